Context: an optimization exercise on an open-source flow, tuned for small area, a short achievable clock period and few clock cycles. The choices shown serve that exercise and are no tape-out recipe.
Function was checked by simulation only, so behaviour that the tests miss may differ from the original.
Runs are listed by start time; runs that overlapped did not see each other's results, and the first one shown may already differ from the original design.
The series may have gaps, and a smaller design here may also do less where the tests do not look.
No activity file was given, so power comes from the tool's default toggle rates.

File: flow/config.mk
export PLATFORM = sky130hd
export DESIGN_NAME = frisc_core
export DESIGN_NICKNAME = frisc_core
export VERILOG_FILES = /design/flow/design.v
export SDC_FILE = /design/flow/constraint.sdc
export NUM_CORES = 4
export LEC_CHECK = 0
export CAP_MARGIN = 20
export CORE_MARGIN = 2
export CORE_UTILIZATION = 30
export SLEW_MARGIN = 20
File: flow/constraint.sdc
create_clock -name core_clock -period 8.0 [get_ports {clk}]
set_input_delay 1.6000 -clock core_clock [delete_from_list [all_inputs] [get_ports {clk}]]
set_output_delay 1.6000 -clock core_clock [all_outputs]
set_load 0.01 [all_outputs]
File: flow/design.v
module frisc_core (
    input  wire        clk,
    input  wire        rst,         
    output wire        mem_req,
    output wire        mem_we,
    output wire [31:0] mem_addr,    
    output wire [3:0]  mem_be,
    output wire [31:0] mem_wdata,
    input  wire        mem_ack,
    input  wire [31:0] mem_rdata,
    input  wire [2:0]  irq,         
    input  wire        nmi,         
    output wire        nmi_ack,
    output wire        halted,
    output wire        faulted
);
    localparam [2:0] S_RUN   = 3'd0,    
                     S_MEM   = 3'd1,    
                     S_IPUSH = 3'd2,    
                     S_IVEC  = 3'd3,    
                     S_FIX   = 3'd4,    
                     S_HALT  = 3'd5,
                     S_FAULT = 3'd6;
    localparam [2:0] K_LOAD = 3'd0, K_STORE = 3'd1, K_PUSH = 3'd2, K_POP = 3'd3,
                     K_CALL = 3'd4, K_RET = 3'd5;
    reg [2:0]  state;
    reg [31:2] pc;
    reg [31:0] regs [0:7];
    reg        fl_c, fl_v, fl_n, fl_z;
    reg        gie;
    reg [2:0]  eint;
    reg        iif;
    reg        poll_en;             
    reg        pend;                
    reg        int_nmi;             
    reg        nmi_ack_q;
    reg [31:0] addr_q;              
    reg [2:0]  kind_q;
    reg [1:0]  size_q;              
    reg [2:0]  rd_q;
    wire [7:0] sr_low = {eint, gie, fl_z, fl_n, fl_v, fl_c};
    wire [31:0] w     = mem_rdata;
    wire [4:0]  op    = w[31:27];
    wire        fn    = w[26];
    wire [2:0]  f_rd  = w[25:23];
    wire [2:0]  f_rs1 = w[22:20];
    wire [2:0]  f_rs2 = w[19:17];
    wire [3:0]  cond  = w[25:22];
    wire        srd   = w[21];
    wire        srs   = w[20];
    wire [31:0] imm   = {{12{w[19]}}, w[19:0]};
    wire is_move  = (op == 5'b00000);
    wire is_alu   = (op >= 5'b00001) && (op <= 5'b01101);
    wire is_cmp   = (op == 5'b01101);
    wire is_logic = (op == 5'b00001) || (op == 5'b00010) || (op == 5'b00011);
    wire is_arith = (op[4:2] == 3'b001) || is_cmp;
    wire is_sub   = (op == 5'b00110) || (op == 5'b00111) || is_cmp;
    wire is_shift = (op[4:3] == 2'b01) && !is_cmp && (op[2:1] != 2'b11);
    wire is_pop   = (op == 5'b10000);
    wire is_push  = (op == 5'b10001);
    wire is_ls    = (op[4:3] == 2'b10) && (op[2:1] != 2'b00);
    wire is_jp    = (op == 5'b11000);
    wire is_call  = (op == 5'b11001);
    wire is_jr    = (op == 5'b11010);
    wire is_ret   = (op == 5'b11011);
    wire is_halt  = (op == 5'b11111);
    wire is_ctl   = is_jp || is_call || is_jr || is_ret || is_halt;
    wire op_undef = (op == 5'b01110) || (op == 5'b01111) || (op == 5'b11100) ||
                    (op == 5'b11101) || (op == 5'b11110);
    wire illegal  = op_undef || (is_ctl && cond == 4'b1111);
    reg cond_ok;
    always @(*) begin
        case (cond)
            4'd0:    cond_ok = 1'b1;
            4'd1:    cond_ok = fl_n;
            4'd2:    cond_ok = !fl_n;
            4'd3:    cond_ok = fl_c;
            4'd4:    cond_ok = !fl_c;
            4'd5:    cond_ok = fl_v;
            4'd6:    cond_ok = !fl_v;
            4'd7:    cond_ok = fl_z;
            4'd8:    cond_ok = !fl_z;
            4'd9:    cond_ok = fl_c || fl_z;
            4'd10:   cond_ok = !fl_c && !fl_z;
            4'd11:   cond_ok = fl_n ^ fl_v;
            4'd12:   cond_ok = (fl_n ^ fl_v) || fl_z;
            4'd13:   cond_ok = (fl_n == fl_v);
            4'd14:   cond_ok = (fl_n == fl_v) && !fl_z;
            default: cond_ok = 1'b0;
        endcase
    end
    wire        run     = (state == S_RUN);
    wire [2:0]  sel_b   = run ? f_rs2 : rd_q;
    wire [31:0] rf_a    = regs[f_rs1];
    wire [31:0] rf_b    = regs[sel_b];
    wire [31:2] pc4     = pc + 30'd1;
    wire        a_zero  = (is_ls && !fn) || is_call;
    wire [31:0] op_a    = is_jr ? {pc4, 2'b00} : (a_zero ? 32'd0 : rf_a);
    wire [31:0] op_b    = ((fn && !(is_move && srd)) || is_jr || is_ls) ? imm : rf_b;
    wire        cin     = (op == 5'b00101) ? fl_c :
                          (op == 5'b00111) ? !fl_c :
                          (is_sub);
    wire [31:0] b_add   = is_sub ? ~op_b : op_b;
    wire [32:0] sum     = {1'b0, op_a} + {1'b0, b_add} + {32'd0, cin};
    wire        add_c   = is_sub ? !sum[32] : sum[32];
    wire        add_v   = (op_a[31] == b_add[31]) && (sum[31] != op_a[31]);
    wire [4:0]  amt     = op_b[4:0];
    wire        sh_left = (op == 5'b01000) || (op == 5'b01010);    
    wire        sh_rot  = (op == 5'b01000) || (op == 5'b01001);
    wire [4:0]  ramt    = sh_left ? (5'd0 - amt) : amt;
    wire [31:0] rot1    = ramt[0] ? {op_a[0],    op_a[31:1]}  : op_a;
    wire [31:0] rot2    = ramt[1] ? {rot1[1:0],  rot1[31:2]}  : rot1;
    wire [31:0] rot3    = ramt[2] ? {rot2[3:0],  rot2[31:4]}  : rot2;
    wire [31:0] rot4    = ramt[3] ? {rot3[7:0],  rot3[31:8]}  : rot3;
    wire [31:0] rot     = ramt[4] ? {rot4[15:0], rot4[31:16]} : rot4;
    wire [31:0] mask    = sh_left ? (32'hFFFF_FFFF << amt) : (32'hFFFF_FFFF >> amt);
    wire        fill    = (op == 5'b01100) && op_a[31];            
    wire [31:0] sh_r    = sh_rot ? rot : ((rot & mask) | ({32{fill}} & ~mask));
    wire        sh_c    = (amt != 5'd0) && (sh_left ? rot[0] : rot[31]);
    reg  [31:0] res;
    always @(*) begin
        case (1'b1)
            is_move:  res = srs ? {24'd0, sr_low} : op_b;
            is_shift: res = sh_r;
            is_arith: res = sum[31:0];
            default:  case (op[1:0])
                          2'b01:   res = op_a | op_b;
                          2'b10:   res = op_a & op_b;
                          default: res = op_a ^ op_b;
                      endcase
        endcase
    end
    wire        res_z   = (res == 32'd0);
    reg [31:0] load_val;
    always @(*) begin
        case (size_q)
            2'd0:    load_val = {24'd0, mem_rdata[8*addr_q[1:0] +: 8]};
            2'd1:    load_val = {16'd0, mem_rdata[16*addr_q[1] +: 16]};
            default: load_val = mem_rdata;
        endcase
    end
    reg [3:0]  be_d;
    reg [31:0] sdata;
    always @(*) begin
        case (size_q)
            2'd0: begin
                be_d  = 4'b0001 << addr_q[1:0];
                sdata = {4{rf_b[7:0]}};
            end
            2'd1: begin
                be_d  = addr_q[1] ? 4'b1100 : 4'b0011;
                sdata = {2{rf_b[15:0]}};
            end
            default: begin
                be_d  = 4'b1111;
                sdata = rf_b;
            end
        endcase
    end
    wire mem_phase = (state == S_MEM);
    wire use_sp    = (kind_q == K_PUSH) || (kind_q == K_POP) ||
                     (kind_q == K_CALL) || (kind_q == K_RET);
    wire push_pc   = (state == S_IPUSH) || (kind_q == K_CALL);
    wire data_we   = (kind_q == K_STORE) || (kind_q == K_PUSH) || (kind_q == K_CALL);
    assign mem_req   = run || mem_phase || (state == S_IPUSH) || (state == S_IVEC);
    assign mem_we    = (mem_phase && data_we) || (state == S_IPUSH);
    assign mem_addr  = run                                   ? {pc, 2'b00} :
                       (state == S_IVEC)                     ? 32'h0000_0008 :
                       ((state == S_IPUSH) || use_sp)        ? {regs[7][31:2], 2'b00} :
                                                               {addr_q[31:2], 2'b00};
    assign mem_be    = (mem_phase && kind_q == K_STORE) ? be_d : 4'b1111;
    assign mem_wdata = push_pc ? {pc, 2'b00} : sdata;
    assign nmi_ack   = nmi_ack_q;
    assign halted    = (state == S_HALT);
    assign faulted   = (state == S_FAULT);
    wire want_nmi = iif && nmi;
    wire want_irq = iif && gie && ((irq & eint) != 3'd0);
    wire take     = run && poll_en && (want_nmi || want_irq);
    wire exec     = run && mem_ack && !take && !pend;
    wire        sp_dec = take || (exec && (is_push || (is_call && cond_ok)));
    wire [31:2] sp_pm  = regs[7][31:2] + (sp_dec ? 30'h3FFF_FFFF : 30'd1);
    reg        we_main;
    reg [2:0]  wsel;
    reg [31:0] wd;
    reg        sp_we;
    always @(*) begin
        we_main = 1'b0;
        wsel    = f_rd;
        wd      = res;
        sp_we   = 1'b0;
        if (take) begin
            sp_we = 1'b1;
        end else if (exec && !illegal) begin
            if ((is_move && !srd) || (is_alu && !is_cmp))
                we_main = 1'b1;
            if (is_push || (is_call && cond_ok))
                sp_we = 1'b1;
        end else if (mem_phase && mem_ack) begin
            wsel = rd_q;
            wd   = load_val;
            if (kind_q == K_LOAD || kind_q == K_POP)
                we_main = 1'b1;
            if (kind_q == K_RET || (kind_q == K_POP && rd_q != 3'd7))
                sp_we = 1'b1;
        end else if (state == S_FIX) begin
            sp_we = 1'b1;
        end
    end
    wire [31:0] wd_r = rst ? 32'd0 : wd;
    integer i;
    always @(posedge clk) begin
        for (i = 0; i < 7; i = i + 1)
            if (rst || (we_main && wsel == i))
                regs[i] <= wd_r;
        if (rst)
            regs[7] <= 32'd0;
        else if (sp_we)
            regs[7] <= {sp_pm, regs[7][1:0]};
        else if (we_main && wsel == 3'd7)
            regs[7] <= wd;
    end
    always @(posedge clk) begin
        if (rst) begin
            state     <= S_RUN;
            pc        <= 30'd0;
            fl_c      <= 1'b0;
            fl_v      <= 1'b0;
            fl_n      <= 1'b0;
            fl_z      <= 1'b0;
            gie       <= 1'b0;
            eint      <= 3'd0;
            iif       <= 1'b1;
            poll_en   <= 1'b0;
            pend      <= 1'b0;
            int_nmi   <= 1'b0;
            nmi_ack_q <= 1'b0;
            addr_q    <= 32'd0;
            kind_q    <= K_LOAD;
            size_q    <= 2'd2;
            rd_q      <= 3'd0;
        end else begin
            nmi_ack_q <= 1'b0;
            case (state)
                S_RUN: begin
                    poll_en <= 1'b0;                
                    if (take) begin
                        poll_en   <= 1'b0;
                        int_nmi   <= want_nmi;
                        nmi_ack_q <= want_nmi;
                        if (want_nmi) iif <= 1'b0;
                        else          gie <= 1'b0;
                        if (mem_ack) state <= S_IPUSH;
                        else         pend  <= 1'b1;
                    end else if (mem_ack && pend) begin
                        pend  <= 1'b0;
                        state <= S_IPUSH;
                    end else if (mem_ack) begin
                        poll_en <= 1'b1;
                        pc      <= pc4;
                        rd_q    <= f_rd;
                        addr_q  <= sum[31:0];
                        if (illegal) begin
                            state <= S_FAULT;
                        end else if (is_move) begin
                            if (srd) begin
                                if (!srs) {eint, gie, fl_z, fl_n, fl_v, fl_c} <= op_b[7:0];
                            end else begin
                                fl_n <= res[31];
                                fl_z <= res_z;
                            end
                        end else if (is_alu) begin
                            fl_n <= res[31];
                            fl_z <= res_z;
                            fl_c <= is_arith ? add_c : is_shift ? sh_c : 1'b0;
                            fl_v <= is_arith ? add_v : 1'b0;
                        end else if (is_ls || is_push || is_pop) begin
                            state  <= S_MEM;
                            kind_q <= is_push ? K_PUSH : is_pop ? K_POP :
                                      op[0] ? K_STORE : K_LOAD;
                            size_q <= (is_push || is_pop) ? 2'd2 : op[2:1] - 2'd1;
                        end else if (is_jp || is_jr) begin
                            if (cond_ok)
                                pc <= is_jr ? sum[31:2] : op_b[31:2];
                        end else if (is_call) begin
                            if (cond_ok) begin
                                state  <= S_MEM;
                                kind_q <= K_CALL;
                            end
                        end else if (is_ret) begin
                            if (cond_ok) begin
                                state  <= S_MEM;
                                kind_q <= K_RET;
                                size_q <= w[1:0];
                            end
                        end else if (is_halt) begin
                            if (cond_ok) state <= S_HALT;
                        end
                    end
                end
                S_MEM: begin
                    if (mem_ack) begin
                        state <= (kind_q == K_POP && rd_q == 3'd7) ? S_FIX : S_RUN;
                        if (kind_q == K_CALL)
                            pc <= addr_q[31:2];
                        if (kind_q == K_RET) begin
                            pc <= mem_rdata[31:2];
                            if (size_q == 2'b01) gie <= 1'b1;
                            if (size_q == 2'b11) iif <= 1'b1;
                        end
                    end
                end
                S_FIX: state <= S_RUN;
                S_IPUSH: begin
                    if (mem_ack) begin
                        if (int_nmi) begin
                            pc    <= 30'h3;           
                            state <= S_RUN;
                        end else begin
                            state <= S_IVEC;
                        end
                    end
                end
                S_IVEC: begin
                    if (mem_ack) begin
                        pc    <= mem_rdata[31:2];
                        state <= S_RUN;
                    end
                end
                S_HALT:  ;
                S_FAULT: ;
                default: state <= S_FAULT;
            endcase
        end
    end
endmodule
File: flow/run.sh
#!/bin/bash
# synth_recipe.tcl (not shown) runs the flow's synth.tcl, then flattens the netlist and writes it again
# the make line also repeats each setting of config.mk as NAME=value (left out here)
make -C /OpenROAD-flow-scripts/flow DESIGN_CONFIG=/design/flow/config.mk WORK_HOME=/design/flow/orfs CLKGATE_MAP_FILE= SYNTH_SCRIPT=/design/flow/synth_recipe.tcl finish
==> results_dict.tcl, run 1 <==
set metrics [dict create \
    grt_util_all_layers_pct 29.4 \
    firstDrtPassIters 8 \
    async_reset_ff_share_pct 0 \
    clockRootBuffer "clkbuf_16" \
    grt_first_pass_wirelength_mm 222 \
    die-area_mm2 0.103 \
    core_area_mm2 0.0997 \
    clk_pin_slew_ns 0.06 \
    critPathMaxStageDelay_ns 0.63 \
    wirelength_mm 157 \
    ys.flop_type "edfxtp_1" \
    cts_resized 0 \
    io_pins 112 \
    holdBufCountCts 0 \
    tightest_slew_ns 1.08 \
    drt-met1-wl_mm 61.1 \
    drc 0 \
    final_antenna_net_count 0 \
    status "complete, no violations" \
    register_area_mm2 0.00909 \
    min_period_ns 7.78 \
    fin_area_mm2 0.0359 \
    tritoncts "done" \
    slew_viol_final 0 \
    endpoint_kind "register" \
    hold_path_class "register to register" \
    cp.required_ns 8.50 \
    row_count 116 \
    die-height_um 321 \
    start_util_pct 30.2 \
    cp_max_fo 8 \
    syn-cell-area_mm2 0.0301 \
    grt_max_degree 81 \
    arrival_ns 8.28 \
    first_iter_violations 5927 \
    yosysWarnings 2 \
    drv_cap 0 \
    gr-total-overflow 0 \
    synth.distinct_cells 97 \
    fmax_mhz 129 \
    synth_edf_count 224 \
    critPathLaunchType "primary input" \
    post_dp_cell_area_mm2 0.0345 \
    clkLatencyLatePin_ns 0.60 \
    vias 33500 \
    power.density_mw_per_mm2 411 \
    highest_layer "met5" \
    fill_cells 10200 \
    grt_pass1_vias 30300 \
    ys_ff_latch 342 \
    antenna_found_initial 13 \
    via_per_inst 6.41 \
    max-clock-path-buffers 3 \
    h-tree-depth 2 \
    gp_congestion 1.03 \
    slowest_stage "clkdlybuf4s50_1" \
    drive_above_1_share_pct 13.9 \
    portBuffers 109 \
    syn_avg_cell_area_um2 8.12 \
    die_w_um 321 \
    synth_sequential_area_ratio_pct 30.2 \
    p_leak_nw 14.1 \
    wl_met2_mm 64.4 \
    wl_met3_mm 22.7 \
    hpwl_mm 118 \
    clkSinkCount 342 \
    p_total_mw 14.7 \
    cts_buffers 41 \
    path_common_cell "o21ai_0" \
    worstSetupPathType "primary input to register" \
    postCtsSetupBuffers 0 \
    finalSetupViolCount 0 \
    multi_input_area_mm2 0.0196 \
    wl_per_cell_um 30.1 \
    synthCells 3707 \
    finalClockSkew_ns 0.0294 \
    finalCritPeriodShare_pct 97.3 \
    ir_drop_mv 0.302 \
    layout.nets 4067 \
    area_delta_synth_final_pct 19.2 \
    rsz0062_at_grt "no" \
    max_slew_margin_pct 27.2 \
    hold_viol 0 \
]
==> path summary, 6_finish.rpt <==
check / start / endpoint / slack (ns) / cells past startpoint
min: int_nmi$_SDFFE_PP0P_ / int_nmi$_SDFFE_PP0P_ / 0.46 / 2
min reg2reg: int_nmi$_SDFFE_PP0P_ / int_nmi$_SDFFE_PP0P_ / 0.46 / 2
max reg2reg: state[2]$_SDFFE_PP0P_ / regs[2][26]$_DFFE_PP_ / 0.86 / 27
max: mem_rdata[17] / regs[7][14]$_SDFFE_PP0P_ / 0.22 / 26
==> layout by cell type, fill, tap and decap left out, types with 54 or more instances in the layout <==
| cell | n |
|---|---|
| nand2_1 | 452 |
| nor2_1 | 332 |
| buf_4 | 323 |
| o21ai_0 | 312 |
| a21oi_1 | 308 |
| mux2i_1 | 240 |
| edfxtp_1 | 224 |
| ha_1 | 135 |
| dfxtp_1 | 114 |
| clkdlybuf4s50_1 | 105 |
| inv_1 | 103 |
| a22oi_1 | 71 |
| xnor2_1 | 67 |
| o211ai_1 | 63 |
| nand3_1 | 59 |
| a211oi_1 | 56 |
| nor3_1 | 54 |
==> layout make-up <==
type	count	share of cell area, %
repair buffers	444	10.5
well taps	1298	4.53
multi-input cells	2951	54.6
inverters	109	1.14
clock buffers	50	3.10
clock inverters	26	0.760
flip-flops and latches	342	25.3
diodes	3	0.0209
==> stage by stage <==
stage / cells / hold slack [ns] / util [%] / TNS (ns) / worst slack [ns]
global placement: 5143 / 0.454 / 34.6 / -3.35 / -0.266
finish: 5223 / 0.463 / 36.0 / 0 / 0.220
floorplan: 3708 / 0.436 / - / 0 / 0.189
CTS: 5219 / 0.467 / 36.0 / 0 / 0.261
global route: 5220 / 0.486 / 36.0 / 0 / 0.00169
detailed placement: 5143 / 0.457 / 34.6 / -4.13 / -0.275
==> layer usage <==
metal	vias up	GRT usage, %
met3	493	8.70
li1	14200	-
met1	16000	39.4
met5	-	0
met4	14	14.2
met2	2727	42.8
==> cells in the mapped netlist (all sizes together), types with 26 or more instances <==
cell	n	share of area [%]
ha	136	5.7
o21ai	323	5.4
o211ai	63	1.6
mux2i	245	8.2
nand3	59	0.98
a211oi	59	1.5
nor3	58	0.98
a222oi	37	1.2
o21a	26	0.65
a21oi	311	5.2
edfxtp	224	22
a31oi	29	0.60
and2	26	0.54
buf	55	0.96
nand2	455	5.7
dfxtp	118	7.8
a21o	27	0.67
nand2b	33	0.69
nor2b	28	0.58
clkbuf	251	3.1
o221ai	53	1.5
xor2	42	1.2
xnor2	69	2.0
a221oi	34	0.99
a22oi	72	1.8
o22ai	46	1.0
inv	105	1.3
or3	37	0.77
mux2	47	1.8
nor2	338	4.2
==> flip-flops by register name, indices dropped and copies added, names as in the netlist, 2 cells and up <==
| name | count |
|---|---|
| regs | 256 |
| eint | 3 |
| state | 3 |
| kind_q | 3 |
| rd_q | 3 |
| pc | 30 |
| addr_q | 32 |
| size_q | 2 |
==> cells by family after synthesis <==
family / Yosys count / share of synthesized area, %
DFF: 342 / 30.2
other: 1 / 0.0125
and+or+nand+nor: 1139 / 16.9
muxes: 305 / 11.0
xor gates and xnor gates: 111 / 3.25
AOI/OAI and AO/OA: 1255 / 27.4
adders and majority gates: 139 / 5.85
buffers and inverters: 415 / 5.45
==> report_power, final <==
part | switching, mW | internal, mW | leakage [nW]
Sequential | 0.522 | 2.44 | 3.26
Combinational | 6.32 | 3.48 | 10.2
Clock | 0.846 | 1.13 | 0.673
==> worst max-delay path: cells and delay by family <==
| kind | cells | cell delay (ns) |
|---|---|---|
| xor+xnor | 2 | 0.34 |
| buf+inv | 4 | 1.27 |
| simple gates | 7 | 1.46 |
| compound gates | 11 | 2.67 |
| fa+ha+maj | 2 | 0.92 |
Testbench counts, summed over its fixed seeds: cycles 35,966.
==> run 2, diff against run 1 <==
--- a/flow/config.mk
+++ b/flow/config.mk
@@ -9,3 +9,4 @@
 export CORE_MARGIN = 2
 export CORE_UTILIZATION = 30
+export SETUP_SLACK_MARGIN = 1.5
 export SLEW_MARGIN = 20
==> run 2 against run 1 <==
Net effect:
- via count is 0.58% lower
- worst setup slack better by 1.3 ns
- sequential power hardly changed
- count of clock-buffer cells in the layout is 1 higher
- wire length is 3.0% higher
- critical path depth is 3 lower
- total power is 4.1% higher
- sequential share of layout area is 1.2 points lower
- sequential cell count stayed put
- highest routed layer unchanged
==> results_dict.tcl, run 2 <==
set metrics [dict create \
    vias 33300 \
    synthCells 3707 \
    min_period_ns 6.47 \
    p_leak_nw 14.7 \
    max_slew_margin_pct 22.8 \
    yosysWarnings 2 \
    synth_edf_count 224 \
    die-area_mm2 0.103 \
    grt_pass1_vias 30300 \
    status "complete, no violations" \
    syn_avg_cell_area_um2 8.12 \
    tritoncts "done" \
    layout.nets 4127 \
    min_from "addr_q[30]$_SDFFE_PP0P_" \
    grt_max_degree 137 \
    ys.flop_type "edfxtp_1" \
    wl_per_cell_um 30.7 \
    synth.distinct_cells 97 \
    worst-path-stages 23 \
    clk_pin_slew_ns 0.06 \
    synth_common_cells "nand2_1 (454), nor2_1 (338), o21ai_0 (318), a21oi_1 (310), clkbuf_1 (251)" \
    wirelength_mm 162 \
    largest_reg_flops 256 \
    reg2reg_slack_ns 1.80 \
    cp_max_fo 15 \
    row_count 116 \
    die_w_um 321 \
    cts_buffers 41 \
    holdBufCountCts 0 \
    drc 0 \
    hold_slack_ns 0.485 \
    crit_buf_inv 6 \
    ys_ff_latch 342 \
    firstDrtPassIters 10 \
    grt_first_pass_wirelength_mm 227 \
    antenna_found_initial 8 \
    arrival_ns 6.77 \
    endpoint_kind "register" \
    r2r_start "rd_q[1]$_SDFFE_PP0P_" \
    power.density_mw_per_mm2 407 \
    first_iter_violations 5484 \
    dp_cells 5095 \
    reg_top3 "regs: 256 flops, addr_q: 32 flops, pc: 30 flops" \
    final_common_cell "nand2_1" \
    die-height_um 321 \
    core_area_mm2 0.0997 \
    ir_drop_mv 0.277 \
    drv_cap 0 \
    cpLargestDelayFamily "compound AO/OA/AOI/OAI gates" \
    hold_viol 0 \
    final_antenna_net_count 0 \
    hold_end "addr_q[30]$_SDFFE_PP0P_" \
    synth_sequential_area_ratio_pct 30.2 \
    hold_depth 2 \
    hold_path_class "register to register" \
    synth_most_common_cell "nand2_1" \
    critPathLaunchType "primary input" \
    synthTopCellsByArea "edfxtp_1 (22%), mux2i_1 (8.0%), dfxtp_1 (7.8%), nand2_1 (5.7%), ha_1 (5.7%)" \
    fmax_mhz 155 \
    h-tree-depth 2 \
    cp.required_ns 8.30 \
    critPathMaxStageDelay_ns 0.48 \
    gr-total-overflow 0 \
    synth_top_area_share_pct 22.3 \
    worstSetupPathType "primary input to register" \
    slowest_stage "a222oi_1" \
    hpwl_mm 121 \
    register_area_mm2 0.00909 \
    synth_top_area_cell "edfxtp_1" \
    path_common_cell "mux2i_1" \
    reg2reg_depth 21 \
    start_util_pct 30.2 \
    rsz0062_at_grt "yes" \
    clockRootBuffer "clkbuf_16" \
    finalClockSkew_ns 0.0427 \
    drive_above_1_share_pct 19.7 \
    gp_congestion 1.01 \
    grt_util_all_layers_pct 30.2 \
    tightest_slew_ns 1.15 \
    mostFrequentLayoutCells "nand2_1 (442), buf_4 (344), nor2_1 (315), a21oi_1 (281), o21ai_0 (261)" \
    multi_input_area_mm2 0.0207 \
    async_reset_ff_share_pct 0 \
    finalCritPeriodShare_pct 80.9 \
    reg2reg_to "regs[4][1]$_DFFE_PP_" \
    area_delta_synth_final_pct 25.2 \
    largest_register "regs" \
    crit_chain "buf_6 -> buf_6 -> nor4b_4 -> o21ai_0 -> a222oi_1 -> o2bb2ai_2 -> o21ai_2 -> buf_4 -> inv_1 -> ha_1 -> inv_1 -> ha_1 -> and2_1 -> a21oi_2 -> buf_12 -> mux2i_1 -> mux2i_1 -> mux2i_1 -> a21oi_1 -> a31oi_2 -> nor3_1 -> a21oi_1 -> and2_1" \
    max-clock-path-buffers 3 \
    finalSetupViolCount 0 \
    via_per_inst 6.30 \
    fill_cells 10100 \
    syn-cell-area_mm2 0.0301 \
    clkSinkCount 342 \
    portBuffers 109 \
    io_pins 112 \
    slew_viol_final 0 \
    clkLatencyLatePin_ns 0.61 \
    fin_cells 5281 \
]
## run 2: cell counts after synthesis
Identical to the previous run, type by type.
## run 2: how the worst max path moves through the flow
stage                             start                       end
after CTS                 mem_rdata[17]             mem_wdata[19]
after global routing      mem_rdata[19]     regs[2][26]$_DFFE_PP_
after floorplan           mem_rdata[27]         fl_z$_SDFFE_PP0P_
after global placement    mem_rdata[29]  regs[7][16]$_SDFFE_PP0P_
after detailed placement  mem_rdata[29]  regs[7][16]$_SDFFE_PP0P_
final                     mem_rdata[17]      regs[4][1]$_DFFE_PP_
## run 2: metal layers
metal / global-route usage [%] / vias to the layer above / wire length (µm)
met5: 0 / - / 52
met4: 15.2 / 8 / 10100
met3: 7.16 / 472 / 20100
met2: 45.1 / 2428 / 67800
met1: 40.4 / 16000 / 63900
li1: - / 14300 / -
## run 2: cell families (layout without fill, tap and decap cells)
kind of cell	Yosys count	in the layout	synth area share, %
AO/OA/AOI/OAI	1255	1255	27.4
XOR/XNOR	111	111	3.25
adder cells (fa/ha/maj)	139	139	5.85
buffers and inverters	415	686	5.45
flip-flops	342	342	30.2
multiplexers	305	305	11.0
other	1	5	0.0125
AND/OR/NAND/NOR	1139	1140	16.9
## run 2: power breakdown
part / total, mW / switching (mW) / internal [mW]
Combinational: 10.4 / 6.55 / 3.81
Sequential: 2.96 / 0.524 / 2.44
Clock: 2.00 / 0.839 / 1.17
Total: 15.3 / 7.91 / 7.42
## run 2: stage by stage
stage | TNS, ns | area [µm²] | power [mW] | setup WS, ns | utilization, %
2_1_floorplan | 0 | 30500 | 7.86 | 1.35 | -
4_1_cts | 0 | 36800 | 14.6 | 1.50 | 36.9
3_3_place_gp | -2.93 | 34400 | 12.3 | -0.176 | 34.5
5_1_grt | 0 | 37700 | 15.8 | 1.43 | 37.8
3_5_place_dp | -3.63 | 34400 | 12.2 | -0.191 | 34.5
6_report | 0 | 37700 | 15.3 | 1.53 | 37.8
## run 2: timing repair
item	4_1_cts	5_1_grt
setup buffers	51	51
pin swaps	60	79
gates resized for setup	164	148
endpoints found under the setup margin	303	291
cloned	4	3
## run 2: worst register-to-register path: stages (launching register included)
cell and delay [ns]:
dfxtp_1 0.93, or2_2 0.32, mux2i_4 0.12, a222oi_1 0.52, o2bb2ai_2 0.24, o21ai_2 0.12
buf_4 0.20, inv_1 0.09, ha_1 0.19, inv_1 0.07, ha_1 0.33, and2_1 0.19
a21oi_2 0.17, buf_12 0.18, mux2i_1 0.11, mux2i_1 0.39, mux2i_1 0.13, a21oi_1 0.42
a31oi_2 0.28, nor3_1 0.36, a21oi_1 0.19, and2_1 0.36
## run 2: area by class of cell
cell class | count | area share, %
tap | 1298 | 4.31
antenna | 3 | 0.0199
clock inverter | 23 | 0.704
clock buffer | 51 | 2.99
multi-input combinational | 2952 | 54.8
sequential | 342 | 24.1
timing repair buffer | 503 | 11.9
inverter | 109 | 1.12
==> run 3, diff against run 2 <==
--- a/flow/design.v
+++ b/flow/design.v
@@ -91,7 +91,7 @@
     end
     wire        run     = (state == S_RUN);
-    wire [2:0]  sel_b   = run ? f_rs2 : rd_q;
     wire [31:0] rf_a    = regs[f_rs1];
-    wire [31:0] rf_b    = regs[sel_b];
+    wire [31:0] rf_b    = regs[f_rs2];
+    wire [31:0] rf_d    = regs[rd_q];           
     wire [31:2] pc4     = pc + 30'd1;
     wire        a_zero  = (is_ls && !fn) || is_call;
@@ -146,13 +146,13 @@
             2'd0: begin
                 be_d  = 4'b0001 << addr_q[1:0];
-                sdata = {4{rf_b[7:0]}};
+                sdata = {4{rf_d[7:0]}};
             end
             2'd1: begin
                 be_d  = addr_q[1] ? 4'b1100 : 4'b0011;
-                sdata = {2{rf_b[15:0]}};
+                sdata = {2{rf_d[15:0]}};
             end
             default: begin
                 be_d  = 4'b1111;
-                sdata = rf_b;
+                sdata = rf_d;
             end
         endcase
==> run 3 against run 2 <==
Net effect:
- critical path depth grew 2
- highest routed layer unchanged
- first-iteration DRC count grew 14%
- critical path type unchanged
- cell area grew 5.9%
- count of clock-buffer cells in the layout is the same
- non-clock buffer count shrank 14
- critical endpoint is now regs[7][19]$_SDFFE_PP0P_
==> results_dict.tcl, run 3 <==
set metrics [dict create \
    p_leak_nw 15.4 \
    die_w_um 334 \
    area_delta_synth_final_pct 21.8 \
    synthCells 4027 \
    grt_max_degree 84 \
    finalSetupViolCount 0 \
    holdBufCountCts 0 \
    synth_most_common_cell "nand2_1" \
    synth_compound_area_share_pct 28.9 \
    multi_input_area_mm2 0.0228 \
    max_slew_margin_pct 14.8 \
    grt_pass1_vias 33800 \
    antenna_found_initial 5 \
    dp_cells 5526 \
    slowest_stage "or4b_4" \
    critPathMaxStageDelay_ns 0.49 \
    largest_reg_flops 256 \
    clkLatencyLatePin_ns 0.62 \
    ys.flop_type "edfxtp_1" \
    finalCritPeriodShare_pct 82.6 \
    yosysWarnings 2 \
    core_area_mm2 0.109 \
    synthTopCellsByArea "edfxtp_1 (21%), dfxtp_1 (7.2%), mux2i_1 (5.9%), ha_1 (5.2%), nand2_1 (5.1%)" \
    wirelength_mm 184 \
    syn_avg_cell_area_um2 8.13 \
    clk_pin_slew_ns 0.06 \
    cp_max_fo 8 \
    grt_util_all_layers_pct 31.6 \
    worstSetupPathType "primary input to register" \
    status "complete, no violations" \
    cts_buffers 41 \
    grt_first_pass_wirelength_mm 257 \
    syn-cell-area_mm2 0.0328 \
    reg_top3 "regs: 256 flops, addr_q: 32 flops, pc: 30 flops" \
    yosys.area_share.adder_pct 5.38 \
    fmax_mhz 151 \
    synth_edf_count 224 \
    cp.required_ns 8.50 \
    start_util_pct 30.2 \
    fin_setup_tns_ns 0 \
    first_iter_violations 6243 \
    vias 37100 \
    hold_viol 0 \
    drc 0 \
    row_count 121 \
    gp_congestion 1.04 \
    die-area_mm2 0.112 \
    max-clock-path-buffers 3 \
    ys_ff_latch 342 \
    arrival_ns 7.11 \
    finalClockSkew_ns 0.0533 \
    hold_path_class "register to register" \
    portBuffers 109 \
    ir_drop_mv 0.182 \
    drv_cap 0 \
    register_area_mm2 0.00910 \
    synth_top_area_cell "edfxtp_1" \
    synth-xor-area-share_pct 2.99 \
    clockRootBuffer "clkbuf_16" \
    drive_above_1_share_pct 19.6 \
    final_antenna_net_count 0 \
    firstDrtPassIters 6 \
    mostFrequentLayoutCells "nand2_1 (430), buf_4 (356), nor2_1 (353), a21oi_1 (287), o21ai_0 (273)" \
    h-tree-depth 2 \
    gr-total-overflow 0 \
    final_common_cell "nand2_1" \
    synth.distinct_cells 106 \
    tightest_slew_ns 1.28 \
    hpwl_mm 138 \
    slew_viol_final 0 \
    endpoint_kind "register" \
    muxShareOfSynthArea_pct 11.6 \
    synth_comb_area_leader "compound AO/OA/AOI/OAI gates" \
    fill_cells 11000 \
    rsz0062_at_grt "yes" \
    via_per_inst 6.56 \
    wl_per_cell_um 32.6 \
    synth_top_area_share_pct 20.5 \
    power.density_mw_per_mm2 245 \
    layout.nets 4387 \
    synth_common_cells "nand2_1 (441), nor2_1 (369), a21oi_1 (305), o21ai_0 (296), clkbuf_1 (243)" \
    synth_sequential_area_ratio_pct 27.7 \
    largest_register "regs" \
    critPathLaunchType "primary input" \
    tritoncts "done" \
    fin_cells 5657 \
    min_period_ns 6.61 \
    io_pins 112 \
    synth_simple_gate_area_share_pct 17.0 \
    async_reset_ff_share_pct 0 \
    clkSinkCount 342 \
    die-height_um 334 \
]
[run 3: changes by cell type after synthesis, sizes merged, moves of 28 or more]
cell	change
a211oi	+29
nor2	+31
a221oi	+39
inv	+51
o22ai	+28
mux2i	-52
nor3	+46
mux4	+49
buf	+51
[run 3: final cells by class]
class | instances | share of cell area [%]
repair buffers | 489 | 10.3
clock inverters | 24 | 0.809
diodes | 2 | 0.0125
multi-input cells | 3174 | 57.2
clock buffers | 51 | 2.82
inverters | 161 | 1.58
flip-flops and latches | 342 | 22.8
well taps | 1414 | 4.43
[run 3: worst paths after layout]
kind | slack [ns] | cells past startpoint | to | startpoint
worst min-delay path | 0.45 | 2 | poll_en$_SDFFE_PP0P_ | poll_en$_SDFFE_PP0P_
worst min register to register | 0.45 | 2 | poll_en$_SDFFE_PP0P_ | poll_en$_SDFFE_PP0P_
worst max-delay path | 1.39 | 25 | regs[7][19]$_SDFFE_PP0P_ | mem_rdata[28]
worst max register to register | 1.80 | 21 | regs[7][26]$_SDFFE_PP0P_ | pc[2]$_SDFFE_PP0P_
[run 3: timing repair]
item	CTS	global route
setup buffers	28	26
resized for setup	130	118
pin swaps	46	59
endpoints found under the hold margin	0	0
endpoints found under the setup margin	280	267
[run 3: layer usage]
| metal | wire, µm | track usage (%) | vias up |
|---|---|---|---|
| met1 | 70100 | 41.2 | 17900 |
| met2 | 75500 | 46.1 | 3085 |
| met5 | 65 | 0 | - |
| met4 | 12700 | 17.3 | 8 |
| met3 | 26100 | 9.95 | 612 |
| li1 | - | - | 15500 |
[run 3: logic make-up (layout without fill, tap and decap cells)]
logic type | Yosys count | after routing
buffers and inverters | 512 | 725
and+or+nand+nor | 1224 | 1224
muxes | 298 | 298
AOI/OAI and AO/OA | 1399 | 1399
xor gates and xnor gates | 112 | 112
adders and majority gates | 139 | 139
DFF | 342 | 342
other | 1 | 4
[run 3: through the flow]
step	area, µm²	util, %	hold slack, ns	power [mW]	setup WS (ns)
CTS	39200	36.2	0.452	9.37	1.50
global placement	37000	34.1	0.440	7.19	0.148
floorplan	33000	-	0.432	4.97	1.50
finish	39900	36.8	0.451	9.78	1.39
detailed placement	37000	34.1	0.444	7.18	-0.0164
global route	39900	36.8	0.471	10.0	1.29
[run 3: critical path: cells and delay by family]
kind                       cells  cell delay, ns
and+or+nand+nor                6            1.41
AOI/OAI and AO/OA             10            2.39
adders and majority gates      2            0.41
buffers and inverters          5            0.68
xor gates and xnor gates       2            0.59
[run 3: report_power, final]
group          leakage (nW)  internal, mW  total, mW  switching (mW)
combinational          11.5          1.90       5.12            3.22
sequential             3.26          2.21       2.60           0.388
clock                 0.694          1.18       2.05           0.876
Testbench counts for the RTL of run 3, summed over its fixed seeds: cycles 35,966.
==> run 4, diff against run 3 <==
--- a/flow/design.v
+++ b/flow/design.v
@@ -39,4 +39,5 @@
     reg [1:0]  size_q;              
     reg [2:0]  rd_q;
+    reg [7:0]  rd_oh;               
     wire [7:0] sr_low = {eint, gie, fl_z, fl_n, fl_v, fl_c};
     wire [31:0] w     = mem_rdata;
@@ -91,7 +92,16 @@
     end
     wire        run     = (state == S_RUN);
+    function [31:0] rsel(input [7:0] oh, input [255:0] r);
+        integer k;
+        begin
+            rsel = 32'd0;
+            for (k = 0; k < 8; k = k + 1)
+                rsel = rsel | (r[32*k +: 32] & {32{oh[k]}});
+        end
+    endfunction
+    wire [255:0] rf_all = {regs[7], regs[6], regs[5], regs[4], regs[3], regs[2], regs[1], regs[0]};
     wire [31:0] rf_a    = regs[f_rs1];
     wire [31:0] rf_b    = regs[f_rs2];
-    wire [31:0] rf_d    = regs[rd_q];           
+    wire [31:0] rf_d    = rsel(rd_oh, rf_all);      
     wire [31:2] pc4     = pc + 30'd1;
     wire        a_zero  = (is_ls && !fn) || is_call;
@@ -239,4 +249,5 @@
             size_q    <= 2'd2;
             rd_q      <= 3'd0;
+            rd_oh     <= 8'd1;
         end else begin
             nmi_ack_q <= 1'b0;
@@ -259,4 +270,5 @@
                         pc      <= pc4;
                         rd_q    <= f_rd;
+                        rd_oh   <= 8'd1 << f_rd;
                         addr_q  <= sum[31:0];
                         if (illegal) begin
--- a/flow/config.mk
+++ b/flow/config.mk
@@ -9,4 +9,5 @@
 export CORE_MARGIN = 2
 export CORE_UTILIZATION = 30
-export SETUP_SLACK_MARGIN = 1.5
+export SETUP_SLACK_MARGIN = 2.0
 export SLEW_MARGIN = 20
+export TNS_END_PERCENT = 10
==> run 4 against run 3 <==
Net effect:
- still clean
- die area is 3.0% lower
- sequential cell count is 8 higher
- wire length is 1.9% higher
- count of clock-buffer cells in the layout is 1 higher
- final cell count hardly changed
- first-iteration DRC count is 3.7% higher
- clock skew is 0.032 ns lower
- via count is 0.54% higher
- critical path type unchanged
- critical endpoint is now regs[7][30]$_SDFFE_PP0P_
- largest cell class unchanged
==> results_dict.tcl, run 4 <==
set metrics [dict create \
    fin_ws_ns 1.50 \
    critPathMaxStageDelay_ns 0.48 \
    synth_common_cells "nand2_1 (356), a21oi_1 (354), nor2_1 (350), o21ai_0 (304), clkbuf_1 (250)" \
    die-height_um 329 \
    gp_congestion 1.04 \
    p_total_mw 12.2 \
    hold_viol 0 \
    ir_drop_mv 0.191 \
    power.density_mw_per_mm2 299 \
    place_ws_ns -0.275 \
    min_from "rd_q[2]$_SDFFE_PP0P_" \
    drv_cap 0 \
    row_count 119 \
    fin_area_mm2 0.0410 \
    core_area_mm2 0.105 \
    tightest_slew_ns 1.16 \
    crit_buf_inv 3 \
    tritoncts "done" \
    finalSetupViolCount 0 \
    cp.required_ns 8.43 \
    hold_path_class "register to register" \
    reg_top3 "regs: 256 flops, addr_q: 32 flops, pc: 30 flops" \
    max_slew_margin_pct 22.4 \
    die-area_mm2 0.108 \
    area_delta_synth_final_pct 29.0 \
    fin_cells 5653 \
    reg2reg_to "regs[7][29]$_SDFFE_PP0P_" \
    cpLargestDelayFamily "compound AO/OA/AOI/OAI gates" \
    min_period_ns 6.50 \
    final_common_cell "buf_4" \
    critPathLaunchType "primary input" \
    arrival_ns 6.94 \
    synthTopCellsByArea "edfxtp_1 (21%), dfxtp_1 (7.9%), mux2i_1 (6.6%), a21oi_1 (5.6%), ha_1 (5.4%)" \
    yosysWarnings 2 \
    synth_most_common_cell "nand2_1" \
    clkLatencyLatePin_ns 0.60 \
    first_iter_violations 6471 \
    start_util_pct 30.2 \
    mostFrequentLayoutCells "buf_4 (414), nand2_1 (342), nor2_1 (322), a21oi_1 (317), o21ai_0 (272)" \
    synth.distinct_cells 94 \
    via_per_inst 6.60 \
    reg2reg_slack_ns 1.65 \
    largest_register "regs" \
    synth_sequential_area_ratio_pct 29.1 \
    portBuffers 109 \
    worstSetupPathType "primary input to register" \
    hold_depth 2 \
    fill_cells 10700 \
    finalClockSkew_ns 0.0214 \
    syn-cell-area_mm2 0.0318 \
    clockRootBuffer "clkbuf_16" \
    slowest_stage "or4b_4" \
    layout.nets 4405 \
    async_reset_ff_share_pct 0 \
    rsz0062_at_grt "yes" \
    die_w_um 329 \
    ys.flop_type "edfxtp_1" \
    synthCells 3925 \
    fin_setup_tns_ns 0 \
    syn_avg_cell_area_um2 8.09 \
    clk_pin_slew_ns 0.06 \
    grt_max_degree 65 \
    finalCritPeriodShare_pct 81.3 \
    synth_top_area_share_pct 21.2 \
    wirelength_mm 188 \
    drc 0 \
    h-tree-depth 2 \
    wl_per_cell_um 33.3 \
    reg2reg_depth 23 \
    largest_reg_flops 256 \
    utilization_pct 39.0 \
    hold_slack_ns 0.469 \
    dp_cells 5440 \
    endpoint_kind "register" \
    grt_pass1_vias 33700 \
    holdBufCountCts 0 \
    clkSinkCount 350 \
    p_leak_nw 15.7 \
    antenna_found_initial 9 \
    slew_viol_final 0 \
    grt_first_pass_wirelength_mm 260 \
    firstDrtPassIters 7 \
    cts_buffers 41 \
    cp_max_fo 4 \
    synth_edf_count 224 \
    grt_util_all_layers_pct 33.1 \
    io_pins 112 \
    final_antenna_net_count 0 \
    hold_end "rd_q[2]$_SDFFE_PP0P_" \
    vias 37300 \
    synth_top_area_cell "edfxtp_1" \
    fmax_mhz 154 \
    hpwl_mm 137 \
    post_dp_cell_area_mm2 0.0365 \
    status "complete, no violations" \
    gr-total-overflow 0 \
    max-clock-path-buffers 3 \
    ys_ff_latch 350 \
    r2r_start "pc[5]$_SDFFE_PP0P_" \
    drive_above_1_share_pct 22.5 \
]
## run 4: cell types whose count changed after synthesis, sizes merged, moves of 15 or more
cell	before	now
a21o	50	33
a21oi	306	355
a22oi	75	159
buf	106	82
inv	156	133
mux2i	193	211
mux4	62	27
nand2	443	356
nand4	27	45
nor2	369	350
nor3	104	89
o211ai	75	60
## run 4: timing repair
action,CTS,global route
pin swaps,94,95
cloned,4,1
resized for setup,270,175
endpoints found under the hold margin,0,0
endpoints found under the setup margin,297,502
setup buffers,81,49
## run 4: worst max-delay path by stage
| stage | depth (start not counted) | endpoint | from |
|---|---|---|---|
| 3_3_place_gp | 27 | regs[0][27]$_DFFE_PP_ | mem_rdata[28] |
| 2_1_floorplan | 27 | fl_z$_SDFFE_PP0P_ | mem_rdata[27] |
| 4_1_cts | 24 | regs[7][24]$_SDFFE_PP0P_ | irq[0] |
| 5_1_grt | 26 | regs[7][28]$_SDFFE_PP0P_ | mem_rdata[28] |
| 6_report | 25 | regs[7][30]$_SDFFE_PP0P_ | mem_rdata[28] |
| 3_5_place_dp | 27 | regs[6][27]$_DFFE_PP_ | mem_rdata[28] |
## run 4: logic make-up after synthesis
| logic type | Yosys count | synth area share (%) |
|---|---|---|
| muxes | 275 | 9.88 |
| adders and majority gates | 139 | 5.55 |
| and+or+nand+nor | 1127 | 16.4 |
| buffers and inverters | 467 | 5.75 |
| xor gates and xnor gates | 114 | 3.14 |
| AOI/OAI and AO/OA | 1452 | 30.2 |
| DFF | 350 | 29.1 |
| other | 1 | 0.0118 |
## run 4: worst register-to-register path: stages, from the launching register on
cell and delay, ns:
dfxtp_1 0.66, nand4_1 0.58, or3_1 0.65, or3_1 0.37, a21oi_1 0.64, nor2_1 0.16
inv_1 0.13, ha_1 0.29, a21oi_1 0.15, o21ai_0 0.09, a31oi_1 0.18, o211ai_1 0.12
buf_4 0.17, buf_6 0.12, a2111oi_4 0.39, nor2_2 0.10, xnor2_2 0.21, nor2_1 0.07
a211oi_2 0.34, o21ai_4 0.19, a21oi_2 0.23, buf_6 0.16, o221a_4 0.19, nor2_2 0.03
## run 4: power breakdown
part / switching (mW) / internal, mW / total [mW]
Sequential: 0.616 / 2.42 / 3.03
Combinational: 4.52 / 2.66 / 7.18
Clock: 0.866 / 1.17 / 2.03
## run 4: layout make-up
| type | count | area [µm²] | share of cell area [%] |
|---|---|---|---|
| Clock inverter | 24 | 268 | 0.654 |
| Sequential cell | 350 | 9250 | 22.6 |
| Tap cell | 1391 | 1740 | 4.25 |
| Clock buffer | 52 | 1160 | 2.83 |
| Timing Repair Buffer | 589 | 5280 | 12.9 |
| Multi-Input combinational cell | 3110 | 22700 | 55.5 |
| Antenna cell | 2 | 5.00 | 0.0122 |
| Inverter | 135 | 546 | 1.33 |
## run 4: per-layer routing
metal  up-vias  wire [µm]  global-route usage, %
li1      15500          -                      -
met4        10      14100                   19.3
met3       663      26200                   9.50
met1     18000      71000                   43.6
met5         -         60                      0
met2      3119      76600                   48.2
Testbench counts for the RTL of run 4, summed over its fixed seeds: cycles 35,966.
==> run 5, diff against run 4 <==
--- a/flow/design.v
+++ b/flow/design.v
@@ -39,5 +39,4 @@
     reg [1:0]  size_q;              
     reg [2:0]  rd_q;
-    reg [7:0]  rd_oh;               
     wire [7:0] sr_low = {eint, gie, fl_z, fl_n, fl_v, fl_c};
     wire [31:0] w     = mem_rdata;
@@ -92,16 +91,7 @@
     end
     wire        run     = (state == S_RUN);
-    function [31:0] rsel(input [7:0] oh, input [255:0] r);
-        integer k;
-        begin
-            rsel = 32'd0;
-            for (k = 0; k < 8; k = k + 1)
-                rsel = rsel | (r[32*k +: 32] & {32{oh[k]}});
-        end
-    endfunction
-    wire [255:0] rf_all = {regs[7], regs[6], regs[5], regs[4], regs[3], regs[2], regs[1], regs[0]};
+    wire [2:0]  sel_b   = run ? f_rs2 : rd_q;
     wire [31:0] rf_a    = regs[f_rs1];
-    wire [31:0] rf_b    = regs[f_rs2];
-    wire [31:0] rf_d    = rsel(rd_oh, rf_all);      
+    wire [31:0] rf_b    = regs[sel_b];
     wire [31:2] pc4     = pc + 30'd1;
     wire        a_zero  = (is_ls && !fn) || is_call;
@@ -156,13 +146,13 @@
             2'd0: begin
                 be_d  = 4'b0001 << addr_q[1:0];
-                sdata = {4{rf_d[7:0]}};
+                sdata = {4{rf_b[7:0]}};
             end
             2'd1: begin
                 be_d  = addr_q[1] ? 4'b1100 : 4'b0011;
-                sdata = {2{rf_d[15:0]}};
+                sdata = {2{rf_b[15:0]}};
             end
             default: begin
                 be_d  = 4'b1111;
-                sdata = rf_d;
+                sdata = rf_b;
             end
         endcase
@@ -180,5 +170,5 @@
                                                                {addr_q[31:2], 2'b00};
     assign mem_be    = (mem_phase && kind_q == K_STORE) ? be_d : 4'b1111;
-    assign mem_wdata = push_pc ? {pc, 2'b00} : sdata;
+    assign mem_wdata = push_pc ? {pc, 2'b00} : (mem_phase ? sdata : 32'd0);
     assign nmi_ack   = nmi_ack_q;
     assign halted    = (state == S_HALT);
@@ -249,5 +239,4 @@
             size_q    <= 2'd2;
             rd_q      <= 3'd0;
-            rd_oh     <= 8'd1;
         end else begin
             nmi_ack_q <= 1'b0;
@@ -270,5 +259,4 @@
                         pc      <= pc4;
                         rd_q    <= f_rd;
-                        rd_oh   <= 8'd1 << f_rd;
                         addr_q  <= sum[31:0];
                         if (illegal) begin
==> run 5 against run 4 <==
Net effect:
- total power grew 21%
- clock power rose by 6%
- non-clock buffer count increased by 169
- maximum frequency decreased by 4.4%
- combinational power is 37% higher
- synthesized cell count is 3.3% lower
- final cell count increased by 0.39%
- cell area up 0.98%
- synthesized area shrank 3.4%
- global-route usage is 3.7 points higher
- sequential power is 6.9% lower
- critical path type is now register to register
- critical endpoint is now pc[30]$_SDFFE_PP0P_
==> results_dict.tcl, run 5 <==
set metrics [dict create \
    status "complete, no violations" \
    synthTopCellsByArea "edfxtp_1 (22%), dfxtp_1 (7.7%), ha_1 (5.5%), nand2_1 (4.9%), mux2i_1 (4.7%)" \
    crit_buf_inv 8 \
    hold_path_class "register to register" \
    synth_comb_area_leader "compound AO/OA/AOI/OAI gates" \
    largest_reg_flops 256 \
    reg2reg_slack_ns 1.20 \
    core_area_mm2 0.102 \
    via_per_inst 6.47 \
    mostFrequentLayoutCells "buf_4 (568), nand2_1 (393), nor2_1 (329), o21ai_0 (256), a21oi_1 (250)" \
    first_iter_violations 6422 \
    final_common_cell "buf_4" \
    drive_above_1_share_pct 25.8 \
    r2r_start "rd_q[1]$_SDFFE_PP0P_" \
    die_w_um 324 \
    reg_top3 "regs: 256 flops, addr_q: 32 flops, pc: 30 flops" \
    synthCells 3795 \
    clk_pin_slew_ns 0.07 \
    synth.distinct_cells 105 \
    muxShareOfSynthArea_pct 7.76 \
    fill_cells 10200 \
    gr-total-overflow 0 \
    synth_sequential_area_ratio_pct 29.6 \
    grt_pass1_vias 33300 \
    start_util_pct 30.2 \
    slew_viol_final 0 \
    fin_ws_ns 1.20 \
    synth_compound_area_share_pct 29.9 \
    area_delta_synth_final_pct 34.8 \
    wl_per_cell_um 35.3 \
    critPathMaxStageDelay_ns 1.08 \
    register_area_mm2 0.00909 \
    portBuffers 109 \
    syn_avg_cell_area_um2 8.08 \
    holdBufCountCts 0 \
    cp.required_ns 8.52 \
    hpwl_mm 152 \
    gp_congestion 1.11 \
    cpLargestDelayFamily "compound AO/OA/AOI/OAI gates" \
    utilization_pct 40.7 \
    rsz0062_at_grt "yes" \
    drv_cap 0 \
    finalCritPeriodShare_pct 85.0 \
    min_period_ns 6.80 \
    cp_max_fo 24 \
    synth_top_area_cell "edfxtp_1" \
    path_common_cell "buf_6" \
    antenna_found_initial 3 \
    synth_common_cells "nand2_1 (401), nor2_1 (355), a21oi_1 (286), o21ai_0 (286), clkbuf_1 (248)" \
    slowest_stage "dfxtp_1" \
    worstSetupPathType "register to register" \
    synth_simple_gate_area_share_pct 17.9 \
    tightest_slew_ns 1.29 \
    final_antenna_net_count 0 \
    syn-cell-area_mm2 0.0307 \
    finalSetupViolCount 0 \
    synth_edf_count 224 \
    synth-xor-area-share_pct 3.05 \
    layout.nets 4448 \
    hold_viol 0 \
    yosys.area_share.adder_pct 5.74 \
    finalClockSkew_ns 0.0434 \
    cts_buffers 42 \
    reg2reg_depth 31 \
    largest_register "regs" \
    row_count 117 \
    fmax_mhz 147 \
    synth_most_common_cell "nand2_1" \
    ir_drop_mv 0.181 \
    ys_ff_latch 342 \
    tritoncts "done" \
    p_total_mw 14.8 \
    h-tree-depth 2 \
    yosysWarnings 2 \
    firstDrtPassIters 7 \
    multi_input_area_mm2 0.0217 \
    ys.flop_type "edfxtp_1" \
    arrival_ns 7.33 \
    clkLatencyLatePin_ns 0.63 \
    die-area_mm2 0.105 \
    grt_util_all_layers_pct 36.8 \
    vias 36700 \
    critPathLaunchType "register" \
    endpoint_kind "register" \
    power.density_mw_per_mm2 358 \
    max-clock-path-buffers 3 \
    wirelength_mm 200 \
    grt_first_pass_wirelength_mm 271 \
    hold_depth 2 \
    die-height_um 324 \
    clockRootBuffer "clkbuf_16" \
    io_pins 112 \
    clkSinkCount 342 \
    max_slew_margin_pct 12.8 \
    hold_end "poll_en$_SDFFE_PP0P_" \
    place_ws_ns -0.0447 \
    synth_top_area_share_pct 21.9 \
    async_reset_ff_share_pct 0 \
    reg2reg_to "pc[30]$_SDFFE_PP0P_" \
    grt_max_degree 78 \
    min_from "poll_en$_SDFFE_PP0P_" \
    p_leak_nw 16.2 \
    drc 0 \
]
run 5: changes by cell type after synthesis, sizes merged, moves of 14 or more:
| cell | delta |
|---|---|
| a21oi | -69 |
| mux2i | -64 |
| a22oi | -56 |
| nand2 | +47 |
| o211ai | -36 |
| a221oi | -28 |
| nor3 | -27 |
| nand4 | -24 |
| o21a | +21 |
| a2bb2oi | -19 |
| o221ai | +17 |
| a31oi | +16 |
| nand3b | +16 |
| nand3 | +14 |
run 5: final cells by class:
cell class | count | share of cell area, %
multi-input cells | 2989 | 52.4
well taps | 1368 | 4.14
flip-flops and latches | 342 | 22.0
inverters | 137 | 1.31
clock buffers | 45 | 2.62
repair buffers | 758 | 16.5
diodes | 3 | 0.0181
clock inverters | 33 | 1.06
run 5: through the flow:
stage	hold slack, ns	instances	TNS (ns)	area (µm²)
floorplan	0.427	3796	0	31600
global placement	0.449	5478	-0.451	37500
detailed placement	0.456	5478	-0.296	37600
CTS	0.464	5631	0	40400
global route	0.484	5672	0	41400
finish	0.460	5675	0	41400
run 5: what timing repair did:
| item | in CTS | in global routing |
|---|---|---|
| gates cloned | 4 | 3 |
| gates resized for setup | 172 | 126 |
| pin swaps | 83 | 107 |
| setup endpoints to repair | 336 | 326 |
| setup buffers | 71 | 38 |
run 5: how the worst max path moves through the flow:
stage	startpoint	end	slack (ns)	cells after the start
after floorplan	mem_rdata[22]	regs[7][31]$_SDFFE_PP0P_	1.19	26
after global placement	mem_rdata[28]	fl_z$_SDFFE_PP0P_	-0.08	28
after detailed placement	mem_rdata[28]	regs[7][17]$_SDFFE_PP0P_	-0.04	30
after CTS	mem_rdata[19]	pc[19]$_SDFFE_PP0P_	1.25	32
after global routing	rd_q[1]$_SDFFE_PP0P_	pc[30]$_SDFFE_PP0P_	1.09	31
final	rd_q[1]$_SDFFE_PP0P_	pc[30]$_SDFFE_PP0P_	1.20	31
run 5: where the power goes:
group | switching (mW) | internal [mW] | total, mW
registers | 0.488 | 2.34 | 2.82
clock network | 0.901 | 1.26 | 2.16
logic | 6.07 | 3.75 | 9.82
run 5: worst register-to-register path: cells and delay by family, from the launching register on:
kind / cells / cell delay, ns
xor+xnor: 1 / 0.16
mux: 3 / 0.66
fa+ha+maj: 1 / 0.26
buf+inv: 8 / 1.03
simple gates: 6 / 0.76
flops: 1 / 1.08
compound gates: 12 / 2.75
run 5: routing by layer:
layer | track usage (%) | vias up | share of wire, %
met2 | 52.8 | 2900 | 40
met1 | 48.6 | 17900 | 39
li1 | - | 15300 | -
met4 | 26.0 | 2 | 9.0
met3 | 8.43 | 618 | 12
met5 | 0 | - | 0.0070
run 5: logic make-up (layout without fill, tap and decap cells):
logic type	count (synthesis)	after routing
buffers and inverters	465	973
AND/OR/NAND/NOR	1182	1182
multiplexers	199	199
flip-flops	342	342
AO/OA/AOI/OAI	1360	1360
adder cells (fa/ha/maj)	139	139
other	1	5
XOR/XNOR	107	107
Testbench counts for the RTL of run 5, summed over its fixed seeds: cycles 35,966.
==> run 6, diff against run 5 <==
--- a/flow/design.v
+++ b/flow/design.v
@@ -39,4 +39,5 @@
     reg [1:0]  size_q;              
     reg [2:0]  rd_q;
+    reg [7:0]  rd_oh;               
     wire [7:0] sr_low = {eint, gie, fl_z, fl_n, fl_v, fl_c};
     wire [31:0] w     = mem_rdata;
@@ -91,7 +92,16 @@
     end
     wire        run     = (state == S_RUN);
-    wire [2:0]  sel_b   = run ? f_rs2 : rd_q;
+    function [31:0] rsel(input [7:0] oh, input [255:0] r);
+        integer k;
+        begin
+            rsel = 32'd0;
+            for (k = 0; k < 8; k = k + 1)
+                rsel = rsel | (r[32*k +: 32] & {32{oh[k]}});
+        end
+    endfunction
+    wire [255:0] rf_all = {regs[7], regs[6], regs[5], regs[4], regs[3], regs[2], regs[1], regs[0]};
     wire [31:0] rf_a    = regs[f_rs1];
-    wire [31:0] rf_b    = regs[sel_b];
+    wire [31:0] rf_b    = regs[f_rs2];
+    wire [31:0] rf_d    = rsel(rd_oh, rf_all);      
     wire [31:2] pc4     = pc + 30'd1;
     wire        a_zero  = (is_ls && !fn) || is_call;
@@ -146,13 +156,13 @@
             2'd0: begin
                 be_d  = 4'b0001 << addr_q[1:0];
-                sdata = {4{rf_b[7:0]}};
+                sdata = {4{rf_d[7:0]}};
             end
             2'd1: begin
                 be_d  = addr_q[1] ? 4'b1100 : 4'b0011;
-                sdata = {2{rf_b[15:0]}};
+                sdata = {2{rf_d[15:0]}};
             end
             default: begin
                 be_d  = 4'b1111;
-                sdata = rf_b;
+                sdata = rf_d;
             end
         endcase
@@ -170,5 +180,5 @@
                                                                {addr_q[31:2], 2'b00};
     assign mem_be    = (mem_phase && kind_q == K_STORE) ? be_d : 4'b1111;
-    assign mem_wdata = push_pc ? {pc, 2'b00} : (mem_phase ? sdata : 32'd0);
+    assign mem_wdata = push_pc ? {pc, 2'b00} : sdata;
     assign nmi_ack   = nmi_ack_q;
     assign halted    = (state == S_HALT);
@@ -239,4 +249,5 @@
             size_q    <= 2'd2;
             rd_q      <= 3'd0;
+            rd_oh     <= 8'd1;
         end else begin
             nmi_ack_q <= 1'b0;
@@ -259,4 +270,5 @@
                         pc      <= pc4;
                         rd_q    <= f_rd;
+                        rd_oh   <= 8'd1 << f_rd;
                         addr_q  <= sum[31:0];
                         if (illegal) begin
--- a/flow/config.mk
+++ b/flow/config.mk
@@ -9,5 +9,4 @@
 export CORE_MARGIN = 2
 export CORE_UTILIZATION = 30
-export SETUP_SLACK_MARGIN = 2.0
+export SETUP_SLACK_MARGIN = 1.5
 export SLEW_MARGIN = 20
-export TNS_END_PERCENT = 10
==> run 6 against run 5 <==
Net effect:
- worst setup slack better by 0.26 ns
- wire length down 7.3%
- final cell count up 1.1%
- maximum frequency up 4.0%
- sequential power up 8.9%
- critical endpoint is now regs[7][10]$_SDFFE_PP0P_
==> results_dict.tcl, run 6 <==
set metrics [dict create \
    status "complete, no violations" \
    rsz0062_at_grt "yes" \
    clkLatencyLatePin_ns 0.59 \
    finalClockSkew_ns 0.0259 \
    max-clock-path-buffers 3 \
    holdBufCountCts 0 \
    gr-total-overflow 0 \
    ir_drop_mv 0.215 \
    synth_edf_count 224 \
    via_per_inst 6.48 \
    mostFrequentLayoutCells "buf_4 (515), nand2_1 (348), a21oi_1 (333), nor2_1 (328), o21ai_0 (277)" \
    ys.flop_type "edfxtp_1" \
    fin_cells 5737 \
    grt_max_degree 65 \
    io_pins 112 \
    syn_avg_cell_area_um2 8.09 \
    drc 0 \
    row_count 119 \
    grt_pass1_vias 33400 \
    fin_area_mm2 0.0406 \
    wl_per_cell_um 32.3 \
    p_leak_nw 15.8 \
    p_total_mw 12.2 \
    h-tree-depth 2 \
    min_period_ns 6.54 \
    die-height_um 329 \
    grt_first_pass_wirelength_mm 257 \
    slew_viol_final 0 \
    hold_path_class "register to register" \
    synth_top_area_cell "edfxtp_1" \
    portBuffers 109 \
    yosysWarnings 2 \
    arrival_ns 7.04 \
    fill_cells 10800 \
    die-area_mm2 0.108 \
    cp_max_fo 21 \
    finalCritPeriodShare_pct 81.7 \
    area_delta_synth_final_pct 28.0 \
    hold_viol 0 \
    grt_util_all_layers_pct 32.7 \
    die_w_um 329 \
    dp_cells 5595 \
    gp_congestion 1.05 \
    utilization_pct 38.7 \
    final_antenna_net_count 0 \
    synth.distinct_cells 94 \
    clockRootBuffer "clkbuf_16" \
    clkSinkCount 350 \
    min_from "rd_q[2]$_SDFFE_PP0P_" \
    ys_ff_latch 350 \
    drive_above_1_share_pct 21.7 \
    hpwl_mm 138 \
    synth_sequential_area_ratio_pct 29.1 \
    critPathLaunchType "primary input" \
    worstSetupPathType "primary input to register" \
    synthTopCellsByArea "edfxtp_1 (21%), dfxtp_1 (7.9%), mux2i_1 (6.6%), a21oi_1 (5.6%), ha_1 (5.4%)" \
    crit_start "mem_rdata[19]" \
    synth_common_cells "nand2_1 (356), a21oi_1 (354), nor2_1 (350), o21ai_0 (304), clkbuf_1 (250)" \
    final_common_cell "buf_4" \
    synth_top_area_share_pct 21.2 \
    first_iter_violations 6775 \
    core_area_mm2 0.105 \
    largest_reg_flops 256 \
    r2r_start "pc[3]$_SDFFE_PP0P_" \
    endpoint_kind "register" \
    synthCells 3925 \
    antenna_found_initial 10 \
    synth_most_common_cell "nand2_1" \
    start_util_pct 30.2 \
    async_reset_ff_share_pct 0 \
    fmax_mhz 153 \
    drv_cap 0 \
    reg_top3 "regs: 256 flops, addr_q: 32 flops, pc: 30 flops" \
    post_dp_cell_area_mm2 0.0377 \
    vias 37200 \
    cts_buffers 40 \
    largest_register "regs" \
    hold_slack_ns 0.474 \
    layout.nets 4491 \
    finalSetupViolCount 0 \
    wirelength_mm 186 \
    tritoncts "done" \
    power.density_mw_per_mm2 299 \
    syn-cell-area_mm2 0.0318 \
    tightest_slew_ns 1.20 \
    firstDrtPassIters 6 \
    max_slew_margin_pct 19.8 \
    cp.required_ns 8.50 \
    clk_pin_slew_ns 0.06 \
]
run 6: worst paths after layout:
kind / end / cells after the start / slack [ns]
worst max-delay path: regs[7][10]$_SDFFE_PP0P_ / 25 / 1.46
worst min-delay path: rd_q[2]$_SDFFE_PP0P_ / 2 / 0.47
worst max register to register: regs[2][29]$_DFFE_PP_ / 18 / 1.65
worst min register to register: rd_q[2]$_SDFFE_PP0P_ / 2 / 0.47
run 6: logic make-up (layout without fill, tap and decap cells):
kind of cell	after synthesis	after routing	synth area share, %
flip-flops	350	350	29.1
XOR/XNOR	114	114	3.14
other	1	5	0.0118
multiplexers	275	275	9.88
buffers and inverters	467	884	5.75
AND/OR/NAND/NOR	1127	1127	16.4
AO/OA/AOI/OAI	1452	1452	30.2
adder cells (fa/ha/maj)	139	139	5.55
run 6: area by class of cell:
type	instances	area [µm²]	share of cell area, %
Tap cell	1391	1740	4.28
Clock inverter	19	267	0.656
Inverter	135	549	1.35
Clock buffer	53	1110	2.73
Sequential cell	350	9250	22.8
Multi-Input combinational cell	3109	21900	53.9
Antenna cell	3	7.51	0.0185
Timing Repair Buffer	677	5830	14.3
run 6: critical path, stage by stage:
cell and delay, ns:
buf_12 0.16, clkinvlp_4 0.19, buf_4 0.18, mux4_2 0.52, nor4_4 0.37, or2_1 0.18, inv_2 0.06, xnor2_1 0.12
ha_1 0.31, nor2b_2 0.16, o31a_1 0.35, buf_4 0.16, o21ai_0 0.18, nand2_1 0.13, xor2_1 0.36, nand2_1 0.15
a31o_2 0.30, a21oi_1 0.31, o31a_1 0.27, buf_4 0.17, nor2_1 0.07, a211oi_2 0.33, buf_4 0.23, nand2_1 0.06
o21ai_0 0.08
run 6: per-stage QoR:
step | TNS, ns | worst slack (ns)
2_1_floorplan | 0 | 1.28
3_3_place_gp | -7.43 | -0.581
3_5_place_dp | -5.45 | -0.561
4_1_cts | 0 | 1.47
5_1_grt | 0 | 1.33
6_report | 0 | 1.46
run 6: where the power goes:
group	switching, mW	internal [mW]
sequential	0.652	2.41
combinational	4.37	2.70
clock	0.854	1.17
run 6: what timing repair did:
item                                    CTS  global route
resized for setup                       117           156
gates cloned                              0             3
endpoints found under the setup margin  280           247
pin swaps                                28            64
setup buffers                            10            53
run 6: per-layer routing:
layer	global-route usage [%]	vias up	part of all wire (%)
met1	43.6	17900	39
met4	17.9	6	7.0
met5	0	-	0.017
met3	8.20	604	13
met2	48.1	2954	41
li1	-	15700	-
Testbench counts for the RTL of run 6, summed over its fixed seeds: cycles 35,966.
==> run 7, diff against run 6 <==
--- a/flow/config.mk
+++ b/flow/config.mk
@@ -8,5 +8,5 @@
 export CAP_MARGIN = 20
 export CORE_MARGIN = 2
-export CORE_UTILIZATION = 30
+export CORE_UTILIZATION = 45
 export SETUP_SLACK_MARGIN = 1.5
 export SLEW_MARGIN = 20
==> run 7 against run 6 <==
Net effect:
- still clean on timing, DRC and antenna
- wire length is 0.50% lower
- sequential power hardly changed
- critical path depth is 4 lower
- sequential share of layout area is 0.95 points higher
==> results_dict.tcl, run 7 <==
set metrics [dict create \
    p_leak_nw 15.1 \
    slew_viol_final 0 \
    wirelength_mm 185 \
    hpwl_mm 135 \
    mostFrequentLayoutCells "buf_4 (367), nand2_1 (348), nor2_1 (333), a21oi_1 (319), o21ai_0 (272)" \
    slowest_stage "or4b_4" \
    clockRootBuffer "clkbuf_16" \
    place_ws_ns -0.0841 \
    dp_cells 4984 \
    final_antenna_net_count 0 \
    reg_top3 "regs: 256 flops, addr_q: 32 flops, pc: 30 flops" \
    grt_util_all_layers_pct 48.6 \
    synth_edf_count 224 \
    tightest_slew_ns 1.23 \
    fin_ws_ns 1.33 \
    endpoint_kind "register" \
    ir_drop_mv 0.255 \
    finalCritPeriodShare_pct 83.3 \
    wl_per_cell_um 36.0 \
    power_frac_clock_pct 18.0 \
    antenna_found_initial 7 \
    die-height_um 270 \
    portBuffers 109 \
    drc 0 \
    synthTopCellsByArea "edfxtp_1 (21%), dfxtp_1 (7.9%), mux2i_1 (6.6%), a21oi_1 (5.6%), ha_1 (5.4%)" \
    syn-cell-area_mm2 0.0318 \
    switching_share_pct 49.2 \
    max-clock-path-buffers 3 \
    area_delta_synth_final_pct 22.9 \
    worstSetupPathType "primary input to register" \
    synth_common_cells "nand2_1 (356), a21oi_1 (354), nor2_1 (350), o21ai_0 (304), clkbuf_1 (250)" \
    cp_max_fo 18 \
    h-tree-depth 2 \
    largest_register "regs" \
    start_util_pct 45.4 \
    syn_avg_cell_area_um2 8.09 \
    grt_pass1_vias 33300 \
    yosysWarnings 2 \
    final_common_cell "buf_4" \
    gp_congestion 1.06 \
    first_iter_violations 6089 \
    clkSinkCount 350 \
    cpLargestDelayFamily "compound AO/OA/AOI/OAI gates" \
    critPathLaunchType "primary input" \
    synth_top_area_cell "edfxtp_1" \
    p_seq_share_pct 25.1 \
    clkLatencyLatePin_ns 0.63 \
    status "complete, no violations" \
    rsz0062_at_grt "yes" \
    ys.flop_type "edfxtp_1" \
    hold_viol 0 \
    clk_pin_slew_ns 0.07 \
    synth.distinct_cells 94 \
    synth_top_area_share_pct 21.2 \
    synthCells 3925 \
    critPathMaxStageDelay_ns 0.58 \
    grt_max_degree 65 \
    min_period_ns 6.67 \
    die_w_um 270 \
    arrival_ns 7.22 \
    fill_cells 6597 \
    firstDrtPassIters 8 \
    p_sw_mw 5.99 \
    fin_setup_tns_ns 0 \
    tritoncts "done" \
    drv_cap 0 \
    vias 37000 \
    crit_buf_inv 1 \
    row_count 97 \
    async_reset_ff_share_pct 0 \
    max_slew_margin_pct 18.0 \
    finalClockSkew_ns 0.0449 \
    register_area_mm2 0.00925 \
    intPower_mw 6.18 \
    finalSetupViolCount 0 \
    cts_buffers 43 \
    comb_power_share_pct 56.9 \
    ys_ff_latch 350 \
    power.density_mw_per_mm2 312 \
    synth_sequential_area_ratio_pct 29.1 \
    fin_cells 5128 \
    crit_chain "buf_4 -> nand2b_1 -> o21ai_0 -> a21oi_2 -> o21ai_0 -> o21ai_2 -> xor2_1 -> ha_1 -> a211o_1 -> o211ai_1 -> nand3_1 -> a21oi_2 -> o21bai_1 -> a21oi_1 -> xnor2_1 -> a221oi_1 -> o41ai_4 -> or4b_4 -> nor4_2 -> nand3_1 -> o32ai_2" \
    multi_input_area_mm2 0.0220 \
    layout.nets 4330 \
    grt_first_pass_wirelength_mm 256 \
    die-area_mm2 0.0727 \
    hold_slack_ns 0.477 \
    io_pins 112 \
    via_per_inst 7.21 \
    core_area_mm2 0.0699 \
    hold_path_class "register to register" \
    synth_most_common_cell "nand2_1" \
    drive_above_1_share_pct 19.3 \
    fmax_mhz 150 \
    gr-total-overflow 0 \
    cp.required_ns 8.55 \
    largest_reg_flops 256 \
]
run 7: cell counts after synthesis:
No cell type changed its count.
run 7: logic make-up (layout without fill, tap and decap cells):
logic type / Yosys count / after routing / share of synthesized area [%]
AOI/OAI and AO/OA: 1452 / 1452 / 30.2
buffers and inverters: 467 / 727 / 5.75
adders and majority gates: 139 / 139 / 5.55
other: 1 / 4 / 0.0118
and+or+nand+nor: 1127 / 1127 / 16.4
DFF: 350 / 350 / 29.1
muxes: 275 / 275 / 9.88
xor gates and xnor gates: 114 / 114 / 3.14
run 7: timing repair:
action	in CTS	in global routing
endpoints found under the setup margin	290	235
endpoints found under the hold margin	0	0
hold buffers	0	0
resized for setup	120	166
cloned	2	0
setup buffers	29	32
pin swaps	34	64
run 7: power groups by stage:
stage               Combinational, mW  Clock (mW)  Sequential, mW
global route                     7.12        2.25            3.04
detailed placement               6.23           0            3.01
CTS                              6.37        2.18            2.97
finish                           6.92        2.19            3.05
global placement                 6.25           0            3.01
floorplan                        3.48           0            2.69
run 7: area by class of cell:
cell class / count / area share [%]
inverters: 135 / 1.39
repair buffers: 513 / 11.4
clock inverters: 22 / 0.898
diodes: 2 / 0.0128
flip-flops and latches: 350 / 23.7
clock buffers: 57 / 3.07
well taps: 940 / 3.01
multi-input cells: 3109 / 56.5
run 7: worst paths after layout:
check / endpoint / slack, ns / cells after the start / from
setup / recovery: fl_z$_SDFFE_PP0P_ / 1.33 / 21 / mem_rdata[18]
hold reg to reg: pc[27]$_SDFFE_PP0P_ / 0.48 / 2 / pc[27]$_SDFFE_PP0P_
hold / removal: pc[27]$_SDFFE_PP0P_ / 0.48 / 2 / pc[27]$_SDFFE_PP0P_
setup reg to reg: regs[6][31]$_DFFE_PP_ / 1.60 / 23 / pc[2]$_SDFFE_PP0P_
run 7: per-layer routing:
metal	vias up	wire length [µm]	GRT usage, %
met2	3141	75000	69.9
met1	17700	67200	61.9
met5	-	119	0.855
met4	8	16200	33.8
li1	15400	-	-
met3	714	26100	15.1
run 7: per-stage QoR:
step / util, % / power, mW / cell area [µm²]
floorplan: - / 6.17 / 32100
global placement: 51.3 / 9.26 / 35800
detailed placement: 51.3 / 9.24 / 35800
CTS: 54.5 / 11.5 / 38100
global route: 55.8 / 12.4 / 39000
finish: 55.8 / 12.2 / 39000
run 7: worst min-delay path: stages, from the launching register on:
cell and delay (ns):
dfxtp_1 0.32, nand2_1 0.05, a21oi_1 0.05
==> run 8, diff against run 7 <==
--- a/flow/design.v
+++ b/flow/design.v
@@ -39,5 +39,4 @@
     reg [1:0]  size_q;              
     reg [2:0]  rd_q;
-    reg [7:0]  rd_oh;               
     wire [7:0] sr_low = {eint, gie, fl_z, fl_n, fl_v, fl_c};
     wire [31:0] w     = mem_rdata;
@@ -92,16 +91,7 @@
     end
     wire        run     = (state == S_RUN);
-    function [31:0] rsel(input [7:0] oh, input [255:0] r);
-        integer k;
-        begin
-            rsel = 32'd0;
-            for (k = 0; k < 8; k = k + 1)
-                rsel = rsel | (r[32*k +: 32] & {32{oh[k]}});
-        end
-    endfunction
-    wire [255:0] rf_all = {regs[7], regs[6], regs[5], regs[4], regs[3], regs[2], regs[1], regs[0]};
+    wire [2:0]  sel_b   = run ? f_rs2 : rd_q;
     wire [31:0] rf_a    = regs[f_rs1];
-    wire [31:0] rf_b    = regs[f_rs2];
-    wire [31:0] rf_d    = rsel(rd_oh, rf_all);      
+    wire [31:0] rf_b    = regs[sel_b];
     wire [31:2] pc4     = pc + 30'd1;
     wire        a_zero  = (is_ls && !fn) || is_call;
@@ -156,13 +146,13 @@
             2'd0: begin
                 be_d  = 4'b0001 << addr_q[1:0];
-                sdata = {4{rf_d[7:0]}};
+                sdata = {4{rf_b[7:0]}};
             end
             2'd1: begin
                 be_d  = addr_q[1] ? 4'b1100 : 4'b0011;
-                sdata = {2{rf_d[15:0]}};
+                sdata = {2{rf_b[15:0]}};
             end
             default: begin
                 be_d  = 4'b1111;
-                sdata = rf_d;
+                sdata = rf_b;
             end
         endcase
@@ -180,5 +170,5 @@
                                                                {addr_q[31:2], 2'b00};
     assign mem_be    = (mem_phase && kind_q == K_STORE) ? be_d : 4'b1111;
-    assign mem_wdata = push_pc ? {pc, 2'b00} : sdata;
+    assign mem_wdata = push_pc ? {pc, 2'b00} : (mem_phase ? sdata : 32'd0);
     assign nmi_ack   = nmi_ack_q;
     assign halted    = (state == S_HALT);
@@ -249,5 +239,4 @@
             size_q    <= 2'd2;
             rd_q      <= 3'd0;
-            rd_oh     <= 8'd1;
         end else begin
             nmi_ack_q <= 1'b0;
@@ -270,5 +259,4 @@
                         pc      <= pc4;
                         rd_q    <= f_rd;
-                        rd_oh   <= 8'd1 << f_rd;
                         addr_q  <= sum[31:0];
                         if (illegal) begin
--- a/flow/config.mk
+++ b/flow/config.mk
@@ -8,5 +8,5 @@
 export CAP_MARGIN = 20
 export CORE_MARGIN = 2
-export CORE_UTILIZATION = 45
+export CORE_UTILIZATION = 30
 export SETUP_SLACK_MARGIN = 1.5
 export SLEW_MARGIN = 20
==> run 8 against run 7 <==
Net effect:
- still clean
- combinational power rose by 41%
- global-route usage decreased by 13 points
- clock skew shrank 0.0072 ns
- critical path type unchanged
- largest cell class unchanged
==> results_dict.tcl, run 8 <==
set metrics [dict create \
    status "complete, no violations" \
    first_iter_violations 6424 \
    hpwl_mm 150 \
    crit_buf_inv 8 \
    drive_above_1_share_pct 27.2 \
    async_reset_ff_share_pct 0 \
    grt_first_pass_wirelength_mm 266 \
    synthTopCellsByArea "edfxtp_1 (22%), dfxtp_1 (7.7%), ha_1 (5.5%), nand2_1 (4.9%), mux2i_1 (4.7%)" \
    largest_reg_flops 256 \
    via_per_inst 6.43 \
    cpLargestDelayFamily "compound AO/OA/AOI/OAI gates" \
    h-tree-depth 2 \
    cp_max_fo 18 \
    finalSetupViolCount 0 \
    hold_viol 0 \
    p_seq_share_pct 19.5 \
    power_frac_clock_pct 13.9 \
    synthCells 3795 \
    reg2reg_to "regs[2][14]$_DFFE_PP_" \
    synth_common_cells "nand2_1 (401), nor2_1 (355), a21oi_1 (286), o21ai_0 (286), clkbuf_1 (248)" \
    path_common_cell "buf_4" \
    io_pins 112 \
    worstSetupPathType "primary input to register" \
    worst-path-stages 25 \
    max-clock-path-buffers 3 \
    finalClockSkew_ns 0.0377 \
    ir_drop_mv 0.213 \
    reg_top3 "regs: 256 flops, addr_q: 32 flops, pc: 30 flops" \
    rsz0062_at_grt "yes" \
    hold_slack_ns 0.477 \
    die-area_mm2 0.105 \
    clk_pin_slew_ns 0.06 \
    vias 36700 \
    clockRootBuffer "clkbuf_16" \
    gr-total-overflow 0 \
    yosysWarnings 2 \
    cts_buffers 41 \
    reg2reg_depth 27 \
    synth.distinct_cells 105 \
    min_period_ns 6.70 \
    wirelength_mm 196 \
    tritoncts "done" \
    die_w_um 324 \
    switching_share_pct 50.2 \
    synth_top_area_cell "edfxtp_1" \
    fin_ws_ns 1.30 \
    start_util_pct 30.2 \
    clkSinkCount 342 \
    cp.required_ns 8.35 \
    reg2reg_slack_ns 1.42 \
    firstDrtPassIters 7 \
    ys.flop_type "edfxtp_1" \
    place_ws_ns -0.633 \
    core_area_mm2 0.102 \
    critPathLaunchType "primary input" \
    intPower_mw 7.31 \
    synth_most_common_cell "nand2_1" \
    critPathMaxStageDelay_ns 0.51 \
    die-height_um 324 \
    row_count 117 \
    ys_ff_latch 342 \
    power.density_mw_per_mm2 353 \
    slowest_stage "or3_1" \
    grt_pass1_vias 33300 \
    largest_register "regs" \
    drv_cap 0 \
    finalCritPeriodShare_pct 83.7 \
    antenna_found_initial 6 \
    area_delta_synth_final_pct 35.6 \
    fmax_mhz 149 \
    clkLatencyLatePin_ns 0.63 \
    endpoint_kind "register" \
    hold_path_class "register to register" \
    syn_avg_cell_area_um2 8.08 \
    final_antenna_net_count 0 \
    grt_max_degree 79 \
    mostFrequentLayoutCells "buf_4 (602), nand2_1 (391), nor2_1 (329), a21oi_1 (246), o21ai_0 (244)" \
    synth_sequential_area_ratio_pct 29.6 \
    p_leak_nw 16.4 \
    gp_congestion 1.08 \
    fin_setup_tns_ns 0 \
    final_common_cell "buf_4" \
    arrival_ns 7.05 \
    p_sw_mw 7.37 \
    worstSetupEndpoint "regs[2][14]$_DFFE_PP_" \
    synth_edf_count 224 \
    drc 0 \
    r2r_start "state[0]$_SDFFE_PP0P_" \
    wl_per_cell_um 34.3 \
    grt_util_all_layers_pct 36.1 \
    crit_start "mem_rdata[30]" \
    slew_viol_final 0 \
    layout.nets 4487 \
    synth_top_area_share_pct 21.9 \
    tightest_slew_ns 1.25 \
    syn-cell-area_mm2 0.0307 \
    portBuffers 109 \
    comb_power_share_pct 66.6 \
    max_slew_margin_pct 16.7 \
]
run 8: cell count changes after synthesis, moves of 18 or more:
cell	before	now
nor3_1	88	61
nand2_1	356	401
mux2i_1	211	144
a2bb2oi_1	20	1
nand4_1	45	21
a221oi_1	76	48
o211ai_1	60	24
a22oi_1	159	103
o21a_1	12	33
a21oi_1	354	286
o21ai_0	304	286
run 8: cell families after synthesis:
| family | share of synthesized area, % |
|---|---|
| AO/OA/AOI/OAI | 29.9 |
| AND/OR/NAND/NOR | 17.9 |
| buffers and inverters | 5.99 |
| flip-flops | 29.6 |
| multiplexers | 7.76 |
| adder cells (fa/ha/maj) | 5.74 |
| XOR/XNOR | 3.05 |
| other | 0.0122 |
run 8: per-stage QoR:
| step | utilization (%) | total power [mW] | cells | instance area [µm²] |
|---|---|---|---|---|
| global placement | 36.9 | 11.3 | 5517 | 37500 |
| CTS | 39.7 | 13.8 | 5660 | 40400 |
| finish | 40.9 | 14.7 | 5715 | 41600 |
| global route | 40.9 | 15.0 | 5710 | 41600 |
| detailed placement | 36.9 | 11.3 | 5517 | 37500 |
| floorplan | - | 6.75 | 3796 | 31300 |
run 8: power by group through the flow:
| stage | Clock [mW] | Sequential, mW | Combinational [mW] |
|---|---|---|---|
| after global placement | 0 | 2.84 | 8.45 |
| after floorplan | 0 | 2.53 | 4.22 |
| after global routing | 2.12 | 2.86 | 10.0 |
| final | 2.04 | 2.87 | 9.77 |
| after detailed placement | 0 | 2.84 | 8.44 |
| after CTS | 2.06 | 2.81 | 8.92 |
run 8: timing repair:
| item | 4_1_cts | 5_1_grt |
|---|---|---|
| hold buffers | 0 | 0 |
| pin swaps | 83 | 105 |
| setup buffers | 65 | 48 |
| gates resized for setup | 227 | 196 |
| cloned | 2 | 2 |
| endpoints found under the setup margin | 326 | 272 |
run 8: cell type report:
class	instances	area [µm²]
repair buffers	798	7010
clock buffers	49	1110
diodes	5	12.5
fillers	10200	60000
inverters	137	533
flip-flops and latches	342	9090
clock inverters	27	310
multi-input cells	2989	21800
well taps	1368	1710
run 8: worst min-delay path by stage:
stage | end | slack, ns | cells after the start | startpoint
6_report | addr_q[20]$_SDFFE_PP0P_ | 0.48 | 2 | addr_q[20]$_SDFFE_PP0P_
5_1_grt | poll_en$_SDFFE_PP0P_ | 0.51 | 2 | poll_en$_SDFFE_PP0P_
4_1_cts | iif$_SDFFE_PP1P_ | 0.47 | 2 | iif$_SDFFE_PP1P_
3_5_place_dp | iif$_SDFFE_PP1P_ | 0.46 | 2 | iif$_SDFFE_PP1P_
3_3_place_gp | iif$_SDFFE_PP1P_ | 0.45 | 2 | iif$_SDFFE_PP1P_
2_1_floorplan | iif$_SDFFE_PP1P_ | 0.43 | 2 | iif$_SDFFE_PP1P_
run 8: layer usage:
metal / GRT usage [%] / part of all wire (%) / vias up
li1: - / - / 15400
met4: 22.8 / 8.3 / 2
met3: 9.71 / 13 / 626
met5: 0 / 0.0036 / -
met1: 47.4 / 38 / 17900
met2: 52.2 / 41 / 2823
run 8: worst reg2reg max path: cells and delay by family (launching register included):
kind	cells	cell delay, ns
compound gates	10	2.41
simple gates	6	1.07
buf+inv	6	1.01
flops	1	0.67
mux	2	0.57
fa+ha+maj	1	0.31
xor+xnor	2	0.25
Testbench counts for the RTL of run 8, summed over its fixed seeds: cycles 35,966.
==> run 9, diff against run 8 <==
--- a/flow/config.mk
+++ b/flow/config.mk
@@ -9,4 +9,4 @@
 export CORE_MARGIN = 2
 export CORE_UTILIZATION = 30
-export SETUP_SLACK_MARGIN = 1.5
+export SETUP_SLACK_MARGIN = 2.0
 export SLEW_MARGIN = 20
==> run 9 against run 8 <==
Net effect:
- core utilization up 2.5 points
- first-iteration DRC count down 9.9%
- combinational power up 14%
- final cell count up 1.4%
- die area unchanged
- wire length up 2.8%
- sequential share of layout area down 1.2 points
- clock power about the same
- critical path depth up 5
- largest power group unchanged
==> results_dict.tcl, run 9 <==
set metrics [dict create \
    slowest_stage "dfxtp_4" \
    synth_top_area_share_pct 21.9 \
    status "complete, no violations" \
    finalClockSkew_ns 0.0478 \
    first_iter_violations 5787 \
    start_util_pct 30.2 \
    synthCells 3795 \
    synth_sequential_area_ratio_pct 29.6 \
    mostFrequentLayoutCells "buf_4 (598), nand2_1 (371), nor2_1 (305), edfxtp_1 (224), o21ai_0 (220)" \
    reg2reg_slack_ns 1.36 \
    grt_util_all_layers_pct 37.1 \
    firstDrtPassIters 9 \
    core_area_mm2 0.102 \
    syn_avg_cell_area_um2 8.08 \
    ys.flop_type "edfxtp_1" \
    h-tree-depth 2 \
    largest_reg_flops 256 \
    synth_most_common_cell "nand2_1" \
    critPathMaxStageDelay_ns 0.59 \
    cts_buffers 42 \
    vias 37200 \
    min_period_ns 6.64 \
    die_w_um 324 \
    p_total_mw 16.0 \
    hpwl_mm 154 \
    grt_first_pass_wirelength_mm 273 \
    slew_viol_final 0 \
    hold_path_class "register to register" \
    clockRootBuffer "clkbuf_16" \
    clk_pin_slew_ns 0.06 \
    power.density_mw_per_mm2 363 \
    fin_area_mm2 0.0441 \
    wirelength_mm 202 \
    clkSinkCount 342 \
    io_pins 112 \
    max_slew_margin_pct 20.0 \
    final_common_cell "buf_4" \
    gp_congestion 1.11 \
    wl_per_cell_um 34.8 \
    fill_cells 10200 \
    tritoncts "done" \
    reg_top3 "regs: 256 flops, addr_q: 32 flops, pc: 30 flops" \
    cp_max_fo 23 \
    via_per_inst 6.42 \
    p_leak_nw 17.4 \
    fin_setup_tns_ns 0 \
    cp.required_ns 8.50 \
    grt_max_degree 69 \
    ys_ff_latch 342 \
    grt_pass1_vias 33800 \
    synth_edf_count 224 \
    synth_top_area_cell "edfxtp_1" \
    tightest_slew_ns 1.19 \
    portBuffers 109 \
    gr-total-overflow 0 \
    area_delta_synth_final_pct 43.7 \
    drc 0 \
    max-clock-path-buffers 3 \
    multi_input_area_mm2 0.0233 \
    fmax_mhz 151 \
    ir_drop_mv 0.191 \
    post_dp_cell_area_mm2 0.0378 \
    synthTopCellsByArea "edfxtp_1 (22%), dfxtp_1 (7.7%), ha_1 (5.5%), nand2_1 (4.9%), mux2i_1 (4.7%)" \
    antenna_found_initial 16 \
    syn-cell-area_mm2 0.0307 \
    largest_register "regs" \
    rsz0062_at_grt "yes" \
    drv_cap 0 \
    final_antenna_net_count 0 \
    die-area_mm2 0.105 \
    drive_above_1_share_pct 33.1 \
    synth_common_cells "nand2_1 (401), nor2_1 (355), a21oi_1 (286), o21ai_0 (286), clkbuf_1 (248)" \
    register_area_mm2 0.00910 \
    yosysWarnings 2 \
    row_count 117 \
    clkLatencyLatePin_ns 0.65 \
    finalCritPeriodShare_pct 83.0 \
    hold_viol 0 \
    critPathLaunchType "register" \
    synth.distinct_cells 105 \
    hold_slack_ns 0.460 \
    async_reset_ff_share_pct 0 \
    finalSetupViolCount 0 \
    worstSetupPathType "register to register" \
    die-height_um 324 \
    endpoint_kind "register" \
    arrival_ns 7.14 \
    utilization_pct 43.4 \
    layout.nets 4564 \
]
-- run 9: logic make-up after synthesis --
| family | Yosys count | synth area share [%] |
|---|---|---|
| compound gates | 1360 | 29.9 |
| simple gates | 1182 | 17.9 |
| buf+inv | 465 | 5.99 |
| flops | 342 | 29.6 |
| mux | 199 | 7.76 |
| fa+ha+maj | 139 | 5.74 |
| xor+xnor | 107 | 3.05 |
| other cells | 1 | 0.0122 |
-- run 9: worst paths after layout --
| path | start | depth (start not counted) | endpoint |
|---|---|---|---|
| min reg2reg | int_nmi$_SDFFE_PP0P_ | 2 | int_nmi$_SDFFE_PP0P_ |
| min | int_nmi$_SDFFE_PP0P_ | 2 | int_nmi$_SDFFE_PP0P_ |
| max | state[2]$_SDFFE_PP0P_ | 30 | regs[1][31]$_DFFE_PP_ |
| max reg2reg | state[2]$_SDFFE_PP0P_ | 30 | regs[1][31]$_DFFE_PP_ |
-- run 9: cell type report --
cell class / count / share of cell area (%)
Inverter: 137 / 1.25
Clock inverter: 24 / 0.715
Clock buffer: 54 / 2.55
Antenna cell: 8 / 0.0454
Timing Repair Buffer: 873 / 18.1
Sequential cell: 342 / 20.6
Multi-Input combinational cell: 2990 / 52.8
Tap cell: 1368 / 3.88
-- run 9: timing repair --
item                       CTS  global route
cloned                       3             3
hold buffers                 0             0
setup buffers              106            74
setup endpoints to repair  337           314
resized for setup          499           298
pin swaps                  206           215
-- run 9: where the power goes --
| group | internal, mW | switching (mW) |
|---|---|---|
| sequential | 2.34 | 0.511 |
| combinational | 4.56 | 6.56 |
| clock | 1.15 | 0.909 |
-- run 9: per-layer routing --
layer	part of all wire [%]	GRT usage (%)	wire [µm]
met2	40	53.1	81000
met1	38	47.4	76200
met4	9.8	28.4	19800
met3	12	9.97	24600
met5	0.026	0	53
-- run 9: worst max-delay path: cells and delay by family, from the launching register on --
kind / cells / cell delay, ns
simple gates: 4 / 0.63
mux: 2 / 0.31
compound gates: 14 / 2.80
buf+inv: 8 / 1.63
fa+ha+maj: 1 / 0.35
flops: 1 / 0.59
xor+xnor: 1 / 0.16
-- run 9: per-stage QoR --
stage               std cells  worst slack (ns)
finish                   5796              1.36
global route             5789              1.24
CTS                      5711              1.43
detailed placement       5524           -0.0374
global placement         5524            -0.772
floorplan                3796              1.19
==> run 10, diff against run 9 <==
--- a/flow/design.v
+++ b/flow/design.v
@@ -91,7 +91,7 @@
     end
     wire        run     = (state == S_RUN);
-    wire [2:0]  sel_b   = run ? f_rs2 : rd_q;
     wire [31:0] rf_a    = regs[f_rs1];
-    wire [31:0] rf_b    = regs[sel_b];
+    wire [31:0] rf_b    = regs[f_rs2];
+    wire [31:0] rf_d    = regs[rd_q];           
     wire [31:2] pc4     = pc + 30'd1;
     wire        a_zero  = (is_ls && !fn) || is_call;
@@ -146,13 +146,13 @@
             2'd0: begin
                 be_d  = 4'b0001 << addr_q[1:0];
-                sdata = {4{rf_b[7:0]}};
+                sdata = {4{rf_d[7:0]}};
             end
             2'd1: begin
                 be_d  = addr_q[1] ? 4'b1100 : 4'b0011;
-                sdata = {2{rf_b[15:0]}};
+                sdata = {2{rf_d[15:0]}};
             end
             default: begin
                 be_d  = 4'b1111;
-                sdata = rf_b;
+                sdata = rf_d;
             end
         endcase
@@ -170,5 +170,5 @@
                                                                {addr_q[31:2], 2'b00};
     assign mem_be    = (mem_phase && kind_q == K_STORE) ? be_d : 4'b1111;
-    assign mem_wdata = push_pc ? {pc, 2'b00} : (mem_phase ? sdata : 32'd0);
+    assign mem_wdata = push_pc ? {pc, 2'b00} : sdata;
     assign nmi_ack   = nmi_ack_q;
     assign halted    = (state == S_HALT);
--- a/flow/config.mk
+++ b/flow/config.mk
@@ -6,7 +6,8 @@
 export NUM_CORES = 4
 export LEC_CHECK = 0
+export ABC_AREA = 1
 export CAP_MARGIN = 20
 export CORE_MARGIN = 2
 export CORE_UTILIZATION = 30
-export SETUP_SLACK_MARGIN = 2.0
+export SETUP_SLACK_MARGIN = 1.5
 export SLEW_MARGIN = 20
==> run 10 against run 9 <==
Net effect:
- non-clock buffer count fell by 532
- global-route usage fell by 2.2 points
- sequential share of layout area rose by 3.8 points
- sequential power barely moved
- critical endpoint is now fl_z$_SDFFE_PP0P_
- largest power group unchanged
==> results_dict.tcl, run 10 <==
set metrics [dict create \
    finalCritPeriodShare_pct 81.5 \
    synth_most_common_cell "nand2_1" \
    grt_first_pass_wirelength_mm 270 \
    drive_above_1_share_pct 9.78 \
    slew_viol_final 0 \
    clkLatencyLatePin_ns 0.63 \
    cp_max_fo 17 \
    mostFrequentLayoutCells "nand2_1 (1,246), inv_1 (479), o21ai_0 (450), nor2_1 (446), nand3_1 (346)" \
    slowest_stage "clkdlybuf4s50_1" \
    finalSetupViolCount 0 \
    synthCells 4879 \
    grt_max_degree 62 \
    critPathMaxStageDelay_ns 0.58 \
    fin_area_mm2 0.0371 \
    max_slew_margin_pct 16.4 \
    clockRootBuffer "clkbuf_16" \
    ir_drop_mv 0.217 \
    via_per_inst 6.04 \
    power.density_mw_per_mm2 308 \
    max-clock-path-buffers 3 \
    firstDrtPassIters 6 \
    path_common_cell "buf_4" \
    worst-path-stages 29 \
    wl_per_cell_um 30.6 \
    syn-cell-area_mm2 0.0316 \
    die-height_um 329 \
    fin_ws_ns 1.48 \
    grt_util_all_layers_pct 35.0 \
    hpwl_mm 150 \
    critPathLaunchType "primary input" \
    arrival_ns 7.07 \
    switching_share_pct 52.9 \
    synth_edf_count 224 \
    largest_reg_flops 256 \
    cpLargestDelayFamily "simple AND/OR/NAND/NOR gates" \
    grt_pass1_vias 34900 \
    gr-total-overflow 0 \
    endpoint_kind "register" \
    area_delta_synth_final_pct 17.5 \
    reg2reg_slack_ns 2.10 \
    synth_top_area_share_pct 21.3 \
    min_period_ns 6.52 \
    async_reset_ff_share_pct 0 \
    core_area_mm2 0.105 \
    synth_sequential_area_ratio_pct 28.7 \
    wirelength_mm 196 \
    p_seq_share_pct 25.0 \
    power_frac_clock_pct 17.2 \
    tritoncts "done" \
    crit_start "mem_rdata[19]" \
    r2r_start "pc[3]$_SDFFE_PP0P_" \
    fill_cells 11400 \
    place_ws_ns 0.117 \
    start_util_pct 30.1 \
    synth_comb_area_leader "simple AND/OR/NAND/NOR gates" \
    hold_slack_ns 0.479 \
    antenna_found_initial 10 \
    drc 0 \
    p_leak_nw 16.0 \
    layout.nets 5176 \
    synth-xor-area-share_pct 2.30 \
    finalClockSkew_ns 0.0338 \
    drv_cap 0 \
    post_dp_cell_area_mm2 0.0353 \
    rsz0062_at_grt "yes" \
    tightest_slew_ns 1.25 \
    reg2reg_to "regs[5][17]$_DFFE_PP_" \
    synth_compound_area_share_pct 24.2 \
    portBuffers 109 \
    vias 38800 \
    hold_path_class "register to register" \
    synth_top_area_cell "edfxtp_1" \
    crit_buf_inv 7 \
    hold_viol 0 \
    syn_avg_cell_area_um2 6.48 \
    synth_common_cells "nand2_1 (1,259), inv_1 (485), o21ai_0 (473), nor2_1 (470), nand3_1 (348)" \
    comb_power_share_pct 57.8 \
    final_antenna_net_count 0 \
    synth_simple_gate_area_share_pct 29.4 \
    p_sw_mw 6.06 \
    ys_ff_latch 342 \
    gp_congestion 1.07 \
    row_count 119 \
    die-area_mm2 0.108 \
    first_iter_violations 5664 \
    final_common_cell "nand2_1" \
    reg2reg_depth 22 \
    yosysWarnings 2 \
    worstSetupPathType "primary input to register" \
    clkSinkCount 342 \
    status "complete, no violations" \
    synth.distinct_cells 66 \
    largest_register "regs" \
    die_w_um 329 \
    cts_buffers 42 \
    intPower_mw 5.40 \
    clk_pin_slew_ns 0.07 \
    synthTopCellsByArea "edfxtp_1 (21%), nand2_1 (15%), o21ai_0 (7.5%), dfxtp_1 (7.5%), inv_1 (5.8%)" \
    worstSetupEndpoint "fl_z$_SDFFE_PP0P_" \
    ys.flop_type "edfxtp_1" \
    muxShareOfSynthArea_pct 0 \
    cp.required_ns 8.55 \
    yosys.area_share.adder_pct 5.57 \
    h-tree-depth 2 \
    io_pins 112 \
    fin_setup_tns_ns 0 \
    reg_top3 "regs: 256 flops, addr_q: 32 flops, pc: 30 flops" \
    fmax_mhz 153 \
]
run 10: cell count changes after synthesis, sizes merged, moves of 56 or more:
cell,previous run,this run
nand2,403,1273
inv,134,506
nand3,78,349
o21ai,300,484
mux2i,147,0
nor2,356,485
a211oi,100,26
a22oi,103,31
clkbuf,249,193
run 10: per-stage QoR:
step                      instances  util, %  total power [mW]
after global placement         6337     33.6              9.12
after CTS                      6419     35.0              11.1
after detailed placement       6339     33.6              9.07
final                          6424     35.4              11.5
after global routing           6423     35.4              11.8
after floorplan                4880        -              5.85
run 10: power by group through the flow:
stage / registers (mW) / logic [mW] / clock network (mW)
2_1_floorplan: 2.62 / 3.23 / 0
3_3_place_gp: 2.87 / 6.25 / 0
3_5_place_dp: 2.85 / 6.22 / 0
4_1_cts: 2.82 / 6.28 / 1.97
5_1_grt: 2.87 / 6.86 / 2.03
6_report: 2.87 / 6.63 / 1.97
run 10: routing by layer:
metal	vias to the layer above	GRT usage (%)	wire [µm]	share of wire, %
li1	17000	-	-	-
met1	18400	45.2	75700	39
met2	2822	51.2	80400	41
met3	633	8.68	23500	12
met4	12	23.6	16600	8.5
met5	-	0	61	0.031
run 10: repair_timing:
action	CTS	global route
setup endpoints to repair	158	248
setup buffers	2	4
pin swaps	1	11
resized for setup	45	103
hold buffers	0	0
run 10: worst min path at each step:
stage / slack (ns) / cells past startpoint / to / from
final: 0.48 / 2 / poll_en$_SDFFE_PP0P_ / poll_en$_SDFFE_PP0P_
after global routing: 0.50 / 2 / poll_en$_SDFFE_PP0P_ / poll_en$_SDFFE_PP0P_
after CTS: 0.48 / 2 / poll_en$_SDFFE_PP0P_ / poll_en$_SDFFE_PP0P_
after detailed placement: 0.47 / 2 / poll_en$_SDFFE_PP0P_ / poll_en$_SDFFE_PP0P_
after global placement: 0.46 / 2 / poll_en$_SDFFE_PP0P_ / poll_en$_SDFFE_PP0P_
after floorplan: 0.44 / 2 / addr_q[3]$_SDFFE_PP0P_ / addr_q[3]$_SDFFE_PP0P_
run 10: final cells by class:
class	count	area, µm²	area share (%)
Timing Repair Buffer	341	2970	8.00
Clock inverter	28	245	0.660
Multi-Input combinational cell	3754	20000	54.0
Sequential cell	342	9090	24.5
Tap cell	1391	1740	4.69
Antenna cell	1	2.50	0.00674
Clock buffer	50	1100	2.96
Inverter	517	1950	5.26
run 10: worst register-to-register path: stages, from the launching register on:
cell,delay (ns)
dfxtp_1,0.58
ha_1,0.32
nand2_1,0.07
nor2_1,0.73
nand2_1,0.43
inv_1,0.29
nand2_1,0.10
nand3_1,0.09
nand2_1,0.20
ha_1,0.44
nand2_1,0.16
nor2_1,0.17
inv_1,0.08
nor3_1,0.18
a21oi_1,0.13
o21ai_0,0.38
xor2_1,0.32
nand2_1,0.08
a21oi_1,0.14
a21oi_1,0.12
nand2_1,0.15
nand2_1,0.13
nor2_2,0.38
run 10: kinds of logic (layout without fill, tap and decap cells):
kind of cell               after synthesis  count (layout)
buffers and inverters                  784             936
adders and majority gates              139             139
DFF                                    342             342
and+or+nand+nor                       2243            2243
AOI/OAI and AO/OA                     1287            1287
other                                    1               3
xor gates and xnor gates                83              83
Testbench counts for the RTL of run 10, summed over its fixed seeds: cycles 35,966.
==> run 11, diff against run 10 <==
--- a/flow/config.mk
+++ b/flow/config.mk
@@ -10,4 +10,4 @@
 export CORE_MARGIN = 2
 export CORE_UTILIZATION = 30
-export SETUP_SLACK_MARGIN = 1.5
+export SETUP_SLACK_MARGIN = 2.0
 export SLEW_MARGIN = 20
==> run 11 against run 10 <==
Net effect:
- still clean on timing, DRC and antenna
- global-route usage up 0.25 points
- critical path type is now register to primary output
- largest cell class unchanged
- synthesized cell count unchanged
- hold slack improved by 0.0061 ns
- final cell count is 1.6% higher
- core utilization grew 1.4 points
- total power grew 3.1%
- count of clock-buffer cells in the layout fell by 2
==> results_dict.tcl, run 11 <==
set metrics [dict create \
    status "complete, no violations" \
    portBuffers 109 \
    synth_sequential_area_ratio_pct 28.7 \
    ys_ff_latch 342 \
    ys.flop_type "edfxtp_1" \
    multi_input_area_mm2 0.0206 \
    hold_end "addr_q[3]$_SDFFE_PP0P_" \
    synthTopCellsByArea "edfxtp_1 (21%), nand2_1 (15%), o21ai_0 (7.5%), dfxtp_1 (7.5%), inv_1 (5.8%)" \
    rsz0062_at_grt "yes" \
    mostFrequentLayoutCells "nand2_1 (1,228), inv_1 (469), nor2_1 (446), o21ai_0 (438), nand3_1 (340)" \
    drc 0 \
    clk_pin_slew_ns 0.06 \
    die-height_um 329 \
    reg_top3 "regs: 256 flops, addr_q: 32 flops, pc: 30 flops" \
    p_total_mw 11.8 \
    fin_setup_tns_ns 0 \
    gp_congestion 1.08 \
    holdBufCountCts 0 \
    dp_cells 6379 \
    critPathLaunchType "register" \
    power.density_mw_per_mm2 306 \
    max_slew_margin_pct 26.0 \
    hold_slack_ns 0.485 \
    largest_register "regs" \
    row_count 119 \
    first_iter_violations 6430 \
    async_reset_ff_share_pct 0 \
    p_leak_nw 16.6 \
    start_util_pct 30.1 \
    syn-cell-area_mm2 0.0316 \
    wirelength_mm 197 \
    clkSinkCount 342 \
    cp_max_fo 18 \
    area_delta_synth_final_pct 22.0 \
    drv_cap 0 \
    finalClockSkew_ns 0.0301 \
    min_period_ns 6.01 \
    die_w_um 329 \
    synth_common_cells "nand2_1 (1,259), inv_1 (485), o21ai_0 (473), nor2_1 (470), nand3_1 (348)" \
    r2r_start "pc[3]$_SDFFE_PP0P_" \
    synth_edf_count 224 \
    syn_avg_cell_area_um2 6.48 \
    hold_depth 2 \
    grt_max_degree 70 \
    hpwl_mm 150 \
    reg2reg_to "regs[0][28]$_DFFE_PP_" \
    final_common_cell "nand2_1" \
    tritoncts "done" \
    core_area_mm2 0.105 \
    vias 39300 \
    finalSetupViolCount 0 \
    clockRootBuffer "clkbuf_16" \
    via_per_inst 6.02 \
    cp.required_ns 6.40 \
    synth_top_area_share_pct 21.3 \
    antenna_found_initial 14 \
    yosysWarnings 2 \
    clkLatencyLatePin_ns 0.61 \
    reg2reg_slack_ns 2.19 \
    grt_first_pass_wirelength_mm 272 \
    max-clock-path-buffers 3 \
    register_area_mm2 0.00909 \
    hold_path_class "register to register" \
    layout.nets 5277 \
    gr-total-overflow 0 \
    min_from "addr_q[3]$_SDFFE_PP0P_" \
    arrival_ns 4.41 \
    fmax_mhz 166 \
    ir_drop_mv 0.181 \
    finalCritPeriodShare_pct 75.1 \
    tightest_slew_ns 1.10 \
    die-area_mm2 0.108 \
    grt_pass1_vias 35700 \
    io_pins 112 \
    fin_cells 6526 \
    reg2reg_depth 24 \
    synth_most_common_cell "nand2_1" \
    largest_reg_flops 256 \
    synth.distinct_cells 66 \
    synth_top_area_cell "edfxtp_1" \
    endpoint_kind "primary output" \
    drive_above_1_share_pct 13.5 \
    hold_viol 0 \
    slew_viol_final 0 \
    cts_buffers 42 \
    fill_cells 11300 \
    final_antenna_net_count 0 \
    synthCells 4879 \
    wl_per_cell_um 30.2 \
    firstDrtPassIters 8 \
    h-tree-depth 2 \
    worstSetupPathType "register to primary output" \
    grt_util_all_layers_pct 35.2 \
]
run 11: cells by family (layout without fill, tap and decap cells):
| family | after synthesis | count (layout) | share of synthesized area, % |
|---|---|---|---|
| buffers and inverters | 784 | 1034 | 9.70 |
| other | 1 | 6 | 0.0119 |
| AOI/OAI and AO/OA | 1287 | 1288 | 24.2 |
| and+or+nand+nor | 2243 | 2243 | 29.4 |
| DFF | 342 | 342 | 28.7 |
| adders and majority gates | 139 | 139 | 5.57 |
| xor gates and xnor gates | 83 | 83 | 2.30 |
run 11: repair_timing:
action	4_1_cts	5_1_grt
gates cloned	2	0
setup buffers	27	37
pin swaps	23	32
gates resized for setup	169	148
endpoints found under the hold margin	0	0
setup endpoints to repair	319	269
run 11: how the worst max path moves through the flow:
stage | from | endpoint | slack [ns] | depth (start not counted)
after global placement | mem_rdata[17] | regs[4][31]$_DFFE_PP_ | 0.19 | 28
after floorplan | mem_rdata[27] | regs[4][0]$_DFFE_PP_ | 2.01 | 16
after CTS | mem_rdata[28] | regs[4][28]$_DFFE_PP_ | 1.98 | 27
after detailed placement | mem_rdata[17] | regs[1][27]$_DFFE_PP_ | 0.20 | 24
final | rd_q[2]$_SDFFE_PP0P_ | mem_wdata[25] | 1.99 | 11
after global routing | mem_rdata[22] | regs[4][28]$_DFFE_PP_ | 1.89 | 25
run 11: final cells by class:
cell class / count / share of cell area, %
Timing Repair Buffer: 441 / 9.73
Inverter: 517 / 5.16
Sequential cell: 342 / 23.6
Clock buffer: 48 / 2.84
Clock inverter: 28 / 0.866
Antenna cell: 4 / 0.0260
Multi-Input combinational cell: 3755 / 53.3
Tap cell: 1391 / 4.51
run 11: per-stage QoR:
step / util (%) / setup slack (ns) / instance area, µm²
after floorplan: - / 2.01 / 31600
after global placement: 33.8 / 0.192 / 35500
after global routing: 36.7 / 1.89 / 38600
after CTS: 36.0 / 1.98 / 37800
final: 36.7 / 1.99 / 38600
after detailed placement: 33.9 / 0.196 / 35500
run 11: power breakdown:
| group | internal, mW | switching, mW | total, mW | leakage (nW) |
|---|---|---|---|---|
| Sequential | 2.37 | 0.485 | 2.85 | 3.26 |
| Combinational | 2.12 | 4.77 | 6.90 | 12.7 |
| Clock | 1.21 | 0.861 | 2.07 | 0.685 |
run 11: critical path, cell delays in order, from the launching register on:
cell and delay, ns:
dfxtp_1 0.50, inv_2 0.20, nor3_2 0.22, buf_6 0.32
clkinvlp_4 0.31, o22ai_1 0.18, a221oi_1 0.07, nand3_1 0.19
o21ai_1 0.36, or2_2 0.41, a32oi_1 0.40, clkdlybuf4s50_1 0.62
run 11: metal layers:
metal  vias to the layer above  global-route usage (%)  wire length (µm)
met1                     18400                    44.7             74600
met5                         -                    1.15               253
li1                      17200                       -                 -
met2                      2975                    51.5             80600
met3                       664                    10.2             25000
met4                        16                    24.0             16600
==> run 12, diff against run 11 <==
--- a/flow/config.mk
+++ b/flow/config.mk
@@ -10,4 +10,4 @@
 export CORE_MARGIN = 2
 export CORE_UTILIZATION = 30
-export SETUP_SLACK_MARGIN = 2.0
+export SETUP_SLACK_MARGIN = 2.5
 export SLEW_MARGIN = 20
==> run 12 against run 11 <==
Net effect:
- still clean
- worst setup slack better by 0.49 ns
- register-to-register slack better by 0.52 ns
- sequential cell count unchanged
- global-route usage down 0.86 points
- final cell count up 0.77%
- synthesized cell count unchanged
- hold slack worse by 0.013 ns
- count of clock-buffer cells in the layout down 1
==> results_dict.tcl, run 12 <==
set metrics [dict create \
    status "complete, no violations" \
    drc 0 \
    grt_util_all_layers_pct 34.4 \
    wirelength_mm 195 \
    fin_setup_tns_ns 0 \
    slowest_stage "or2_2" \
    holdBufCountCts 0 \
    clkSinkCount 342 \
    slew_viol_final 0 \
    mostFrequentLayoutCells "nand2_1 (1,165), inv_1 (450), nor2_1 (426), o21ai_0 (411), nand3_1 (323)" \
    via_per_inst 6.10 \
    die_w_um 329 \
    tritoncts "done" \
    finalSetupViolCount 0 \
    cp.required_ns 8.55 \
    hpwl_mm 144 \
    first_iter_violations 6430 \
    firstDrtPassIters 8 \
    hold_depth 2 \
    endpoint_kind "register" \
    ys.flop_type "edfxtp_1" \
    r2r_start "pc[3]$_SDFFE_PP0P_" \
    synthTopCellsByArea "edfxtp_1 (21%), nand2_1 (15%), o21ai_0 (7.5%), dfxtp_1 (7.5%), inv_1 (5.8%)" \
    clockRootBuffer "clkbuf_16" \
    row_count 119 \
    async_reset_ff_share_pct 0 \
    min_period_ns 5.52 \
    synthCells 4879 \
    final_antenna_net_count 0 \
    area_delta_synth_final_pct 28.8 \
    finalCritPeriodShare_pct 69.0 \
    worstSetupPathType "primary input to register" \
    reg2reg_depth 26 \
    critPathMaxStageDelay_ns 0.31 \
    cts_buffers 40 \
    hold_viol 0 \
    fmax_mhz 181 \
    utilization_pct 38.8 \
    yosysWarnings 2 \
    tightest_slew_ns 1.19 \
    final_common_cell "nand2_1" \
    arrival_ns 6.07 \
    crit_start "mem_rdata[19]" \
    fin_cells 6576 \
    io_pins 112 \
    synth.distinct_cells 66 \
    rsz0062_at_grt "yes" \
    p_leak_nw 17.2 \
    power.density_mw_per_mm2 302 \
    synth_sequential_area_ratio_pct 28.7 \
    dp_cells 6325 \
    largest_register "regs" \
    clk_pin_slew_ns 0.07 \
    max_slew_margin_pct 19.6 \
    finalClockSkew_ns 0.0205 \
    grt_max_degree 52 \
    die-area_mm2 0.108 \
    ys_ff_latch 342 \
    ir_drop_mv 0.211 \
    reg_top3 "regs: 256 flops, addr_q: 32 flops, pc: 30 flops" \
    synth_top_area_cell "edfxtp_1" \
    cp_max_fo 11 \
    hold_path_class "register to register" \
    synth_most_common_cell "nand2_1" \
    die-height_um 329 \
    largest_reg_flops 256 \
    start_util_pct 30.1 \
    gr-total-overflow 0 \
    clkLatencyLatePin_ns 0.61 \
    syn_avg_cell_area_um2 6.48 \
    vias 40100 \
    grt_pass1_vias 35700 \
    gp_congestion 1.05 \
    grt_first_pass_wirelength_mm 267 \
    max-clock-path-buffers 3 \
    critPathLaunchType "primary input" \
    synth_top_area_share_pct 21.3 \
    synth_common_cells "nand2_1 (1,259), inv_1 (485), o21ai_0 (473), nor2_1 (470), nand3_1 (348)" \
    antenna_found_initial 11 \
    drv_cap 0 \
    syn-cell-area_mm2 0.0316 \
    layout.nets 5325 \
    core_area_mm2 0.105 \
    min_from "poll_en$_SDFFE_PP0P_" \
    h-tree-depth 2 \
    synth_edf_count 224 \
    wl_per_cell_um 29.6 \
    drive_above_1_share_pct 18.6 \
    portBuffers 109 \
]
-- run 12: changes by cell type in the layout (fill, tap and decap cells not counted), sizes merged --
| cell | before | now |
|---|---|---|
| clkinvlp | 12 | 18 |
| clkdlybuf4s50 | 93 | 92 |
| clkinv | 27 | 23 |
| a21oi | 323 | 322 |
| dlymetal6s2s | 2 | 1 |
| clkbuf | 55 | 53 |
| buf | 335 | 389 |
| dlygate4sd2 | 3 | 1 |
| diode | 4 | 6 |
| bufbuf | 1 | 0 |
| nand2 | 1273 | 1275 |
| bufinv | 7 | 5 |
-- run 12: worst paths after layout --
check | to | slack (ns)
max | fl_z$_SDFFE_PP0P_ | 2.48
min | poll_en$_SDFFE_PP0P_ | 0.47
max reg2reg | fl_z$_SDFFE_PP0P_ | 2.71
min reg2reg | poll_en$_SDFFE_PP0P_ | 0.47
-- run 12: critical path, delay by kind of cell --
family	cells	cell delay [ns]
xor gates and xnor gates	1	0.19
AOI/OAI and AO/OA	8	1.30
and+or+nand+nor	13	1.76
buffers and inverters	6	0.93
adders and majority gates	1	0.30
-- run 12: final cells by class --
class | count | area, µm²
timing repair buffer | 489 | 4440
clock inverter | 27 | 320
multi-input combinational | 3756 | 22000
inverter | 517 | 2040
timing repair inverter | 1 | 7.51
fill | 11100 | 64300
clock buffer | 47 | 1050
tap | 1391 | 1740
sequential | 342 | 9100
antenna | 6 | 15.0
-- run 12: cell families after synthesis --
| group | synth area share [%] |
|---|---|
| XOR/XNOR | 2.30 |
| flip-flops | 28.7 |
| other | 0.0119 |
| AND/OR/NAND/NOR | 29.4 |
| adder cells (fa/ha/maj) | 5.57 |
| AO/OA/AOI/OAI | 24.2 |
| buffers and inverters | 9.70 |
-- run 12: power breakdown --
part           switching [mW]  leakage, nW  internal [mW]  total (mW)
sequential              0.512         3.26           2.37        2.88
clock                   0.872        0.658           1.12        1.99
combinational            5.04         13.3           2.38        7.42
total                    6.43         17.2           5.86        12.3
-- run 12: routing by layer --
metal	vias to the layer above	share of wire, %	GRT usage (%)
li1	17300	-	-
met5	-	0.049	0
met3	807	14	11.2
met2	3196	41	50.2
met1	18800	37	42.8
met4	10	8.6	23.4
-- run 12: what timing repair did --
action                                  4_1_cts  5_1_grt
gates cloned                                  2        4
endpoints found under the setup margin      393      320
setup buffers                                69       95
resized for setup                           342      392
pin swaps                                    55      136
-- run 12: through the flow --
| stage | hold slack [ns] | total power [mW] | cell area [µm²] | setup WS (ns) |
|---|---|---|---|---|
| final | 0.472 | 12.3 | 40700 | 2.48 |
| after global routing | 0.518 | 12.6 | 40700 | 2.37 |
| after CTS | 0.474 | 11.4 | 38300 | 2.37 |
| after detailed placement | 0.465 | 9.00 | 35300 | 0.217 |
| after global placement | 0.462 | 9.01 | 35300 | 0.207 |
| after floorplan | 0.441 | 5.87 | 31800 | 2.03 |
==> run 13, diff against run 12 <==
--- a/flow/config.mk
+++ b/flow/config.mk
@@ -10,4 +10,4 @@
 export CORE_MARGIN = 2
 export CORE_UTILIZATION = 30
-export SETUP_SLACK_MARGIN = 2.5
+export SETUP_SLACK_MARGIN = 3.0
 export SLEW_MARGIN = 20
==> run 13 against run 12 <==
Net effect:
- sequential power about the same
- largest cell class unchanged
- critical path depth is 4 higher
- die area is the same
- register-to-register slack got worse by 0.16 ns
- still clean on timing, DRC and antenna
- synthesized cell count is the same
==> results_dict.tcl, run 13 <==
set metrics [dict create \
    status "complete, no violations" \
    finalClockSkew_ns 0.0187 \
    endpoint_kind "register" \
    clkSinkCount 342 \
    synthCells 4879 \
    critPathLaunchType "primary input" \
    slowest_stage "ha_1" \
    antenna_found_initial 16 \
    synth_common_cells "nand2_1 (1,259), inv_1 (485), o21ai_0 (473), nor2_1 (470), nand3_1 (348)" \
    io_pins 112 \
    fin_ws_ns 2.48 \
    hold_path_class "register to register" \
    muxShareOfSynthArea_pct 0 \
    vias 41400 \
    cp_max_fo 8 \
    synth.distinct_cells 66 \
    finalSetupViolCount 0 \
    drc 0 \
    drive_above_1_share_pct 26.2 \
    ys_ff_latch 342 \
    rsz0062_at_grt "yes" \
    start_util_pct 30.1 \
    place_ws_ns 0.192 \
    drv_cap 0 \
    synth_top_area_share_pct 21.3 \
    synth_simple_gate_area_share_pct 29.4 \
    clk_pin_slew_ns 0.06 \
    final_antenna_net_count 0 \
    core_area_mm2 0.105 \
    hpwl_mm 142 \
    first_iter_violations 6826 \
    synth_comb_area_leader "simple AND/OR/NAND/NOR gates" \
    largest_register "regs" \
    synth_sequential_area_ratio_pct 28.7 \
    die_w_um 329 \
    path_common_cell "nand2_4" \
    p_sw_mw 6.90 \
    dp_cells 6297 \
    final_common_cell "nand2_1" \
    firstDrtPassIters 7 \
    yosysWarnings 2 \
    die-height_um 329 \
    grt_max_degree 54 \
    gp_congestion 1.08 \
    fin_setup_tns_ns 0 \
    max-clock-path-buffers 3 \
    arrival_ns 6.01 \
    power_frac_clock_pct 14.9 \
    largest_reg_flops 256 \
    tightest_slew_ns 1.23 \
    synthTopCellsByArea "edfxtp_1 (21%), nand2_1 (15%), o21ai_0 (7.5%), dfxtp_1 (7.5%), inv_1 (5.8%)" \
    layout.nets 5520 \
    die-area_mm2 0.108 \
    clkLatencyLatePin_ns 0.60 \
    grt_first_pass_wirelength_mm 277 \
    power.density_mw_per_mm2 299 \
    syn_avg_cell_area_um2 6.48 \
    comb_power_share_pct 63.6 \
    async_reset_ff_share_pct 0 \
    reg_top3 "regs: 256 flops, addr_q: 32 flops, pc: 30 flops" \
    wl_per_cell_um 29.9 \
    wirelength_mm 203 \
    critPathMaxStageDelay_ns 0.35 \
    hold_viol 0 \
    min_period_ns 5.52 \
    tritoncts "done" \
    area_delta_synth_final_pct 41.9 \
    row_count 119 \
    synth_edf_count 224 \
    synth-xor-area-share_pct 2.30 \
    switching_share_pct 51.4 \
    utilization_pct 42.7 \
    fin_cells 6775 \
    intPower_mw 6.51 \
    slew_viol_final 0 \
    max_slew_margin_pct 17.4 \
    ir_drop_mv 0.216 \
    syn-cell-area_mm2 0.0316 \
    cts_buffers 40 \
    yosys.area_share.adder_pct 5.57 \
    finalCritPeriodShare_pct 69.0 \
    worstSetupPathType "primary input to register" \
    ys.flop_type "edfxtp_1" \
    via_per_inst 6.11 \
    portBuffers 109 \
    synth_compound_area_share_pct 24.2 \
    grt_pass1_vias 37400 \
    fmax_mhz 181 \
    holdBufCountCts 0 \
    mostFrequentLayoutCells "nand2_1 (1,090), inv_1 (427), nor2_1 (412), buf_4 (402), o21ai_0 (375)" \
    h-tree-depth 2 \
    synth_most_common_cell "nand2_1" \
    synth_top_area_cell "edfxtp_1" \
    gr-total-overflow 0 \
    clockRootBuffer "clkbuf_16" \
    p_leak_nw 18.9 \
    grt_util_all_layers_pct 35.7 \
    cp.required_ns 8.49 \
    p_seq_share_pct 21.5 \
]
-- run 13: cell counts after synthesis --
Identical to the previous run, type by type.
-- run 13: repair_timing --
action                     4_1_cts  5_1_grt
cloned                          12        4
pin swaps                      272      215
setup buffers                  276      102
setup endpoints to repair      597      498
resized for setup              875      352
hold endpoints to repair         0        0
-- run 13: critical path, delay by kind of cell --
kind / cells / cell delay (ns)
adders and majority gates: 2 / 0.57
and+or+nand+nor: 12 / 1.15
AOI/OAI and AO/OA: 8 / 1.27
buffers and inverters: 9 / 1.03
xor gates and xnor gates: 2 / 0.34
-- run 13: metal layers --
| layer | GRT usage, % | wire, µm |
|---|---|---|
| met5 | 0 | 74 |
| met1 | 43.1 | 72500 |
| met3 | 11.8 | 27400 |
| met4 | 27.0 | 20500 |
| met2 | 52.4 | 82400 |
-- run 13: cells by family after synthesis --
family,count (synthesis)
xor gates and xnor gates,83
other,1
DFF,342
and+or+nand+nor,2243
AOI/OAI and AO/OA,1287
buffers and inverters,784
adders and majority gates,139
-- run 13: worst paths after layout --
kind | start | endpoint | slack (ns) | cells after the start
max | mem_rdata[28] | regs[7][27]$_SDFFE_PP0P_ | 2.48 | 33
min | poll_en$_SDFFE_PP0P_ | poll_en$_SDFFE_PP0P_ | 0.47 | 2
max reg2reg | pc[3]$_SDFFE_PP0P_ | regs[6][30]$_DFFE_PP_ | 2.55 | 24
min reg2reg | poll_en$_SDFFE_PP0P_ | poll_en$_SDFFE_PP0P_ | 0.47 | 2
-- run 13: layout make-up --
type	count	area, µm²
Fill cell	10600	60100
Tap cell	1391	1740
Antenna cell	10	25.0
Timing Repair Buffer	681	6740
Inverter	517	2110
Clock inverter	26	313
Clock buffer	48	1070
Multi-Input combinational cell	3760	23800
Sequential cell	342	9100
-- run 13: per-stage QoR --
step	area [µm²]	total power, mW	hold slack [ns]
5_1_grt	44800	13.7	0.486
6_report	44900	13.4	0.471
2_1_floorplan	32000	5.91	0.441
3_3_place_gp	35300	8.99	0.456
3_5_place_dp	35300	8.97	0.459
4_1_cts	42500	12.2	0.467
-- run 13: power by group through the flow --
stage | Sequential [mW] | Combinational, mW | Clock, mW
4_1_cts | 2.82 | 7.42 | 2.00
3_3_place_gp | 2.84 | 6.15 | 0
6_report | 2.88 | 8.53 | 2.00
2_1_floorplan | 2.61 | 3.30 | 0
5_1_grt | 2.88 | 8.74 | 2.06
3_5_place_dp | 2.84 | 6.13 | 0

==> afterwards: timing with drivers on the ports <==
No port has a modelled driver above. Below, the same layouts with a new extraction and two added sets of constraints. Step 1, drivers: a clkbuf_16 drives clk and a buf_2 each remaining input, both assumed. Step 2, shift: input delay + t, output delay - t, t = (earliest + latest rising clock arrival at the registers) / 2. This alone moves slack from input paths to output paths. Three values: no drivers, after step 1, after step 2; two values: the first two.
| run | shift t [ns] | slack for setup (ns) | worst slew at a driven data input, ns | cell pins on the clock port's net |
|---|---|---|---|---|
| run 1 | 0.657 | 0.220 / 0.263 / -0.394 | 0.16 | 1 |
| run 2 | 0.655 | 1.528 / 1.550 / 0.904 | 0.05 | 1 |
| run 3 | 0.670 | 1.390 / 1.434 / 0.764 | 0.05 | 1 |
| run 4 | 0.651 | 1.497 / 1.401 / 0.749 | 0.20 | 1 |
| run 5 | 0.683 | 1.199 / 1.199 / 0.522 | 0.09 | 1 |
| run 6 | 0.643 | 1.463 / 1.406 / 0.763 | 0.22 | 1 |
| run 7 | 0.679 | 1.333 / 1.315 / 0.695 | 0.07 | 1 |
| run 8 | 0.687 | 1.302 / 1.350 / 0.663 | 0.08 | 1 |
| run 9 | 0.705 | 1.359 / 1.359 / 0.693 | 0.06 | 1 |
| run 10 | 0.679 | 1.478 / 1.436 / 0.838 | 0.07 | 1 |
| run 11 | 0.654 | 1.990 / 1.928 / 1.352 | 0.06 | 1 |
| run 12 | 0.671 | 2.477 / 2.410 / 1.806 | 0.08 | 1 |
| run 13 | 0.658 | 2.478 / 2.483 / 1.825 | 0.12 | 1 |
With both steps, setup timing fails in run 1, where it was met with ideal ports. For run 4, which loses most, drivers alone change the setup slack by -0.096 ns; drivers and shift together by -0.748 ns.
